From an optimization exercise on the open Yosys and OpenROAD flow, aimed at small area and a short achievable clock period; shortcuts taken in it are not production practice. Where RTL was checked, it was by simulation tests only, not by an equivalence proof against the original. Order is by start time. A run may have started before the one above it ended, and the first run may already hold edits. The series may have gaps, and a smaller design here may also do less where the tests do not look. For runs 5 to 7, only the layout was checked, not whether the RTL still works. Power is estimated from default activity; no workload was simulated.

==> run.sh <==
#!/bin/bash
# synth_recipe.tcl (not shown) runs the flow's synth.tcl, then flattens the netlist and writes it again
# the make line also repeats each setting of config.mk as NAME=value (left out here)
make -C /OpenROAD-flow-scripts/flow DESIGN_CONFIG=/design/flow/config.mk WORK_HOME=/design/flow/orfs CLKGATE_MAP_FILE= SYNTH_SCRIPT=/design/flow/synth_recipe.tcl finish
==> config.mk <==
export PLATFORM = sky130hd
export DESIGN_NAME = rfid_core
export DESIGN_NICKNAME = rfid_core
export VERILOG_FILES = /design/flow/design.v
export SDC_FILE = /design/flow/constraint.sdc
export NUM_CORES = 4
export LEC_CHECK = 0
export CAP_MARGIN = 20
export CORE_MARGIN = 2
export CORE_UTILIZATION = 35
export SLEW_MARGIN = 20
==> constraint.sdc <==
create_clock -name core_clock -period 12.0 [get_ports {clk}]
set_input_delay 2.4000 -clock core_clock [delete_from_list [all_inputs] [get_ports {clk}]]
set_output_delay 2.4000 -clock core_clock [all_outputs]
set_load 0.01 [all_outputs]
==> design.v <==
module rfid_core (
    input  wire        clk,
    input  wire        rst,
    input  wire        tick,
    input  wire        rx,
    input  wire        cancel_in,
    input  wire        bus_valid,
    input  wire        bus_we,
    input  wire [19:0] bus_addr,
    input  wire [31:0] bus_wdata,
    output reg  [31:0] bus_rdata,
    output wire        pin
);
  localparam integer N_MAX = 16;
  localparam integer AW = 4;   
  localparam [2:0] R_IDLE = 3'd0, R_A = 3'd1, R_B = 3'd2, R_GAP = 3'd3,
                   R_SETTLE = 3'd4, R_SCAN = 3'd5;
  localparam [7:0] C_NOP = 8'h00, C_START = 8'h01, C_STOP = 8'h02,
                   C_PROCESS = 8'h03, C_EMULATE = 8'h04, C_CARRIER_ON = 8'h05,
                   C_CARRIER_OFF = 8'h06, C_MOD_A = 8'h07, C_MOD_B = 8'h08;
  reg        mode;
  reg        busy, complete;
  reg [15:0] count;
  reg [31:0] edge_ticks;
  reg        out_en, mod_level;
  reg [2:0]  c_phase;
  reg [2:0]  r_phase;
  reg [15:0] r_idx, r_len;
  reg [30:0] r_half;
  reg [31:0] r_timer;
  reg        cancelled;
  reg [31:0] pass_count;
  reg [31:0] min_pulse, silence, sane_min, sane_max, gap, settle;
  reg [3:0]  duty_a, duty_b;
  reg [15:0] replay_len;
  reg        rx_q;
  reg [31:0] cap_buf   [0:N_MAX-1];
  reg [31:0] replay_buf[0:N_MAX-1];
  wire replay_busy = (r_phase != R_IDLE);
  wire [3:0] duty_sel = mod_level ? duty_a : duty_b;
  assign pin = out_en & (mode ? ({1'b0, c_phase} < duty_sel) : mod_level);
  wire [31:0] status = {24'd0, cancel_in, pin, mod_level, out_en, cancelled,
                        replay_busy, complete, busy};
  reg [31:0] rd_val;
  always @* begin
    rd_val = 32'd0;
    if (bus_addr[1:0] == 2'b00) begin
      if (bus_addr[19:18] == 2'b01) begin
        if (bus_addr[17:2] < N_MAX) rd_val = cap_buf[bus_addr[AW+1:2]];
      end else if (bus_addr[19:18] == 2'b10) begin
        if (bus_addr[17:2] < N_MAX) rd_val = replay_buf[bus_addr[AW+1:2]];
      end else if (bus_addr[19:18] == 2'b00) begin
        case (bus_addr[17:0])
          18'h000: rd_val = {31'd0, mode};
          18'h008: rd_val = status;
          18'h00C: rd_val = {16'd0, count};
          18'h010: rd_val = edge_ticks;
          18'h014: rd_val = min_pulse;
          18'h018: rd_val = silence;
          18'h01C: rd_val = sane_min;
          18'h020: rd_val = sane_max;
          18'h024: rd_val = gap;
          18'h028: rd_val = settle;
          18'h02C: rd_val = {20'd0, duty_b, 4'd0, duty_a};
          18'h030: rd_val = {16'd0, replay_len};
          18'h034: rd_val = pass_count;
          18'h038: rd_val = {8'd0, 8'd8, N_MAX[15:0]};
          default: rd_val = 32'd0;
        endcase
      end
    end
  end
  always @(posedge clk) begin
    if (rst) bus_rdata <= 32'd0;
    else if (bus_valid && !bus_we) bus_rdata <= rd_val;
    else bus_rdata <= 32'd0;
  end
  reg        mode_n, busy_n, complete_n;
  reg [15:0] count_n;
  reg [31:0] edge_ticks_n;
  reg        out_en_n, mod_level_n;
  reg [2:0]  c_phase_n, r_phase_n;
  reg [15:0] r_idx_n, r_len_n;
  reg [30:0] r_half_n;
  reg [31:0] r_timer_n;
  reg        cancelled_n;
  reg [31:0] pass_count_n;
  reg [31:0] min_pulse_n, silence_n, sane_min_n, sane_max_n, gap_n, settle_n;
  reg [3:0]  duty_a_n, duty_b_n;
  reg [15:0] replay_len_n;
  reg          cap_we;
  reg [AW-1:0] cap_waddr;
  reg [31:0]   cap_wdata;
  reg          rep_we;
  reg [31:0] s;
  reg [31:0] d;
  wire        host_wr   = bus_valid && bus_we && (bus_addr[1:0] == 2'b00);
  wire        edge_ev   = (rx != rx_q);
  wire [7:0]  cmd_code  = bus_wdata[7:0];
  wire        cmd_ok    = (bus_wdata[31:8] == 24'd0);
  always @* begin
    mode_n       = mode;
    busy_n       = busy;
    complete_n   = complete;
    count_n      = count;
    edge_ticks_n = edge_ticks;
    out_en_n     = out_en;
    mod_level_n  = mod_level;
    c_phase_n    = c_phase;
    r_phase_n    = r_phase;
    r_idx_n      = r_idx;
    r_len_n      = r_len;
    r_half_n     = r_half;
    r_timer_n    = r_timer;
    cancelled_n  = cancelled;
    pass_count_n = pass_count;
    min_pulse_n  = min_pulse;
    silence_n    = silence;
    sane_min_n   = sane_min;
    sane_max_n   = sane_max;
    gap_n        = gap;
    settle_n     = settle;
    duty_a_n     = duty_a;
    duty_b_n     = duty_b;
    replay_len_n = replay_len;
    cap_we       = 1'b0;
    cap_waddr    = count[AW-1:0];
    cap_wdata    = edge_ticks;
    rep_we       = 1'b0;
    s            = edge_ticks;
    d            = replay_buf[r_idx[AW-1:0]];
    if (r_phase == R_SCAN) begin
      if (r_idx < r_len) begin
        if (cancel_in) begin
          out_en_n    = 1'b0;
          mod_level_n = 1'b0;
          cancelled_n = 1'b1;
          if (settle == 32'd0) begin
            r_phase_n = R_IDLE;
          end else begin
            r_phase_n = R_SETTLE;
            r_timer_n = settle;
          end
        end else if (sane_min <= d && d <= sane_max && d[31:1] != 31'd0) begin
          r_half_n  = d[31:1];
          r_timer_n = {1'b0, d[31:1]};
          r_phase_n = R_A;
          if (!out_en) c_phase_n = 3'd0;
          out_en_n    = 1'b1;
          mod_level_n = 1'b1;
        end else begin
          r_idx_n = r_idx + 16'd1;
        end
      end else begin
        if (pass_count != 32'hFFFF_FFFF) pass_count_n = pass_count + 32'd1;
        r_phase_n   = R_GAP;
        r_timer_n   = (gap == 32'd0) ? 32'd1 : gap;
        out_en_n    = 1'b0;
        mod_level_n = 1'b0;
      end
    end
    if (host_wr) begin
      if (bus_addr[19:18] == 2'b10) begin
        if (bus_addr[17:2] < N_MAX && r_phase_n == R_IDLE) rep_we = 1'b1;
      end else if (bus_addr[19:0] == 20'h00004) begin
        if (cmd_ok && cmd_code != C_NOP && cmd_code <= C_MOD_B &&
            r_phase_n == R_IDLE) begin
          case (cmd_code)
            C_START: begin
              if (!busy_n) begin
                count_n      = 16'd0;
                complete_n   = 1'b0;
                edge_ticks_n = 32'd0;
                busy_n       = 1'b1;
                if (mode_n) begin
                  if (!out_en_n) c_phase_n = 3'd0;
                  out_en_n    = 1'b1;
                  mod_level_n = 1'b1;
                end
              end
            end
            C_STOP: begin
              busy_n      = 1'b0;
              out_en_n    = 1'b0;
              mod_level_n = 1'b0;
            end
            C_PROCESS: begin
              if (busy_n && count_n >= 16'd1 && edge_ticks_n >= silence_n) begin
                busy_n     = 1'b0;
                complete_n = 1'b1;
              end
            end
            C_EMULATE: begin
              if (!busy_n && replay_len_n <= N_MAX) begin
                r_len_n      = replay_len_n;
                r_idx_n      = 16'd0;
                pass_count_n = 32'd0;
                cancelled_n  = 1'b0;
                r_phase_n    = R_SCAN;
              end
            end
            C_CARRIER_ON: begin
              if (!out_en_n) c_phase_n = 3'd0;
              out_en_n = 1'b1;
            end
            C_CARRIER_OFF: begin
              out_en_n    = 1'b0;
              mod_level_n = 1'b0;
            end
            C_MOD_A: mod_level_n = 1'b1;
            C_MOD_B: mod_level_n = 1'b0;
            default: ;
          endcase
        end
      end else if (!busy_n && r_phase_n == R_IDLE) begin
        case (bus_addr[19:0])
          20'h00000: mode_n       = bus_wdata[0];
          20'h00014: min_pulse_n  = bus_wdata;
          20'h00018: silence_n    = bus_wdata;
          20'h0001C: sane_min_n   = bus_wdata;
          20'h00020: sane_max_n   = bus_wdata;
          20'h00024: gap_n        = bus_wdata;
          20'h00028: settle_n     = bus_wdata;
          20'h0002C: begin
            duty_a_n = bus_wdata[3:0];
            duty_b_n = bus_wdata[11:8];
          end
          20'h00030: replay_len_n = bus_wdata[15:0];
          default: ;
        endcase
      end
    end
    if (edge_ev && busy_n) begin
      s            = edge_ticks_n;
      edge_ticks_n = 32'd0;
      if (s >= min_pulse_n) begin
        cap_we    = 1'b1;
        cap_waddr = count_n[AW-1:0];
        cap_wdata = s;
        count_n   = count_n + 16'd1;
        if (count_n == N_MAX) begin
          busy_n     = 1'b0;
          complete_n = 1'b1;
        end
      end
    end
    if (tick) begin
      if (edge_ticks_n != 32'hFFFF_FFFF) edge_ticks_n = edge_ticks_n + 32'd1;
      if (out_en_n) c_phase_n = c_phase_n + 3'd1;
      if (r_phase_n != R_IDLE && r_phase_n != R_SCAN) begin
        r_timer_n = r_timer_n - 32'd1;
        if (r_timer_n == 32'd0) begin
          case (r_phase_n)
            R_A: begin
              r_phase_n   = R_B;
              r_timer_n   = {1'b0, r_half_n};
              out_en_n    = 1'b1;
              mod_level_n = 1'b0;
            end
            R_B: begin
              r_idx_n   = r_idx_n + 16'd1;
              r_phase_n = R_SCAN;
            end
            R_GAP: begin
              if (cancel_in) begin
                out_en_n    = 1'b0;
                mod_level_n = 1'b0;
                cancelled_n = 1'b1;
                if (settle_n == 32'd0) begin
                  r_phase_n = R_IDLE;
                end else begin
                  r_phase_n = R_SETTLE;
                  r_timer_n = settle_n;
                end
              end else begin
                r_idx_n   = 16'd0;
                r_phase_n = R_SCAN;
              end
            end
            R_SETTLE: r_phase_n = R_IDLE;
            default: ;
          endcase
        end
      end
    end
  end
  always @(posedge clk) begin
    if (rst) begin
      mode       <= 1'b0;
      busy       <= 1'b0;
      complete   <= 1'b0;
      count      <= 16'd0;
      edge_ticks <= 32'd0;
      out_en     <= 1'b0;
      mod_level  <= 1'b0;
      c_phase    <= 3'd0;
      r_phase    <= R_IDLE;
      r_idx      <= 16'd0;
      r_len      <= 16'd0;
      r_half     <= 31'd0;
      r_timer    <= 32'd0;
      cancelled  <= 1'b0;
      pass_count <= 32'd0;
      min_pulse  <= 32'd100;
      silence    <= 32'd20000;
      sane_min   <= 32'd100;
      sane_max   <= 32'd50000;
      gap        <= 32'd10000;
      settle     <= 32'd200000;
      duty_a     <= 4'd4;
      duty_b     <= 4'd0;
      replay_len <= 16'd0;
      rx_q       <= rx;
    end else begin
      mode       <= mode_n;
      busy       <= busy_n;
      complete   <= complete_n;
      count      <= count_n;
      edge_ticks <= edge_ticks_n;
      out_en     <= out_en_n;
      mod_level  <= mod_level_n;
      c_phase    <= c_phase_n;
      r_phase    <= r_phase_n;
      r_idx      <= r_idx_n;
      r_len      <= r_len_n;
      r_half     <= r_half_n;
      r_timer    <= r_timer_n;
      cancelled  <= cancelled_n;
      pass_count <= pass_count_n;
      min_pulse  <= min_pulse_n;
      silence    <= silence_n;
      sane_min   <= sane_min_n;
      sane_max   <= sane_max_n;
      gap        <= gap_n;
      settle     <= settle_n;
      duty_a     <= duty_a_n;
      duty_b     <= duty_b_n;
      replay_len <= replay_len_n;
      rx_q       <= rx;
    end
  end
  always @(posedge clk) begin
    if (!rst && cap_we) cap_buf[cap_waddr] <= cap_wdata;
    if (!rst && rep_we) replay_buf[bus_addr[AW+1:2]] <= bus_wdata;
  end
endmodule
==> results of run 1 <==
## critical path, delay by kind of cell, from the launching register on
kind / cells / cell delay [ns]
AO/OA/AOI/OAI: 15 / 3.21
adder cells (fa/ha/maj): 2 / 0.74
buffers and inverters: 8 / 2.35
flip-flops: 1 / 0.91
multiplexers: 3 / 0.80
AND/OR/NAND/NOR: 11 / 2.28
## final cells by class
type	instances	area, um^2
Inverter	211	792
Clock inverter	83	911
Antenna cell	6	15.0
Sequential cell	1460	39500
Timing Repair Buffer	270	2320
Clock buffer	210	4360
Tap cell	2640	3300
Fill cell	18400	118000
Multi-Input combinational cell	3233	27900
## worst max path at each step
stage                            endpoint  slack, ns  cells past startpoint
after global placement    cap_buf[12][30]       1.45                     38
after CTS                 cap_buf[12][22]       1.45                     39
after global routing       cap_buf[12][6]       0.78                     39
after detailed placement   cap_buf[12][0]       1.51                     39
after floorplan             cap_buf[3][0]       0.40                     38
final                      cap_buf[12][5]       1.25                     39
## Yosys cell counts, types with 22 or more instances
cell and number:
o22ai_1 54, buf_1 46, a21oi_1 305, edfxtp_1 1024
clkbuf_1 246, and2_1 94, inv_1 210, nand3_1 100
xnor2_1 57, nand2_1 542, a221oi_1 48, dfxtp_1 436
buf_2 28, nor3_1 62, ha_1 153, nor4_1 51
a21o_1 39, nand4_1 91, xor2_1 60, a22o_1 37
a222oi_1 22, mux2i_1 121, mux4_2 446, nor2_1 339
o21ai_0 83, o211ai_1 29, nand2b_1 37, and3_1 28
nor2b_1 23, a22oi_1 134
## report_power, final
group	switching, mW	internal (mW)	total (mW)	leakage (nW)
clock	2.13	2.86	4.98	2.58
combinational	0.286	0.150	0.436	10.7
sequential	0.000679	5.35	5.36	13.0
total	2.41	8.36	10.8	26.2
## logic make-up after synthesis
| logic type | count (synthesis) |
|---|---|
| DFF | 1460 |
| adders and majority gates | 153 |
| and+or+nand+nor | 1478 |
| xor gates and xnor gates | 117 |
| buffers and inverters | 551 |
| AOI/OAI and AO/OA | 908 |
| muxes | 577 |
## layer usage
layer	global-route usage, %	part of all wire [%]	up-vias
met5	0	0.017	-
met2	36.4	45	2999
met1	31.9	39	25000
met4	12.4	5.8	6
met3	5.43	10	526
li1	-	-	20400
==> impl_metrics.toml, run 1 <==
[sta]
setup_ws_ns = 1.25
post-route-period-util_pct = 89.6
maxSlewHeadroom_pct = 14.8
grt_setup_unrepaired = "false"
hold_slack_ns = 0.440
setup-tns-final_ns = 0
timing.fmax_mhz = 93.0
drv_slew = 0
skew_ns = 0.0429
final_hold_viol_count = 0
min_period_ns = 10.75
tightest_slew_ns = 1.28
setup_violations = 0

[worst_hold_path]
hold_path_end = "r_len[5]"
hold_class = "reg2reg"
worstHoldStart = "r_len[5]"
holdPathStages = 2

[routing]
drc_errors = 0
finalWirelength_um = 248000
drtAntennaViolNets = 0
vias = 49000
first_pass_iters = 6
wl_per_cell_um = 30.5
dr.first_iter.drc_count = 7260
vias_per_cell = 6.04

[global_route]
grt_pass1_vias = 47000
antenna_found_initial = 15
grt_usage_pct = 23.9
grt_pass1_wl_um = 349000
grt_overflow = 0
grt_max_degree = 129

[clock_network]
cts.sink_count = 1460
root_buffer = "clkbuf_16"
cts_resized = 0
clk_latency_ns = 0.82
htree_levels = 4
tritoncts = "built"
clkTransAtPathRegs_ns = 0.06
clk_path_buf_depth = 3
cts_setup_buffers = 0
cts-buffers-inserted = 158
hold_buffers = 0

[logic_synthesis]
ys_async_sr_fraction_pct = 0
ys_seq_area_share_pct = 57.0
synth_comb_area_leader = "multiplexers"
syn_nets = 5456
synthAdderAreaFrac_pct = 2.76
netlist_top_cells_area = "edfxtp_1 44%, mux4_2 15%, dfxtp_1 13%"
syn_avg_cell_area_um2 = 13.2
synth-compound-area-share_pct = 8.89
synth_top_area_share_pct = 44.4
yosysWarnings = 1
netlist_area_um2 = 69300
yosysUniqueCellTypes = 99
yosysTopAreaCell = "edfxtp_1"
syn_inst = 5244
synth-simple-area-share_pct = 10.3
synth_edf_count = 1024
synthXorXnorAreaFrac_pct = 1.48
synth-seq-cells = 1460
synthFlopType = "edfxtp_1"
synth_mux_area_share_pct = 16.4

[setup_path]
start_kind = "register"
cp_max_fo = 27
cp-end-kind = "register"
required_ns = 12.48
slowest_stage = "dfxtp_1"
reg2regPathDepth = 39
cp_common_cell = "buf_4"
worstReg2RegStart = "r_idx[2]"
ff2ff_setup_slack_ns = 1.25
crit_path_start = "r_idx[2]"
crit_type = "reg2reg"
critPathMaxStageDelay_ns = 0.91
rr_endpoint = "cap_buf[12][5]"
critical_path_arrival_ns = 11.24

[cells_and_area]
nets = 5546
utilization_pct = 40.1
final_common_cell = "edfxtp_1"
layout.cells.non_filler = 8113
syn_to_final_growth_pct = 14.1
final_cell_mix = "1,024 x edfxtp_1, 540 x nand2_1, 446 x mux4_2"
final_area_um2 = 79000
drive_gt1_share_pct = 18.4

[floorplanning]
dieArea_um2 = 201000
io_pins = 92
dieHeight_um = 449
row_count = 163
fp.dieW_um = 449
start_util_pct = 35.2
core_area_um2 = 197000

[placed_design]
post-place-cells = 7814
finalWeightedCongestion = 0.993
hpwl_um = 166000
io_buffers = 91
placed_area_um2 = 73800
dp_slack_ns = 1.51

[power_and_ir_drop]
finalPower_mw = 10.8
power.density_nw_per_um2 = 136
leakagePower_nw = 26.2
ir_drop_mv = 0.136

[outcome]
outcome = "timing/DRC/antenna clean"

[flow_run]
max_cap_viol_count = 0
==> run 2, diff against run 1 <==
==> design.v (replaced) <==
module rfid_core (
    input  wire        clk,
    input  wire        rst,
    input  wire        tick,
    input  wire        rx,
    input  wire        cancel_in,
    input  wire        bus_valid,
    input  wire        bus_we,
    input  wire [19:0] bus_addr,
    input  wire [31:0] bus_wdata,
    output reg  [31:0] bus_rdata,
    output wire        pin
);
  localparam integer N_MAX = 16;
  reg        mode;
  reg        busy, complete;
  reg [4:0]  count;
  reg [31:0] edge_ticks;
  reg        out_en, mod_level;
  reg [2:0]  c_phase;
  reg        ph_scan, ph_a, ph_b, ph_gap, ph_set;
  reg [4:0]  r_idx, r_len;
  reg [31:0] r_cnt;
  reg        cancelled;
  reg [31:0] pass_count;
  reg [31:0] min_pulse, silence, sane_min, sane_max, gap, settle;
  reg [3:0]  duty_a, duty_b;
  reg [15:0] replay_len;
  reg        rx_q;
  reg [31:0] cap_buf   [0:N_MAX-1];
  reg [31:0] replay_buf[0:N_MAX-1];
  wire replay_busy = ph_scan | ph_a | ph_b | ph_gap | ph_set;
  wire ph_timed    = ph_a | ph_b | ph_gap | ph_set;
  wire [3:0] duty_sel = mod_level ? duty_a : duty_b;
  assign pin = out_en & (mode ? ({1'b0, c_phase} < duty_sel) : mod_level);
  wire [31:0] status = {24'd0, cancel_in, pin, mod_level, out_en, cancelled,
                        replay_busy, complete, busy};
  reg [31:0] reg_rd;
  always @* begin
    case (bus_addr[5:2])
      4'h0: reg_rd = {31'd0, mode};
      4'h2: reg_rd = status;
      4'h3: reg_rd = {27'd0, count};
      4'h4: reg_rd = edge_ticks;
      4'h5: reg_rd = min_pulse;
      4'h6: reg_rd = silence;
      4'h7: reg_rd = sane_min;
      4'h8: reg_rd = sane_max;
      4'h9: reg_rd = gap;
      4'hA: reg_rd = settle;
      4'hB: reg_rd = {20'd0, duty_b, 4'd0, duty_a};
      4'hC: reg_rd = {16'd0, replay_len};
      4'hD: reg_rd = pass_count;
      4'hE: reg_rd = {8'd0, 8'd8, 16'd16};
      default: reg_rd = 32'd0;
    endcase
  end
  wire [31:0] cap_rd = cap_buf[bus_addr[5:2]];
  wire [31:0] rep_rd = replay_buf[bus_addr[5:2]];
  wire word_ok = (bus_addr[1:0] == 2'b00) && (bus_addr[17:6] == 12'd0);
  wire rd_en   = bus_valid && !bus_we && word_ok;
  reg [31:0] rd_val;
  always @* begin
    case (bus_addr[19:18])
      2'b00:   rd_val = reg_rd;
      2'b01:   rd_val = cap_rd;
      2'b10:   rd_val = rep_rd;
      default: rd_val = 32'd0;
    endcase
  end
  always @(posedge clk) begin
    if (rst || !rd_en) bus_rdata <= 32'd0;
    else bus_rdata <= rd_val;
  end
  wire wr_en   = bus_valid && bus_we && word_ok;
  wire a_reg   = wr_en && bus_addr[19:18] == 2'b00;
  wire a_rep   = wr_en && bus_addr[19:18] == 2'b10;
  wire cmd_wr  = a_reg && bus_addr[5:2] == 4'h1 && bus_wdata[31:4] == 28'd0;
  wire c_start = cmd_wr && bus_wdata[3:0] == 4'd1;
  wire c_stop  = cmd_wr && bus_wdata[3:0] == 4'd2;
  wire c_proc  = cmd_wr && bus_wdata[3:0] == 4'd3;
  wire c_emu   = cmd_wr && bus_wdata[3:0] == 4'd4;
  wire c_con   = cmd_wr && bus_wdata[3:0] == 4'd5;
  wire c_coff  = cmd_wr && bus_wdata[3:0] == 4'd6;
  wire c_moda  = cmd_wr && bus_wdata[3:0] == 4'd7;
  wire c_modb  = cmd_wr && bus_wdata[3:0] == 4'd8;
  wire [31:0] d      = replay_buf[r_idx[3:0]];
  wire        lt     = r_idx < r_len;
  wire        set_z  = (settle == 32'd0);
  wire        sane   = (sane_min <= d) && (d <= sane_max) && (d[31:1] != 31'd0);
  wire        s_can  = ph_scan & lt & cancel_in;           
  wire        s_acc  = ph_scan & lt & ~cancel_in & sane;   
  wire        s_skip = ph_scan & lt & ~cancel_in & ~sane;  
  wire        s_end  = ph_scan & ~lt;                      
  wire rb1   = replay_busy & ~(s_can & set_z);
  wire idle1 = ~rb1;
  wire oe1   = out_en & ~s_can;
  wire cmd_ok = idle1;
  wire do_start = c_start & cmd_ok & ~busy;
  wire do_stop  = c_stop  & cmd_ok;
  wire do_proc  = c_proc  & cmd_ok & busy & (count != 5'd0) &
                  (edge_ticks >= silence);
  wire do_emu   = c_emu   & cmd_ok & ~busy & (replay_len <= 16'd16);
  wire do_con   = c_con   & cmd_ok;
  wire do_coff  = c_coff  & cmd_ok;
  wire do_moda  = c_moda  & cmd_ok;
  wire do_modb  = c_modb  & cmd_ok;
  wire cfg_wr   = a_reg & ~busy & idle1;
  wire rep_we   = a_rep & idle1;
  wire busy2 = (busy & ~do_stop & ~do_proc) | do_start;
  wire edge_ev = rx ^ rx_q;
  wire ge      = do_start ? (min_pulse == 32'd0) : (edge_ticks >= min_pulse);
  wire e_clr   = edge_ev & busy2;
  wire cap_we  = e_clr & ge;
  wire [4:0]  count2    = do_start ? 5'd0 : count;
  wire [31:0] cap_wdata = do_start ? 32'd0 : edge_ticks;
  wire        cap_full  = cap_we & (count2[3:0] == 4'hF);
  wire et_sat = (edge_ticks == 32'hFFFF_FFFF);
  wire [30:0] half   = d[31:1];
  wire        eq_h   = (r_cnt == {1'b0, half});
  wire        eq_g   = (r_cnt == gap) | (gap == 32'd0);   
  wire        eq_s   = (r_cnt == settle);
  wire        a_end  = tick & ph_a & eq_h;
  wire        b_end  = tick & ph_b & eq_h;
  wire        g_end  = tick & ph_gap & eq_g;
  wire        st_end = tick & ph_set & eq_s;
  wire        half1  = (d[31:2] == 30'd0);            
  wire        gap1   = (gap[31:1] == 31'd0);           
  wire        set1   = (settle == 32'd1);
  wire        sa_end = tick & s_acc & half1;           
  wire        se_end = tick & s_end & gap1;            
  wire        sc_end = tick & s_can & set1;            
  wire        ge_any = g_end | se_end;                 
  wire        g_can  = ge_any & cancel_in;             
  wire        g_scan = ge_any & ~cancel_in;            
  reg        mode_n, busy_n, complete_n;
  reg [4:0]  count_n;
  reg [31:0] edge_ticks_n;
  reg        out_en_n, mod_level_n;
  reg [2:0]  c_phase_n;
  reg        ph_scan_n, ph_a_n, ph_b_n, ph_gap_n, ph_set_n;
  reg [4:0]  r_idx_n, r_len_n;
  reg [31:0] r_cnt_n;
  reg        cancelled_n;
  reg [31:0] pass_count_n;
  always @* begin
    busy_n     = busy2;
    complete_n = complete;
    count_n    = count2;
    if (do_start) complete_n = 1'b0;
    if (do_proc)  complete_n = 1'b1;
    if (cap_we)   count_n    = count2 + 5'd1;
    if (cap_full) begin
      busy_n     = 1'b0;
      complete_n = 1'b1;
    end
    if (e_clr | do_start) edge_ticks_n = {31'd0, tick};
    else if (tick & ~et_sat) edge_ticks_n = edge_ticks + 32'd1;
    else edge_ticks_n = edge_ticks;
    ph_scan_n = (ph_scan & ~s_can & ~s_acc & ~s_end) | do_emu | b_end | g_scan;
    ph_a_n    = (ph_a & ~a_end) | (s_acc & ~sa_end);
    ph_b_n    = (ph_b & ~b_end) | a_end | sa_end;
    ph_gap_n  = (ph_gap & ~g_end) | (s_end & ~se_end);
    ph_set_n  = (ph_set & ~st_end) | (s_can & ~set_z & ~sc_end) |
                (g_can & ~set_z);
    r_idx_n = r_idx;
    if (s_skip | b_end) r_idx_n = r_idx + 5'd1;
    if (do_emu | g_scan) r_idx_n = 5'd0;
    r_len_n = r_len;
    if (do_emu) r_len_n = replay_len[4:0];
    if (a_end | sa_end | g_can) r_cnt_n = 32'd1;
    else if (s_acc | s_can | s_end) r_cnt_n = tick ? 32'd2 : 32'd1;
    else if (tick) r_cnt_n = r_cnt + 32'd1;
    else r_cnt_n = r_cnt;
    cancelled_n = cancelled;
    if (s_can) cancelled_n = 1'b1;
    if (do_emu) cancelled_n = 1'b0;
    if (g_can) cancelled_n = 1'b1;
    pass_count_n = pass_count;
    if (s_end && pass_count != 32'hFFFF_FFFF) pass_count_n = pass_count + 32'd1;
    if (do_emu) pass_count_n = 32'd0;
    out_en_n    = out_en;
    mod_level_n = mod_level;
    c_phase_n   = c_phase;
    if (s_acc | (do_start & mode) | do_con) begin
      if (!oe1) c_phase_n = 3'd0;
    end
    if (s_can | s_end | do_stop | do_coff) begin
      out_en_n    = 1'b0;
      mod_level_n = 1'b0;
    end
    if (s_acc | (do_start & mode)) begin
      out_en_n    = 1'b1;
      mod_level_n = 1'b1;
    end
    if (do_con)  out_en_n    = 1'b1;
    if (do_moda) mod_level_n = 1'b1;
    if (do_modb) mod_level_n = 1'b0;
    if (tick & out_en_n) c_phase_n = c_phase_n + 3'd1;
    if (a_end | sa_end) begin
      out_en_n    = 1'b1;
      mod_level_n = 1'b0;
    end
    if (g_can) begin
      out_en_n    = 1'b0;
      mod_level_n = 1'b0;
    end
  end
  always @(posedge clk) begin
    if (rst) begin
      mode       <= 1'b0;
      busy       <= 1'b0;
      complete   <= 1'b0;
      count      <= 5'd0;
      edge_ticks <= 32'd0;
      out_en     <= 1'b0;
      mod_level  <= 1'b0;
      c_phase    <= 3'd0;
      ph_scan    <= 1'b0;
      ph_a       <= 1'b0;
      ph_b       <= 1'b0;
      ph_gap     <= 1'b0;
      ph_set     <= 1'b0;
      r_idx      <= 5'd0;
      r_len      <= 5'd0;
      r_cnt      <= 32'd0;
      cancelled  <= 1'b0;
      pass_count <= 32'd0;
      min_pulse  <= 32'd100;
      silence    <= 32'd20000;
      sane_min   <= 32'd100;
      sane_max   <= 32'd50000;
      gap        <= 32'd10000;
      settle     <= 32'd200000;
      duty_a     <= 4'd4;
      duty_b     <= 4'd0;
      replay_len <= 16'd0;
      rx_q       <= rx;
    end else begin
      busy       <= busy_n;
      complete   <= complete_n;
      count      <= count_n;
      edge_ticks <= edge_ticks_n;
      out_en     <= out_en_n;
      mod_level  <= mod_level_n;
      c_phase    <= c_phase_n;
      ph_scan    <= ph_scan_n;
      ph_a       <= ph_a_n;
      ph_b       <= ph_b_n;
      ph_gap     <= ph_gap_n;
      ph_set     <= ph_set_n;
      r_idx      <= r_idx_n;
      r_len      <= r_len_n;
      r_cnt      <= r_cnt_n;
      cancelled  <= cancelled_n;
      pass_count <= pass_count_n;
      rx_q       <= rx;
      if (cfg_wr) begin
        case (bus_addr[5:2])
          4'h0: mode       <= bus_wdata[0];
          4'h5: min_pulse  <= bus_wdata;
          4'h6: silence    <= bus_wdata;
          4'h7: sane_min   <= bus_wdata;
          4'h8: sane_max   <= bus_wdata;
          4'h9: gap        <= bus_wdata;
          4'hA: settle     <= bus_wdata;
          4'hB: begin
            duty_a <= bus_wdata[3:0];
            duty_b <= bus_wdata[11:8];
          end
          4'hC: replay_len <= bus_wdata[15:0];
          default: ;
        endcase
      end
    end
  end
  always @(posedge clk) begin
    if (!rst && cap_we) cap_buf[count2[3:0]] <= cap_wdata;
    if (!rst && rep_we) replay_buf[bus_addr[5:2]] <= bus_wdata;
  end
endmodule
==> run 2 against run 1 <==
Net effect:
- clock-buffer cell count is 20 lower
- sequential power is 4% lower
- utilization hardly changed
- largest power group unchanged
- clock power is 8.4% lower
- non-clock buffer count is 26 lower
- critical endpoint is now cap_buf[9][2]
- combinational power is 8.9% lower
- global-route usage is 1.2 points higher
- register-to-register slack better by 3.9 ns
- fmax is 50% higher
- final cell count is 8.9% lower
==> impl_metrics.toml, run 2 <==
[clock_network]
root_buffer = "clkbuf_16"
hold_buffers = 0
cts_setup_buffers = 0
clkTransAtPathRegs_ns = 0.06
tritoncts = "built"
cts-buffers-inserted = 147
clk_path_buf_depth = 3
cts.sink_count = 1402
clk_latency_ns = 0.85
cts_resized = 0
htree_levels = 4

[global_route]
grt_max_degree = 97
grt_overflow = 0
grt_pass1_vias = 42900
antenna_found_initial = 13
grt_usage_pct = 25.1
grt_pass1_wl_um = 338000

[logic_synthesis]
synthFlopType = "edfxtp_1"
synth_comb_area_leader = "multiplexers"
syn_avg_cell_area_um2 = 13.9
synth-simple-area-share_pct = 8.87
synthAdderAreaFrac_pct = 2.74
yosysTopAreaCell = "edfxtp_1"
ys_seq_area_share_pct = 58.6
yosysWarnings = 1
synth_commonest_cells = "1,024 x edfxtp_1, 550 x nand2_1, 443 x mux4_2"
netlist_top_cells_area = "edfxtp_1 47%, mux4_2 15%, dfxtp_1 12%"
synth_edf_count = 1024
synth_top_area_share_pct = 47.0
yosysUniqueCellTypes = 85
syn_inst = 4694
yosysMostFrequentCell = "edfxtp_1"
ys_async_sr_fraction_pct = 0
synthXorXnorAreaFrac_pct = 2.80
syn_nets = 4896
synth-seq-cells = 1402
synth_mux_area_share_pct = 17.2
synth-compound-area-share_pct = 6.81
netlist_area_um2 = 65400

[routing]
vias = 45000
dr.first_iter.drc_count = 6827
first_pass_iters = 8
vias_per_cell = 6.08
drtAntennaViolNets = 0
drc_errors = 0
finalWirelength_um = 243000
wl_per_cell_um = 32.8

[outcome]
outcome = "timing/DRC/antenna clean"

[sta]
timing.fmax_mhz = 140
grt_setup_unrepaired = "false"
maxSlewHeadroom_pct = 22.4
min_period_ns = 7.15
drv_slew = 0
setup_violations = 0
tightest_slew_ns = 1.16
final_hold_viol_count = 0
setup-tns-final_ns = 0
post-route-period-util_pct = 59.6
hold_slack_ns = 0.463
skew_ns = 0.0340

[setup_path]
ff2ff_setup_slack_ns = 5.19
reg2regPathDepth = 19
crit_type = "in2reg"
start_kind = "primary input"
cp-end-kind = "register"
rr_endpoint = "c_phase[1]"
crit_path_start = "bus_addr[10]"
cp-endpoint = "cap_buf[9][2]"
required_ns = 12.50
cp_max_fo = 26
critical_path_arrival_ns = 7.65

[power_and_ir_drop]
ir_drop_mv = 0.158
leakagePower_nw = 22.4
power.density_nw_per_um2 = 136

[floorplanning]
dieArea_um2 = 190000
row_count = 158
io_pins = 92
start_util_pct = 35.2
fp.dieW_um = 436
core_area_um2 = 186000
dieHeight_um = 436

[worst_hold_path]
hold_class = "reg2reg"

[placed_design]
io_buffers = 91
finalWeightedCongestion = 1.02
hpwl_um = 164000

[flow_run]
max_cap_viol_count = 0

[cells_and_area]
regArea_um2 = 38300
nets = 4983
syn_to_final_growth_pct = 13.8
final_cell_mix = "1,024 x edfxtp_1, 548 x nand2_1, 443 x mux4_2"
nFillCells = 17000
multi_input_area_um2 = 25400
final_common_cell = "edfxtp_1"
drive_gt1_share_pct = 18.5
run 2: changes by cell type after synthesis, sizes merged, moves of 31 or more:
cell and change:
nor2 -111, xnor2 +77, dfxtp -58, and2 -56, a22oi -51, inv -48
clkbuf -45, o22ai -45, a21oi -38, o21ai -37, mux2i -31
run 2: layout make-up:
cell class / instances / area share, %
timing repair buffer: 244 / 2.86
antenna: 9 / 0.0303
inverter: 165 / 0.832
clock buffer: 190 / 5.31
sequential: 1402 / 51.5
clock inverter: 78 / 1.09
tap: 2480 / 4.17
multi-input combinational: 2821 / 34.2
run 2: worst max-delay path, stage by stage:
cell and delay [ns]:
clkdlybuf4s50_1 0.42, nor4_1 0.45, nand4_1 0.35, nor4_1 0.36
a41oi_1 0.09, buf_4 0.22, nor2_1 0.50, nand3_1 0.70
buf_4 0.46, a22oi_1 0.24, nand4b_1 0.44, nor2_4 0.55
buf_4 0.44
run 2: cells by family after synthesis:
| kind of cell | Yosys count |
|---|---|
| AOI/OAI and AO/OA | 669 |
| xor gates and xnor gates | 209 |
| adders and majority gates | 143 |
| buffers and inverters | 471 |
| DFF | 1402 |
| muxes | 555 |
| and+or+nand+nor | 1245 |
run 2: per-layer routing:
| metal | wire [um] | vias up | track usage (%) |
|---|---|---|---|
| met2 | 107000 | 2809 | 37.2 |
| met1 | 95000 | 23200 | 33.8 |
| li1 | - | 18400 | - |
| met3 | 26100 | 515 | 6.22 |
| met5 | 30 | - | 0 |
| met4 | 14500 | 6 | 13.3 |
run 2: how the worst min path moves through the flow:
stage,start,end,slack [ns],cells after the start
after floorplan,sane_max[19],sane_max[19],0.43,2
after global placement,sane_max[10],sane_max[10],0.44,2
after detailed placement,sane_max[19],sane_max[19],0.45,2
after CTS,sane_max[19],sane_max[19],0.46,2
after global routing,sane_max[10],sane_max[10],0.49,2
final,sane_max[10],sane_max[10],0.46,2
run 2: power by group:
part	total (mW)	internal [mW]	switching, mW	leakage [nW]
Clock	4.56	2.51	2.04	2.32
Sequential	5.17	5.16	0.00377	11.5
Combinational	0.397	0.130	0.267	8.63
Total	10.1	7.81	2.31	22.4
run 2: through the flow:
stage / total power [mW] / setup slack, ns / cell area [um^2] / utilization [%] / cells
after global routing: 10.4 / 4.59 / 74400 / 40.1 / 7383
after global placement: 5.66 / 4.21 / 69600 / 37.5 / 7111
after CTS: 10.2 / 4.89 / 74400 / 40.1 / 7380
after floorplan: 5.47 / 5.60 / 65400 / - / 4694
final: 10.1 / 4.85 / 74400 / 40.1 / 7389
after detailed placement: 5.66 / 4.01 / 69600 / 37.5 / 7112
==> run 3, diff against run 2 <==
--- a/config.mk
+++ b/config.mk
@@ -6,6 +6,8 @@
 export NUM_CORES = 4
 export LEC_CHECK = 0
+export ABC_CLOCK_PERIOD_IN_PS = 3000
 export CAP_MARGIN = 20
 export CORE_MARGIN = 2
 export CORE_UTILIZATION = 35
+export SETUP_SLACK_MARGIN = 5
 export SLEW_MARGIN = 20
==> run 3 against run 2 <==
Net effect:
- power is essentially flat
- die area unchanged
- combinational power hardly changed
- sequential share of layout area is essentially flat
- critical path type is now reg2reg
- highest routed layer unchanged
==> impl_metrics.toml, run 3 <==
[clock_network]
clk_latency_ns = 0.83
tritoncts = "built"
root_buffer = "clkbuf_16"
clkTransAtPathRegs_ns = 0.06
htree_levels = 4
cts.sink_count = 1402
cts-buffers-inserted = 147
clk_path_buf_depth = 3

[sta]
grt_setup_unrepaired = "false"
skew_ns = 0.0330
post-route-period-util_pct = 56.0
tightest_slew_ns = 1.14
timing.fmax_mhz = 149
final_hold_viol_count = 0
drv_slew = 0
setup-tns-final_ns = 0
setup_violations = 0
maxSlewHeadroom_pct = 23.8
min_period_ns = 6.72

[global_route]
grt_max_degree = 97
grt_use_met1_pct = 33.8
grt_usage_pct = 25.1
grt.busiest_layer = "met2"
grt_pass1_wl_um = 338000
use_met3_pct = 6.27
grt_pass1_vias = 42900
grt_overflow = 0
antenna_found_initial = 13
grt_use_met2_pct = 37.4

[placed_design]
finalWeightedCongestion = 1.02
hpwl_um = 164000
post-place-cells = 7112
io_buffers = 91

[logic_synthesis]
synth_edf_count = 1024
synth-seq-cells = 1402
synthFlopType = "edfxtp_1"
netlist_area_um2 = 65400
syn_avg_cell_area_um2 = 13.9
synth_commonest_cells = "1,024 x edfxtp_1, 550 x nand2_1, 443 x mux4_2"
synth_top_area_share_pct = 47.0
yosysUniqueCellTypes = 85
yosysWarnings = 1
yosysMostFrequentCell = "edfxtp_1"
ys_async_sr_fraction_pct = 0
syn_inst = 4694
yosysTopAreaCell = "edfxtp_1"
syn_nets = 4896
ys_seq_area_share_pct = 58.6
netlist_top_cells_area = "edfxtp_1 47%, mux4_2 15%, dfxtp_1 12%"

[power_and_ir_drop]
seq_power_share_pct = 51.0
clkPwrFrac_pct = 45.0
combPwrFrac_pct = 3.9
leakagePower_nw = 22.4
intPower_mw = 7.81
power.density_nw_per_um2 = 136
swShare_pct = 22.9
ir_drop_mv = 0.157
netSwitchingPower_mw = 2.31

[routing]
drtAntennaViolNets = 0
finalWirelength_um = 243000
vias_per_cell = 6.08
vias = 45000
dr.first_iter.drc_count = 6676
wl_per_cell_um = 32.8
drc_errors = 0
first_pass_iters = 9

[cells_and_area]
nets = 4986
final_cell_mix = "1,024 x edfxtp_1, 548 x nand2_1, 443 x mux4_2"
syn_to_final_growth_pct = 13.9
layout.cells.non_filler = 7395
final_common_cell = "edfxtp_1"
drive_gt1_share_pct = 18.6

[setup_path]
required_ns = 12.73
cp_top_family = "simple AND/OR/NAND/NOR gates"
slowest_stage = "and2_1"
critPathMaxStageDelay_ns = 0.67
crit_type = "reg2reg"
cp-end-kind = "register"
start_kind = "register"
critical_path_arrival_ns = 7.46
cp_max_fo = 91
path_cells = "buf_12 > and2_1 > a22oi_1 > nand3_1 > o21ai_0 > inv_1 > ha_1 > nor2b_1 > o21a_1 > o21ai_0 > a21oi_1 > or4_1 > nand3_1 > and3_1 > and2_1 > a2bb2oi_1 > nor2b_1 > ha_1 > inv_1 > o32ai_1"
path_buf_inv = 3

[floorplanning]
start_util_pct = 35.2
core_area_um2 = 186000
dieHeight_um = 436
fp.dieW_um = 436
row_count = 158
dieArea_um2 = 190000
io_pins = 92

[outcome]
outcome = "timing/DRC/antenna clean"

[flow_run]
max_cap_viol_count = 0

[worst_hold_path]
hold_class = "reg2reg"
## run 3: kinds of logic after synthesis
logic type               synth area share (%)
flip-flops                               58.6
AND/OR/NAND/NOR                          8.87
AO/OA/AOI/OAI                            6.81
multiplexers                             17.2
buffers and inverters                    3.00
XOR/XNOR                                 2.80
adder cells (fa/ha/maj)                  2.74
## run 3: repair_timing
| item | 4_1_cts | 5_1_grt |
|---|---|---|
| setup buffers | 0 | 3 |
| gates resized for setup | 1 | 3 |
| hold buffers | 0 | 0 |
| endpoints found under the setup margin | 46 | 48 |
| pin swaps | 0 | 1 |
## run 3: routing by layer
layer	vias up	share of wire, %
met1	23200	39
met3	514	11
met2	2837	44
li1	18400	-
met5	-	0.0095
met4	4	5.7
## run 3: stage by stage
stage	total power [mW]	setup slack (ns)	area, um^2	utilization, %	hold WS, ns
2_1_floorplan	5.47	5.60	65400	-	0.432
3_3_place_gp	5.66	4.21	69600	37.5	0.438
3_5_place_dp	5.66	4.01	69600	37.5	0.446
4_1_cts	10.2	5.17	74400	40.1	0.457
5_1_grt	10.4	5.17	74500	40.1	0.485
6_report	10.1	5.28	74500	40.1	0.458
## run 3: final cells by class
| cell class | instances | area (um^2) |
|---|---|---|
| sequential | 1402 | 38300 |
| inverter | 165 | 619 |
| tap | 2480 | 3100 |
| timing repair buffer | 247 | 2170 |
| fill | 17000 | 111000 |
| clock buffer | 190 | 3950 |
| multi-input combinational | 2821 | 25500 |
| antenna | 12 | 30.0 |
| clock inverter | 78 | 812 |
## run 3: worst register-to-register path: stages (launching register included)
cell	delay (ns)
dfxtp_4	0.56
buf_12	0.34
and2_1	1.10
a22oi_1	0.29
nand3_1	0.14
o21ai_0	0.34
inv_1	0.20
ha_1	0.25
nor2b_1	0.13
o21a_1	0.15
o21ai_0	0.37
a21oi_1	0.11
or4_1	0.53
nand3_1	0.25
and3_1	0.58
and2_1	0.37
a2bb2oi_1	0.26
nor2b_1	0.08
ha_1	0.27
inv_1	0.04
o32ai_1	0.25
## run 3: power by group through the flow
stage	Combinational [mW]	Sequential (mW)	Clock (mW)
finish	0.395	5.17	4.56
global route	0.406	5.16	4.79
CTS	0.394	5.17	4.60
detailed placement	0.393	5.27	0
global placement	0.390	5.27	0
floorplan	0.199	5.27	0
## run 3: worst paths after layout
path                                    from            to  slack (ns)  depth (start not counted)
worst max-delay path                register    c_phase[1]        5.28                         20
worst min-delay path            sane_max[10]  sane_max[10]        0.46                          2
worst min register to register  sane_max[10]  sane_max[10]        0.46                          2
worst max register to register      register    c_phase[1]        5.28                         20
==> run 4, diff against run 3 <==
--- a/config.mk
+++ b/config.mk
@@ -6,5 +6,4 @@
 export NUM_CORES = 4
 export LEC_CHECK = 0
-export ABC_CLOCK_PERIOD_IN_PS = 3000
 export CAP_MARGIN = 20
 export CORE_MARGIN = 2
==> run 4 against run 3 <==
Net effect:
- largest power group unchanged
- sequential share of layout area did not move
- area after synthesis did not move
- largest cell class unchanged
- non-clock buffer count did not move
- final cell count did not move
- global-route usage did not move
==> impl_metrics.toml, run 4 <==
[outcome]
outcome = "timing/DRC/antenna clean"

[placed_design]
io_buffers = 91
finalWeightedCongestion = 1.02
hpwl_um = 164000

[setup_path]
critPathMaxStageDelay_ns = 0.67
cp_top_family = "simple AND/OR/NAND/NOR gates"
cp_max_fo = 91
reg2regPathDepth = 20
start_kind = "register"
path_cells = "buf_12 > and2_1 > a22oi_1 > nand3_1 > o21ai_0 > inv_1 > ha_1 > nor2b_1 > o21a_1 > o21ai_0 > a21oi_1 > or4_1 > nand3_1 > and3_1 > and2_1 > a2bb2oi_1 > nor2b_1 > ha_1 > inv_1 > o32ai_1"
crit_type = "reg2reg"
rr_endpoint = "c_phase[1]"
critical_path_arrival_ns = 7.46
path_buf_inv = 3
cp-end-kind = "register"
ff2ff_setup_slack_ns = 5.28
required_ns = 12.73
slowest_stage = "and2_1"

[worst_hold_path]
hold_class = "reg2reg"
holdPathStages = 2
hold_path_end = "sane_max[10]"
worstHoldStart = "sane_max[10]"

[logic_synthesis]
ys_seq_area_share_pct = 58.6
syn_avg_cell_area_um2 = 13.9
yosysTopAreaCell = "edfxtp_1"
synth_top_area_share_pct = 47.0
synth_edf_count = 1024
synth_commonest_cells = "1,024 x edfxtp_1, 550 x nand2_1, 443 x mux4_2"
syn_nets = 4896
yosysUniqueCellTypes = 85
yosysMostFrequentCell = "edfxtp_1"
netlist_area_um2 = 65400
syn_inst = 4694
ys_async_sr_fraction_pct = 0
netlist_top_cells_area = "edfxtp_1 47%, mux4_2 15%, dfxtp_1 12%"
yosysWarnings = 1
synth-seq-cells = 1402
synthFlopType = "edfxtp_1"

[routing]
first_pass_iters = 9
finalWirelength_um = 243000
vias_per_cell = 6.08
dr.first_iter.drc_count = 6676
drc_errors = 0
vias = 45000
wl_per_cell_um = 32.8
drtAntennaViolNets = 0

[clock_network]
clk_path_buf_depth = 3
root_buffer = "clkbuf_16"
cts-buffers-inserted = 147
hold_buffers = 0
clk_latency_ns = 0.83
clkTransAtPathRegs_ns = 0.06
htree_levels = 4
tritoncts = "built"
cts.sink_count = 1402

[sta]
setup-tns-final_ns = 0
hold_slack_ns = 0.458
skew_ns = 0.0330
tightest_slew_ns = 1.14
grt_setup_unrepaired = "false"
post-route-period-util_pct = 56.0
maxSlewHeadroom_pct = 23.8
setup_violations = 0
min_period_ns = 6.72
drv_slew = 0
final_hold_viol_count = 0
timing.fmax_mhz = 149

[power_and_ir_drop]
finalPower_mw = 10.1
ir_drop_mv = 0.157
leakagePower_nw = 22.4
power.density_nw_per_um2 = 136

[cells_and_area]
syn_to_final_growth_pct = 13.9
final_cell_mix = "1,024 x edfxtp_1, 548 x nand2_1, 443 x mux4_2"
final_common_cell = "edfxtp_1"
nets = 4986
drive_gt1_share_pct = 18.6
nFillCells = 17000

[floorplanning]
io_pins = 92
core_area_um2 = 186000
fp.dieW_um = 436
start_util_pct = 35.2
row_count = 158
dieArea_um2 = 190000
dieHeight_um = 436

[global_route]
antenna_found_initial = 13
grt_overflow = 0
grt_pass1_vias = 42900
grt_usage_pct = 25.1
grt_max_degree = 97
grt_pass1_wl_um = 338000

[flow_run]
max_cap_viol_count = 0
==> run 4: cell counts in the layout (fill, tap and decap cells not counted) <==
Identical to the previous run, type by type.
==> run 4: worst min-delay path, cell delays in order, from the launching register on <==
cell     delay, ns
dfxtp_1       0.31
nand2_1       0.05
a21oi_1       0.05
==> run 4: cell families after synthesis <==
family,count (synthesis),share of synthesized area [%]
and+or+nand+nor,1245,8.87
adders and majority gates,143,2.74
buffers and inverters,471,3.00
muxes,555,17.2
DFF,1402,58.6
xor gates and xnor gates,209,2.80
AOI/OAI and AO/OA,669,6.81
==> run 4: final cells by class <==
cell class	count	area (um^2)	share of cell area (%)
inverter	165	619	0.832
antenna	12	30.0	0.0403
timing repair buffer	247	2170	2.91
clock buffer	190	3950	5.31
clock inverter	78	812	1.09
sequential	1402	38300	51.5
multi-input combinational	2821	25500	34.2
tap	2480	3100	4.17
==> run 4: stage by stage <==
stage                     cells  utilization [%]  area [um^2]  setup slack, ns
after floorplan            4694                -        65400             5.60
after global placement     7111             37.5        69600             4.21
after detailed placement   7112             37.5        69600             4.01
after CTS                  7380             40.1        74400             5.17
after global routing       7386             40.1        74500             5.17
final                      7395             40.1        74500             5.28
==> run 4: report_power, final <==
group	internal (mW)	switching (mW)	total, mW
sequential	5.16	0.00384	5.17
combinational	0.130	0.266	0.395
clock	2.51	2.04	4.56
==> run 4: worst max-delay path by stage <==
stage,from,end,slack (ns),cells after the start
6_report,register,c_phase[1],5.28,20
3_3_place_gp,bus_addr[10],cap_buf[2][2],4.21,12
3_5_place_dp,bus_addr[11],cap_buf[9][28],4.01,13
2_1_floorplan,bus_addr[11],cap_buf[4][0],5.60,11
4_1_cts,bus_addr[10],cap_buf[9][23],5.17,13
5_1_grt,register,c_phase[2],5.17,21
==> run 4: repair_timing <==
| item | in CTS | in global routing |
|---|---|---|
| gates cloned | 0 | 0 |
| setup endpoints to repair | 46 | 48 |
| gates resized for setup | 1 | 3 |
| pin swaps | 0 | 1 |
| setup buffers | 0 | 3 |
==> run 4: layer usage <==
layer / up-vias / wire, um / global-route usage (%)
met5: - / 23 / 0
met4: 4 / 13900 / 12.7
met3: 514 / 26100 / 6.27
met2: 2837 / 108000 / 37.4
met1: 23200 / 95200 / 33.8
li1: 18400 / - / -
==> run 5, diff against run 4 <==
--- a/design.v
+++ b/design.v
@@ -32,6 +32,6 @@
   wire replay_busy = ph_scan | ph_a | ph_b | ph_gap | ph_set;
   wire ph_timed    = ph_a | ph_b | ph_gap | ph_set;
-  wire [3:0] duty_sel = mod_level ? duty_a : duty_b;
-  assign pin = out_en & (mode ? ({1'b0, c_phase} < duty_sel) : mod_level);
+  reg pin_q;
+  assign pin = pin_q;
   wire [31:0] status = {24'd0, cancel_in, pin, mod_level, out_en, cancelled,
                         replay_busy, complete, busy};
@@ -73,16 +73,18 @@
     else bus_rdata <= rd_val;
   end
-  wire wr_en   = bus_valid && bus_we && word_ok;
-  wire a_reg   = wr_en && bus_addr[19:18] == 2'b00;
-  wire a_rep   = wr_en && bus_addr[19:18] == 2'b10;
-  wire cmd_wr  = a_reg && bus_addr[5:2] == 4'h1 && bus_wdata[31:4] == 28'd0;
-  wire c_start = cmd_wr && bus_wdata[3:0] == 4'd1;
-  wire c_stop  = cmd_wr && bus_wdata[3:0] == 4'd2;
-  wire c_proc  = cmd_wr && bus_wdata[3:0] == 4'd3;
-  wire c_emu   = cmd_wr && bus_wdata[3:0] == 4'd4;
-  wire c_con   = cmd_wr && bus_wdata[3:0] == 4'd5;
-  wire c_coff  = cmd_wr && bus_wdata[3:0] == 4'd6;
-  wire c_moda  = cmd_wr && bus_wdata[3:0] == 4'd7;
-  wire c_modb  = cmd_wr && bus_wdata[3:0] == 4'd8;
+  wire [8:1]  c_cmd;    
+  wire [15:0] w_reg;    
+  wire [15:0] w_rep;    
+  rfid_core_dec u_dec (
+    .bus_valid(bus_valid), .bus_we(bus_we), .bus_addr(bus_addr),
+    .bus_wdata(bus_wdata), .c_cmd(c_cmd), .w_reg(w_reg), .w_rep(w_rep));
+  wire c_start = c_cmd[1];
+  wire c_stop  = c_cmd[2];
+  wire c_proc  = c_cmd[3];
+  wire c_emu   = c_cmd[4];
+  wire c_con   = c_cmd[5];
+  wire c_coff  = c_cmd[6];
+  wire c_moda  = c_cmd[7];
+  wire c_modb  = c_cmd[8];
   wire [31:0] d      = replay_buf[r_idx[3:0]];
   wire        lt     = r_idx < r_len;
@@ -99,6 +101,4 @@
   wire do_start = c_start & cmd_ok & ~busy;
   wire do_stop  = c_stop  & cmd_ok;
-  wire do_proc  = c_proc  & cmd_ok & busy & (count != 5'd0) &
-                  (edge_ticks >= silence);
   wire do_emu   = c_emu   & cmd_ok & ~busy & (replay_len <= 16'd16);
   wire do_con   = c_con   & cmd_ok;
@@ -106,14 +106,16 @@
   wire do_moda  = c_moda  & cmd_ok;
   wire do_modb  = c_modb  & cmd_ok;
-  wire cfg_wr   = a_reg & ~busy & idle1;
-  wire rep_we   = a_rep & idle1;
-  wire busy2 = (busy & ~do_stop & ~do_proc) | do_start;
+  wire cfg_ok   = ~busy & idle1;
+  wire proc_ok = busy & (count != 5'd0) & (edge_ticks >= silence);
+  wire do_proc = c_proc & cmd_ok & proc_ok;
+  wire kill    = do_stop | do_proc;
   wire edge_ev = rx ^ rx_q;
-  wire ge      = do_start ? (min_pulse == 32'd0) : (edge_ticks >= min_pulse);
-  wire e_clr   = edge_ev & busy2;
-  wire cap_we  = e_clr & ge;
-  wire [4:0]  count2    = do_start ? 5'd0 : count;
-  wire [31:0] cap_wdata = do_start ? 32'd0 : edge_ticks;
-  wire        cap_full  = cap_we & (count2[3:0] == 4'hF);
+  wire ge_r    = (edge_ticks >= min_pulse);
+  wire mp_z    = (min_pulse == 32'd0);
+  wire e_run   = edge_ev & busy & ~kill;            
+  wire w_run   = e_run & ge_r;                      
+  wire w_start = edge_ev & do_start & mp_z;         
+  wire cap_full = w_run & (count[3:0] == 4'hF);
+  wire [31:0] cap_wdata0 = busy ? edge_ticks : 32'd0;
   wire et_sat = (edge_ticks == 32'hFFFF_FFFF);
   wire [30:0] half   = d[31:1];
@@ -134,5 +136,5 @@
   wire        g_can  = ge_any & cancel_in;             
   wire        g_scan = ge_any & ~cancel_in;            
-  reg        mode_n, busy_n, complete_n;
+  reg        busy_n, complete_n;
   reg [4:0]  count_n;
   reg [31:0] edge_ticks_n;
@@ -145,15 +147,18 @@
   reg [31:0] pass_count_n;
   always @* begin
-    busy_n     = busy2;
+    busy_n     = busy ? ~kill : do_start;
     complete_n = complete;
-    count_n    = count2;
-    if (do_start) complete_n = 1'b0;
+    count_n    = count;
+    if (do_start) begin
+      complete_n = 1'b0;
+      count_n    = {4'd0, w_start};
+    end
+    if (w_run)    count_n    = count + 5'd1;
     if (do_proc)  complete_n = 1'b1;
-    if (cap_we)   count_n    = count2 + 5'd1;
     if (cap_full) begin
       busy_n     = 1'b0;
       complete_n = 1'b1;
     end
-    if (e_clr | do_start) edge_ticks_n = {31'd0, tick};
+    if (e_run | do_start) edge_ticks_n = {31'd0, tick};
     else if (tick & ~et_sat) edge_ticks_n = edge_ticks + 32'd1;
     else edge_ticks_n = edge_ticks;
@@ -207,4 +212,10 @@
     end
   end
+  wire       wr_cfg  = cfg_ok;
+  wire       mode_n  = (wr_cfg & w_reg[0])  ? bus_wdata[0]    : mode;
+  wire [3:0] duty_an = (wr_cfg & w_reg[11]) ? bus_wdata[3:0]  : duty_a;
+  wire [3:0] duty_bn = (wr_cfg & w_reg[11]) ? bus_wdata[11:8] : duty_b;
+  wire [3:0] duty_sn = mod_level_n ? duty_an : duty_bn;
+  wire pin_n = out_en_n & (mode_n ? ({1'b0, c_phase_n} < duty_sn) : mod_level_n);
   always @(posedge clk) begin
     if (rst) begin
@@ -237,4 +248,5 @@
       replay_len <= 16'd0;
       rx_q       <= rx;
+      pin_q      <= 1'b0;
     end else begin
       busy       <= busy_n;
@@ -256,26 +268,60 @@
       pass_count <= pass_count_n;
       rx_q       <= rx;
-      if (cfg_wr) begin
-        case (bus_addr[5:2])
-          4'h0: mode       <= bus_wdata[0];
-          4'h5: min_pulse  <= bus_wdata;
-          4'h6: silence    <= bus_wdata;
-          4'h7: sane_min   <= bus_wdata;
-          4'h8: sane_max   <= bus_wdata;
-          4'h9: gap        <= bus_wdata;
-          4'hA: settle     <= bus_wdata;
-          4'hB: begin
-            duty_a <= bus_wdata[3:0];
-            duty_b <= bus_wdata[11:8];
-          end
-          4'hC: replay_len <= bus_wdata[15:0];
-          default: ;
-        endcase
+      if (cfg_ok) begin
+        if (w_reg[0])  mode       <= bus_wdata[0];
+        if (w_reg[5])  min_pulse  <= bus_wdata;
+        if (w_reg[6])  silence    <= bus_wdata;
+        if (w_reg[7])  sane_min   <= bus_wdata;
+        if (w_reg[8])  sane_max   <= bus_wdata;
+        if (w_reg[9])  gap        <= bus_wdata;
+        if (w_reg[10]) settle     <= bus_wdata;
+        if (w_reg[11]) begin
+          duty_a <= bus_wdata[3:0];
+          duty_b <= bus_wdata[11:8];
+        end
+        if (w_reg[12]) replay_len <= bus_wdata[15:0];
       end
+      pin_q <= pin_n;
     end
   end
+  genvar gi;
+  generate
+    for (gi = 0; gi < N_MAX; gi = gi + 1) begin : g_rep
+      always @(posedge clk)
+        if (!rst && w_rep[gi] && idle1) replay_buf[gi] <= bus_wdata;
+    end
+    for (gi = 1; gi < N_MAX; gi = gi + 1) begin : g_cap
+      always @(posedge clk)
+        if (!rst && w_run && count[3:0] == gi) cap_buf[gi] <= edge_ticks;
+    end
+  endgenerate
   always @(posedge clk) begin
-    if (!rst && cap_we) cap_buf[count2[3:0]] <= cap_wdata;
-    if (!rst && rep_we) replay_buf[bus_addr[5:2]] <= bus_wdata;
+    if (!rst && ((w_run && count[3:0] == 4'd0) || w_start)) cap_buf[0] <= cap_wdata0;
   end
 endmodule
+module rfid_core_dec (
+    input  wire        bus_valid,
+    input  wire        bus_we,
+    input  wire [19:0] bus_addr,
+    input  wire [31:0] bus_wdata,
+    output wire [8:1]  c_cmd,
+    output wire [15:0] w_reg,
+    output wire [15:0] w_rep
+);
+  wire wr_ok  = bus_valid & bus_we & (bus_addr[1:0] == 2'b00) &
+                (bus_addr[17:6] == 12'd0);
+  wire reg_ok = wr_ok & (bus_addr[19:18] == 2'b00);
+  wire rep_ok = wr_ok & (bus_addr[19:18] == 2'b10);
+  wire hi_z   = (bus_wdata[31:4] == 28'd0);
+  genvar k;
+  generate
+    for (k = 0; k < 16; k = k + 1) begin : g_slot
+      assign w_reg[k] = reg_ok & (bus_addr[5:2] == k);
+      assign w_rep[k] = rep_ok & (bus_addr[5:2] == k);
+    end
+    for (k = 1; k <= 8; k = k + 1) begin : g_cmd
+      assign c_cmd[k] = reg_ok & (bus_addr[5:2] == 4'd1) & hi_z &
+                        (bus_wdata[3:0] == k);
+    end
+  endgenerate
+endmodule
==> flow/run.sh (new file) <==
#!/bin/bash
set -euo pipefail
MARGIN=$(cat flow/margin.txt)
bash standard.sh SETUP_SLACK_MARGIN=$MARGIN finish > make_finish.log 2>&1
==> flow/margin.txt (new file) <==
8
==> standard.sh (new file) <==
#!/bin/bash
# synth_recipe.tcl (not shown) runs the flow's synth.tcl, then flattens the netlist and writes it again
# the make line also repeats each setting of config.mk as NAME=value (left out here)
make -C /OpenROAD-flow-scripts/flow DESIGN_CONFIG=/design/flow/config.mk WORK_HOME=/design/flow/orfs CLKGATE_MAP_FILE= SYNTH_SCRIPT=/design/flow/synth_recipe.tcl "${@:-finish}"
--- a/config.mk
+++ b/config.mk
@@ -9,4 +9,5 @@
 export CORE_MARGIN = 2
 export CORE_UTILIZATION = 35
-export SETUP_SLACK_MARGIN = 5
 export SLEW_MARGIN = 20
+export SYNTH_HIERARCHICAL = 1
+export SYNTH_MINIMUM_KEEP_SIZE = 0
removed: run.sh
==> run 5 against run 4 <==
Net effect:
- still clean on timing, DRC and antenna
- utilization grew 7.2 points
- die area is 3.9% lower
- final cell count grew 14%
- clock skew increased by 0.0081 ns
- setup slack improved by 0.54 ns
- sequential share of layout area down 6.1 points
- non-clock buffer count up 466
- flip-flop and latch count is 3 lower
- worst hold slack better by 0.024 ns
- fmax rose by 8.7%
- global-route usage increased by 9.5 points
- critical path type unchanged
==> impl_metrics.toml, run 5 <==
[setup_path]
path_buf_inv = 6
crit_type = "reg2reg"
critical_path_arrival_ns = 6.91
cp_top_family = "compound AO/OA/AOI/OAI gates"
start_kind = "register"
required_ns = 12.73
cp-end-kind = "register"
ff2ff_setup_slack_ns = 5.81
cp_max_fo = 7
slowest_stage = "o211ai_1"
critPathMaxStageDelay_ns = 0.79

[cells_and_area]
final_area_um2 = 84500
final_common_cell = "edfxtp_1"
multi_input_area_um2 = 27300
syn_to_final_growth_pct = 34.4
final_cell_mix = "1,024 x edfxtp_1, 503 x a22oi_1, 450 x nand2_1"
drive_gt1_share_pct = 25.9
regArea_um2 = 38300
nFillCells = 15400
nets = 6124

[placed_design]
hpwl_um = 170000
finalWeightedCongestion = 1.02
placed_area_um2 = 67000
io_buffers = 91

[power_and_ir_drop]
finalPower_mw = 10.4
ir_drop_mv = 0.129
power.density_nw_per_um2 = 123
leakagePower_nw = 29.7

[sta]
maxSlewHeadroom_pct = 11.5
skew_ns = 0.0411
timing.fmax_mhz = 162
drv_slew = 0
setup-tns-final_ns = 0
post-route-period-util_pct = 51.5
setup_violations = 0
tightest_slew_ns = 1.33
min_period_ns = 6.19
grt_setup_unrepaired = "true"
final_hold_viol_count = 0

[global_route]
grt_pass1_vias = 52500
grt_usage_pct = 34.6
antenna_found_initial = 41
grt_overflow = 0
grt_pass1_wl_um = 437000
grt_max_degree = 83

[routing]
drc_errors = 0
wl_per_cell_um = 41.4
vias = 58600
finalWirelength_um = 349000
dr.first_iter.drc_count = 11600
vias_per_cell = 6.95
drtAntennaViolNets = 0
first_pass_iters = 13

[floorplanning]
core_area_um2 = 178000
fp.dieW_um = 428
io_pins = 92
start_util_pct = 35.2
dieArea_um2 = 183000
row_count = 155
dieHeight_um = 428

[worst_hold_path]
hold_class = "reg2reg"

[clock_network]
clkTransAtPathRegs_ns = 0.06
htree_levels = 4
tritoncts = "built"
clk_latency_ns = 0.86
cts-buffers-inserted = 149
cts.sink_count = 1399
root_buffer = "clkbuf_16"
clk_path_buf_depth = 3

[logic_synthesis]
netlist_area_um2 = 62800
yosysWarnings = 9
syn_nets = 5599
syn_inst = 5394
syn_avg_cell_area_um2 = 11.7

[flow_run]
max_cap_viol_count = 0

[outcome]
outcome = "timing/DRC/antenna clean"
==> run 5: cell count changes in the layout (fill, tap and decap cells not counted), moves of 83 or more <==
| cell | change |
|---|---|
| a22oi_1 | +419 |
| buf_12 | +177 |
| nand4_1 | +83 |
| nand2_1 | -98 |
| mux4_2 | -443 |
| buf_6 | +128 |
| a21oi_2 | +85 |
==> run 5: per-stage QoR <==
stage	util (%)	setup WS [ns]	cells	hold WS (ns)
after floorplan	-	5.77	5394	0.438
after global placement	37.6	4.35	7563	0.459
after detailed placement	37.5	4.21	7563	0.464
after CTS	45.0	6.17	8242	0.473
after global routing	47.3	5.73	8408	0.500
final	47.3	5.81	8424	0.482
==> run 5: what timing repair did <==
| item | 4_1_cts | 5_1_grt |
|---|---|---|
| setup buffers | 302 | 115 |
| setup endpoints to repair | 1430 | 1396 |
| cloned | 103 | 40 |
| pin swaps | 160 | 207 |
| hold buffers | 0 | 0 |
| resized for setup | 802 | 494 |
==> run 5: layer usage <==
| metal | up-vias | track usage, % | wire length (um) |
|---|---|---|---|
| met1 | 28300 | 41.4 | 112000 |
| li1 | 22200 | - | - |
| met4 | 38 | 27.7 | 38800 |
| met5 | - | 0 | 444 |
| met3 | 2031 | 12.4 | 57400 |
| met2 | 6009 | 50.2 | 140000 |
==> run 5: final cells by class <==
class                           count  area share, %
Sequential cell                  1399           45.3
Antenna cell                       27         0.0800
Timing Repair Buffer              713           12.3
Tap cell                         2355           3.49
Clock buffer                      188           4.69
Multi-Input combinational cell   3484           32.3
Inverter                          172          0.806
Clock inverter                     86           1.06
==> run 5: worst paths after layout <==
check / startpoint / cells after the start / to
max: r_idx[1] / 25 / pin_q
max reg2reg: r_idx[1] / 25 / pin_q
min reg2reg: silence[6] / 2 / silence[6]
min: silence[6] / 2 / silence[6]
==> run 5: worst min-delay path: stages, from the launching register on <==
cell	delay [ns]
dfxtp_1	0.32
nand2_1	0.07
a21oi_2	0.05
==> run 5: power breakdown <==
group / switching, mW / total (mW) / leakage [nW] / internal (mW)
registers: 0.00509 / 5.15 / 13.4 / 5.15
clock network: 2.10 / 4.72 / 2.36 / 2.62
logic: 0.348 / 0.486 / 13.9 / 0.137
==> run 6, diff against run 5 <==
--- a/design.v
+++ b/design.v
@@ -32,6 +32,6 @@
   wire replay_busy = ph_scan | ph_a | ph_b | ph_gap | ph_set;
   wire ph_timed    = ph_a | ph_b | ph_gap | ph_set;
-  reg pin_q;
-  assign pin = pin_q;
+  reg lt_a, lt_b;
+  assign pin = out_en & (mode ? (mod_level ? lt_a : lt_b) : mod_level);
   wire [31:0] status = {24'd0, cancel_in, pin, mod_level, out_en, cancelled,
                         replay_busy, complete, busy};
@@ -88,5 +88,5 @@
   wire c_modb  = c_cmd[8];
   wire [31:0] d      = replay_buf[r_idx[3:0]];
-  wire        lt     = r_idx < r_len;
+  reg         lt;     
   wire        set_z  = (settle == 32'd0);
   wire        sane   = (sane_min <= d) && (d <= sane_max) && (d[31:1] != 31'd0);
@@ -143,4 +143,5 @@
   reg        ph_scan_n, ph_a_n, ph_b_n, ph_gap_n, ph_set_n;
   reg [4:0]  r_idx_n, r_len_n;
+  reg        lt_n;
   reg [31:0] r_cnt_n;
   reg        cancelled_n;
@@ -174,4 +175,8 @@
     r_len_n = r_len;
     if (do_emu) r_len_n = replay_len[4:0];
+    lt_n = lt;
+    if (s_skip | b_end) lt_n = (r_idx + 5'd1 < r_len);
+    if (g_scan) lt_n = (r_len != 5'd0);
+    if (do_emu) lt_n = (replay_len[4:0] != 5'd0);
     if (a_end | sa_end | g_can) r_cnt_n = 32'd1;
     else if (s_acc | s_can | s_end) r_cnt_n = tick ? 32'd2 : 32'd1;
@@ -213,9 +218,8 @@
   end
   wire       wr_cfg  = cfg_ok;
-  wire       mode_n  = (wr_cfg & w_reg[0])  ? bus_wdata[0]    : mode;
   wire [3:0] duty_an = (wr_cfg & w_reg[11]) ? bus_wdata[3:0]  : duty_a;
   wire [3:0] duty_bn = (wr_cfg & w_reg[11]) ? bus_wdata[11:8] : duty_b;
-  wire [3:0] duty_sn = mod_level_n ? duty_an : duty_bn;
-  wire pin_n = out_en_n & (mode_n ? ({1'b0, c_phase_n} < duty_sn) : mod_level_n);
+  wire lt_an = ({1'b0, c_phase_n} < duty_an);
+  wire lt_bn = ({1'b0, c_phase_n} < duty_bn);
   always @(posedge clk) begin
     if (rst) begin
@@ -235,4 +239,5 @@
       r_idx      <= 5'd0;
       r_len      <= 5'd0;
+      lt         <= 1'b0;
       r_cnt      <= 32'd0;
       cancelled  <= 1'b0;
@@ -248,5 +253,6 @@
       replay_len <= 16'd0;
       rx_q       <= rx;
-      pin_q      <= 1'b0;
+      lt_a       <= 1'b1;
+      lt_b       <= 1'b0;
     end else begin
       busy       <= busy_n;
@@ -264,4 +270,5 @@
       r_idx      <= r_idx_n;
       r_len      <= r_len_n;
+      lt         <= lt_n;
       r_cnt      <= r_cnt_n;
       cancelled  <= cancelled_n;
@@ -282,5 +289,6 @@
         if (w_reg[12]) replay_len <= bus_wdata[15:0];
       end
-      pin_q <= pin_n;
+      lt_a <= lt_an;
+      lt_b <= lt_bn;
     end
   end
==> run 6 against run 5 <==
Net effect:
- the flow now stops in 5_1_grt
- area after synthesis shrank 0.90%
- synthesized cell count decreased by 2.3%
==> impl_metrics.toml, run 6 <==
[outcome]
outcome = "stopped before the end"
stop_error = "[ERROR GRT-0232] Routing congestion too high. Check the congestion heatmap in the GUI."
lastStage = "5_1_grt"

[floorplanning]
row_count = 154
fp.dieW_um = 426
io_pins = 92
dieHeight_um = 426
start_util_pct = 35.3

[logic_synthesis]
syn_avg_cell_area_um2 = 11.8
syn_inst = 5269
syn_nets = 5474
netlist_area_um2 = 62300
yosysWarnings = 9

[global_route]
grt_overflow = 2
grt_max_degree = 93
grt_usage_pct = 35.5

[placed_design]
post-place-cells = 7435
placed_area_um2 = 66400
dp_slack_ns = 4.26
hpwl_um = 158000
finalWeightedCongestion = 1.02
io_buffers = 91

[clock_network]
cts-buffers-inserted = 150
root_buffer = "clkbuf_16"
htree_levels = 4
cts.sink_count = 1401
clk_path_buf_depth = 3
[run 6: power by group through the flow]
stage / clock network (mW) / registers (mW) / logic (mW)
after CTS: 4.82 / 5.16 / 0.444
after floorplan: 0 / 5.27 / 0.130
after detailed placement: 0 / 5.27 / 0.313
after global placement: 0 / 5.27 / 0.312
[run 6: worst max-delay path by stage]
stage / start / slack [ns] / depth (start not counted) / to
detailed placement: bus_wdata[26] / 4.26 / 12 / cap_buf[9][24]
CTS: r_idx[1] / 6.57 / 27 / lt_a
floorplan: bus_addr[10] / 6.32 / 14 / lt_a
global placement: bus_wdata[26] / 4.34 / 12 / cap_buf[9][21]
[run 6: repair_timing]
item                       4_1_cts
setup endpoints to repair     1431
setup buffers                  320
cloned                         141
pin swaps                      200
resized for setup             1057
hold buffers                     0
[run 6: layer usage]
layer | overflow | GRT usage (%)
met1 | 1 | 40.2
met2 | 1 | 51.4
met3 | 0 | 15.2
met4 | 0 | 30.5
met5 | 0 | 0.608
==> run 7, diff against run 6 <==
--- a/design.v
+++ b/design.v
@@ -92,6 +92,5 @@
   wire        sane   = (sane_min <= d) && (d <= sane_max) && (d[31:1] != 31'd0);
   wire        s_can  = ph_scan & lt & cancel_in;           
-  wire        s_acc  = ph_scan & lt & ~cancel_in & sane;   
-  wire        s_skip = ph_scan & lt & ~cancel_in & ~sane;  
+  wire        s_step = ph_scan & lt & ~cancel_in;          
   wire        s_end  = ph_scan & ~lt;                      
   wire rb1   = replay_busy & ~(s_can & set_z);
@@ -120,9 +119,10 @@
   wire et_sat = (edge_ticks == 32'hFFFF_FFFF);
   wire [30:0] half   = d[31:1];
-  wire        eq_h   = (r_cnt == {1'b0, half});
+  wire        eq_a   = (r_cnt == {1'b0, half});
+  wire        eq_b   = (r_cnt == {half, 1'b0});
   wire        eq_g   = (r_cnt == gap) | (gap == 32'd0);   
   wire        eq_s   = (r_cnt == settle);
-  wire        a_end  = tick & ph_a & eq_h;
-  wire        b_end  = tick & ph_b & eq_h;
+  wire        a_end  = tick & ph_a & eq_a;
+  wire        b_end  = tick & ph_b & eq_b;
   wire        g_end  = tick & ph_gap & eq_g;
   wire        st_end = tick & ph_set & eq_s;
@@ -130,5 +130,5 @@
   wire        gap1   = (gap[31:1] == 31'd0);           
   wire        set1   = (settle == 32'd1);
-  wire        sa_end = tick & s_acc & half1;           
+  wire        sa1    = tick & half1;                   
   wire        se_end = tick & s_end & gap1;            
   wire        sc_end = tick & s_can & set1;            
@@ -147,4 +147,5 @@
   reg        cancelled_n;
   reg [31:0] pass_count_n;
+  wire       lt_inc = (r_idx + 5'd1 < r_len);
   always @* begin
     busy_n     = busy ? ~kill : do_start;
@@ -164,21 +165,21 @@
     else if (tick & ~et_sat) edge_ticks_n = edge_ticks + 32'd1;
     else edge_ticks_n = edge_ticks;
-    ph_scan_n = (ph_scan & ~s_can & ~s_acc & ~s_end) | do_emu | b_end | g_scan;
-    ph_a_n    = (ph_a & ~a_end) | (s_acc & ~sa_end);
-    ph_b_n    = (ph_b & ~b_end) | a_end | sa_end;
+    ph_scan_n = (ph_scan & ~s_can & ~s_end) | do_emu | b_end | g_scan;
+    ph_a_n    = ph_a & ~a_end;
+    ph_b_n    = (ph_b & ~b_end) | a_end;
     ph_gap_n  = (ph_gap & ~g_end) | (s_end & ~se_end);
     ph_set_n  = (ph_set & ~st_end) | (s_can & ~set_z & ~sc_end) |
                 (g_can & ~set_z);
     r_idx_n = r_idx;
-    if (s_skip | b_end) r_idx_n = r_idx + 5'd1;
+    if (b_end) r_idx_n = r_idx + 5'd1;
     if (do_emu | g_scan) r_idx_n = 5'd0;
     r_len_n = r_len;
     if (do_emu) r_len_n = replay_len[4:0];
     lt_n = lt;
-    if (s_skip | b_end) lt_n = (r_idx + 5'd1 < r_len);
+    if (b_end) lt_n = lt_inc;
     if (g_scan) lt_n = (r_len != 5'd0);
     if (do_emu) lt_n = (replay_len[4:0] != 5'd0);
-    if (a_end | sa_end | g_can) r_cnt_n = 32'd1;
-    else if (s_acc | s_can | s_end) r_cnt_n = tick ? 32'd2 : 32'd1;
+    if (g_can) r_cnt_n = 32'd1;
+    else if (ph_scan) r_cnt_n = tick ? 32'd2 : 32'd1;
     else if (tick) r_cnt_n = r_cnt + 32'd1;
     else r_cnt_n = r_cnt;
@@ -193,5 +194,5 @@
     mod_level_n = mod_level;
     c_phase_n   = c_phase;
-    if (s_acc | (do_start & mode) | do_con) begin
+    if ((do_start & mode) | do_con) begin
       if (!oe1) c_phase_n = 3'd0;
     end
@@ -200,5 +201,5 @@
       mod_level_n = 1'b0;
     end
-    if (s_acc | (do_start & mode)) begin
+    if (do_start & mode) begin
       out_en_n    = 1'b1;
       mod_level_n = 1'b1;
@@ -208,5 +209,5 @@
     if (do_modb) mod_level_n = 1'b0;
     if (tick & out_en_n) c_phase_n = c_phase_n + 3'd1;
-    if (a_end | sa_end) begin
+    if (a_end) begin
       out_en_n    = 1'b1;
       mod_level_n = 1'b0;
@@ -222,4 +223,20 @@
   wire lt_an = ({1'b0, c_phase_n} < duty_an);
   wire lt_bn = ({1'b0, c_phase_n} < duty_bn);
+  wire [2:0] c_acc  = (out_en ? c_phase : 3'd0) + {2'd0, tick};
+  wire [2:0] c_skip = c_phase + {2'd0, tick & out_en};
+  wire       sel_a  = s_step & sane;
+  wire       sel_k  = s_step & ~sane;
+  wire       ph_scan_f = s_step ? ~sane : ph_scan_n;
+  wire       ph_a_f    = s_step ? (sane & ~sa1) : ph_a_n;
+  wire       ph_b_f    = s_step ? (sane & sa1) : ph_b_n;
+  wire [4:0] r_idx_f   = sel_k ? r_idx + 5'd1 : sel_a ? r_idx : r_idx_n;
+  wire       lt_f      = sel_k ? lt_inc : sel_a ? 1'b1 : lt_n;
+  wire       out_en_f  = sel_a ? 1'b1 : sel_k ? out_en : out_en_n;
+  wire       mod_lvl_f = sel_a ? ~sa1 : sel_k ? mod_level : mod_level_n;
+  wire [2:0] c_phase_f = sel_a ? c_acc : sel_k ? c_skip : c_phase_n;
+  wire       lt_a_f    = sel_a ? ({1'b0, c_acc} < duty_a) :
+                         sel_k ? ({1'b0, c_skip} < duty_a) : lt_an;
+  wire       lt_b_f    = sel_a ? ({1'b0, c_acc} < duty_b) :
+                         sel_k ? ({1'b0, c_skip} < duty_b) : lt_bn;
   always @(posedge clk) begin
     if (rst) begin
@@ -260,15 +277,15 @@
       count      <= count_n;
       edge_ticks <= edge_ticks_n;
-      out_en     <= out_en_n;
-      mod_level  <= mod_level_n;
-      c_phase    <= c_phase_n;
-      ph_scan    <= ph_scan_n;
-      ph_a       <= ph_a_n;
-      ph_b       <= ph_b_n;
+      out_en     <= out_en_f;
+      mod_level  <= mod_lvl_f;
+      c_phase    <= c_phase_f;
+      ph_scan    <= ph_scan_f;
+      ph_a       <= ph_a_f;
+      ph_b       <= ph_b_f;
       ph_gap     <= ph_gap_n;
       ph_set     <= ph_set_n;
-      r_idx      <= r_idx_n;
+      r_idx      <= r_idx_f;
       r_len      <= r_len_n;
-      lt         <= lt_n;
+      lt         <= lt_f;
       r_cnt      <= r_cnt_n;
       cancelled  <= cancelled_n;
@@ -289,6 +306,6 @@
         if (w_reg[12]) replay_len <= bus_wdata[15:0];
       end
-      lt_a <= lt_an;
-      lt_b <= lt_bn;
+      lt_a <= lt_a_f;
+      lt_b <= lt_b_f;
     end
   end
==> run 7 against run 6 <==
Net effect:
- now clean on timing, DRC and antenna
- area after synthesis is 2.1% higher
- synthesized cell count grew 3.8%
==> impl_metrics.toml, run 7 <==
[sta]
setup-tns-final_ns = 0
grt_setup_unrepaired = "true"
maxSlewHeadroom_pct = 20.5
timing.fmax_mhz = 188
skew_ns = 0.0556
setup_violations = 0
final_hold_viol_count = 0
min_period_ns = 5.31
post-route-period-util_pct = 44.2
tightest_slew_ns = 1.19
drv_slew = 0
hold_slack_ns = 0.481

[logic_synthesis]
netlist_area_um2 = 63600
syn_inst = 5469
syn_nets = 5688
yosysWarnings = 9
syn_avg_cell_area_um2 = 11.6

[power_and_ir_drop]
ir_drop_mv = 0.119
seq_power_share_pct = 47.8
leakagePower_nw = 30.4
power.density_nw_per_um2 = 125
clkPwrFrac_pct = 44.4
combPwrFrac_pct = 7.8
intPower_mw = 8.13
swShare_pct = 24.7
netSwitchingPower_mw = 2.67

[floorplanning]
start_util_pct = 35.2
dieArea_um2 = 185000
io_pins = 92
dieHeight_um = 430
core_area_um2 = 181000
fp.dieW_um = 430
row_count = 156

[routing]
dr.first_iter.drc_count = 12700
drtAntennaViolNets = 0
drc_errors = 0
vias = 59300
finalWirelength_um = 348000
vias_per_cell = 6.91
first_pass_iters = 13
wl_per_cell_um = 40.6

[clock_network]
tritoncts = "built"
root_buffer = "clkbuf_16"
cts.sink_count = 1401
htree_levels = 4
clk_path_buf_depth = 3
clk_latency_ns = 0.84
clkTransAtPathRegs_ns = 0.07
cts-buffers-inserted = 151
hold_buffers = 0

[setup_path]
start_kind = "primary input"
required_ns = 12.54
cp-end-kind = "register"
crit_type = "in2reg"
critical_path_arrival_ns = 5.85
cp_max_fo = 12

[global_route]
grt_pass1_wl_um = 446000
grt_max_degree = 67
grt_overflow = 0
antenna_found_initial = 24
grt_pass1_vias = 52600
grt_usage_pct = 34.7

[placed_design]
io_buffers = 91
hpwl_um = 178000
finalWeightedCongestion = 1.01
placed_area_um2 = 67900

[cells_and_area]
nets = 6289
syn_to_final_growth_pct = 35.9
drive_gt1_share_pct = 26.8
final_area_um2 = 86400
final_common_cell = "edfxtp_1"
final_cell_mix = "1,024 x edfxtp_1, 470 x a22oi_1, 461 x nand2_1"

[outcome]
outcome = "timing/DRC/antenna clean"

[worst_hold_path]
hold_class = "reg2reg"

[flow_run]
max_cap_viol_count = 0
==> run 7: repair_timing <==
item	CTS	global route
setup endpoints to repair	1398	1392
pin swaps	136	208
gates resized for setup	914	587
cloned	127	42
setup buffers	288	125
==> run 7: area by class of cell <==
cell class / count / area (um^2)
multi-input combinational: 3532 / 27400
fill: 15400 / 94100
clock buffer: 195 / 4100
tap: 2370 / 2970
clock inverter: 84 / 862
antenna: 10 / 25.0
inverter: 178 / 689
sequential: 1401 / 38400
timing repair buffer: 806 / 12000
==> run 7: metal layers <==
metal  vias to the layer above  wire, um  global-route usage, %
li1                      22500         -                      -
met1                     28700    112000                   41.5
met2                      6265    138000                   48.4
met3                      1759     60300                   15.1
met4                        36     37700                   27.9
met5                         -       502                      0
==> run 7: final timing paths <==
kind	start	to	slack [ns]	cells past startpoint
worst max-delay path	bus_wdata[7]	cap_buf[4][14]	6.69	18
worst min-delay path	sane_min[0]	sane_min[0]	0.48	2
worst max register to register	r_idx[1]	lt_a	7.05	22
worst min register to register	sane_min[0]	sane_min[0]	0.48	2
==> run 7: critical path: stages <==
cell	delay [ns]
clkdlybuf4s15_2	0.29
buf_12	0.25
nor4_2	0.09
nand4_1	0.15
buf_12	0.14
buf_12	0.11
nor4_4	0.04
buf_4	0.16
a21o_1	0.16
a31oi_2	0.18
o211ai_1	0.13
buf_4	0.20
nor2_4	0.15
nand4_1	0.19
buf_12	0.24
buf_12	0.13
nor3_4	0.46
clkbuf_16	0.30
==> run 7: through the flow <==
stage          util (%)  setup slack (ns)  std cells  total power, mW
2_1_floorplan         -              6.30       5469             5.52
3_3_place_gp       37.6              4.45       7705             5.78
3_5_place_dp       37.6              4.63       7705             5.79
4_1_cts            45.6              6.86       8399             10.6
5_1_grt            47.9              6.71       8569             10.9
6_report           47.9              6.69       8576             10.8
==> run 7: power by group through the flow <==
| stage | clock network, mW | logic, mW | registers (mW) |
|---|---|---|---|
| 6_report | 4.80 | 0.848 | 5.16 |
| 5_1_grt | 4.94 | 0.833 | 5.16 |
| 4_1_cts | 4.76 | 0.698 | 5.16 |
| 3_5_place_dp | 0 | 0.520 | 5.27 |
| 3_3_place_gp | 0 | 0.514 | 5.27 |
| 2_1_floorplan | 0 | 0.251 | 5.27 |
==> run 8, diff against run 7 <==
==> design.v (replaced) <==
module rfid_core (
    input  wire        clk,
    input  wire        rst,
    input  wire        tick,
    input  wire        rx,
    input  wire        cancel_in,
    input  wire        bus_valid,
    input  wire        bus_we,
    input  wire [19:0] bus_addr,
    input  wire [31:0] bus_wdata,
    output reg  [31:0] bus_rdata,
    output wire        pin
);
  localparam integer N_MAX = 16;
  reg        mode;
  reg        busy, complete;
  reg [4:0]  count;
  reg [31:0] edge_ticks;
  reg        out_en, mod_level;
  reg [2:0]  c_phase;
  reg        ph_scan, ph_a, ph_b, ph_gap, ph_set;
  reg [4:0]  r_idx, r_len;
  reg [31:0] r_cnt;
  reg        cancelled;
  reg [31:0] pass_count;
  reg [31:0] min_pulse, silence, sane_min, sane_max, gap, settle;
  reg [3:0]  duty_a, duty_b;
  reg [15:0] replay_len;
  reg        rx_q;
  reg [31:0] cap_buf   [0:N_MAX-1];
  reg [31:0] replay_buf[0:N_MAX-1];
  wire replay_busy = ph_scan | ph_a | ph_b | ph_gap | ph_set;
  wire ph_timed    = ph_a | ph_b | ph_gap | ph_set;
  wire [3:0] duty_sel = mod_level ? duty_a : duty_b;
  assign pin = out_en & (mode ? ({1'b0, c_phase} < duty_sel) : mod_level);
  wire [31:0] status = {24'd0, cancel_in, pin, mod_level, out_en, cancelled,
                        replay_busy, complete, busy};
  reg [31:0] reg_rd;
  always @* begin
    case (bus_addr[5:2])
      4'h0: reg_rd = {31'd0, mode};
      4'h2: reg_rd = status;
      4'h3: reg_rd = {27'd0, count};
      4'h4: reg_rd = edge_ticks;
      4'h5: reg_rd = min_pulse;
      4'h6: reg_rd = silence;
      4'h7: reg_rd = sane_min;
      4'h8: reg_rd = sane_max;
      4'h9: reg_rd = gap;
      4'hA: reg_rd = settle;
      4'hB: reg_rd = {20'd0, duty_b, 4'd0, duty_a};
      4'hC: reg_rd = {16'd0, replay_len};
      4'hD: reg_rd = pass_count;
      4'hE: reg_rd = {8'd0, 8'd8, 16'd16};
      default: reg_rd = 32'd0;
    endcase
  end
  wire [31:0] cap_rd = cap_buf[bus_addr[5:2]];
  wire [31:0] rep_rd = replay_buf[bus_addr[5:2]];
  wire word_ok = (bus_addr[1:0] == 2'b00) && (bus_addr[17:6] == 12'd0);
  wire rd_en   = bus_valid && !bus_we && word_ok;
  reg [31:0] rd_val;
  always @* begin
    case (bus_addr[19:18])
      2'b00:   rd_val = reg_rd;
      2'b01:   rd_val = cap_rd;
      2'b10:   rd_val = rep_rd;
      default: rd_val = 32'd0;
    endcase
  end
  always @(posedge clk) begin
    if (rst || !rd_en) bus_rdata <= 32'd0;
    else bus_rdata <= rd_val;
  end
  wire wr_en   = bus_valid && bus_we && word_ok;
  wire a_reg   = wr_en && bus_addr[19:18] == 2'b00;
  wire a_rep   = wr_en && bus_addr[19:18] == 2'b10;
  wire cmd_wr  = a_reg && bus_addr[5:2] == 4'h1 && bus_wdata[31:4] == 28'd0;
  wire c_start = cmd_wr && bus_wdata[3:0] == 4'd1;
  wire c_stop  = cmd_wr && bus_wdata[3:0] == 4'd2;
  wire c_proc  = cmd_wr && bus_wdata[3:0] == 4'd3;
  wire c_emu   = cmd_wr && bus_wdata[3:0] == 4'd4;
  wire c_con   = cmd_wr && bus_wdata[3:0] == 4'd5;
  wire c_coff  = cmd_wr && bus_wdata[3:0] == 4'd6;
  wire c_moda  = cmd_wr && bus_wdata[3:0] == 4'd7;
  wire c_modb  = cmd_wr && bus_wdata[3:0] == 4'd8;
  wire [31:0] d      = replay_buf[r_idx[3:0]];
  wire        lt     = r_idx < r_len;
  wire        set_z  = (settle == 32'd0);
  wire        sane   = (sane_min <= d) && (d <= sane_max) && (d[31:1] != 31'd0);
  wire        s_can  = ph_scan & lt & cancel_in;           
  wire        s_acc  = ph_scan & lt & ~cancel_in & sane;   
  wire        s_skip = ph_scan & lt & ~cancel_in & ~sane;  
  wire        s_end  = ph_scan & ~lt;                      
  wire rb1   = replay_busy & ~(s_can & set_z);
  wire idle1 = ~rb1;
  wire oe1   = out_en & ~s_can;
  wire cmd_ok = idle1;
  wire do_start = c_start & cmd_ok & ~busy;
  wire do_stop  = c_stop  & cmd_ok;
  wire do_emu   = c_emu   & cmd_ok & ~busy & (replay_len <= 16'd16);
  wire do_con   = c_con   & cmd_ok;
  wire do_coff  = c_coff  & cmd_ok;
  wire do_moda  = c_moda  & cmd_ok;
  wire do_modb  = c_modb  & cmd_ok;
  wire cfg_wr   = a_reg & ~busy & idle1;
  wire rep_we   = a_rep & idle1;
  wire proc_ok = busy & (count != 5'd0) & (edge_ticks >= silence);
  wire do_proc = c_proc & cmd_ok & proc_ok;
  wire kill    = do_stop | do_proc;
  wire edge_ev = rx ^ rx_q;
  wire ge_r    = (edge_ticks >= min_pulse);
  wire mp_z    = (min_pulse == 32'd0);
  wire e_run   = edge_ev & busy & ~kill;            
  wire w_run   = e_run & ge_r;                      
  wire w_start = edge_ev & do_start & mp_z;         
  wire cap_full = w_run & (count[3:0] == 4'hF);
  wire [31:0] cap_wdata0 = busy ? edge_ticks : 32'd0;
  wire et_sat = (edge_ticks == 32'hFFFF_FFFF);
  wire [30:0] half   = d[31:1];
  wire        eq_h   = (r_cnt == {1'b0, half});
  wire        eq_g   = (r_cnt == gap) | (gap == 32'd0);   
  wire        eq_s   = (r_cnt == settle);
  wire        a_end  = tick & ph_a & eq_h;
  wire        b_end  = tick & ph_b & eq_h;
  wire        g_end  = tick & ph_gap & eq_g;
  wire        st_end = tick & ph_set & eq_s;
  wire        half1  = (d[31:2] == 30'd0);            
  wire        gap1   = (gap[31:1] == 31'd0);           
  wire        set1   = (settle == 32'd1);
  wire        sa_end = tick & s_acc & half1;           
  wire        se_end = tick & s_end & gap1;            
  wire        sc_end = tick & s_can & set1;            
  wire        ge_any = g_end | se_end;                 
  wire        g_can  = ge_any & cancel_in;             
  wire        g_scan = ge_any & ~cancel_in;            
  reg        mode_n, busy_n, complete_n;
  reg [4:0]  count_n;
  reg [31:0] edge_ticks_n;
  reg        out_en_n, mod_level_n;
  reg [2:0]  c_phase_n;
  reg        ph_scan_n, ph_a_n, ph_b_n, ph_gap_n, ph_set_n;
  reg [4:0]  r_idx_n, r_len_n;
  reg [31:0] r_cnt_n;
  reg        cancelled_n;
  reg [31:0] pass_count_n;
  always @* begin
    busy_n     = busy ? ~kill : do_start;
    complete_n = complete;
    count_n    = count;
    if (do_start) begin
      complete_n = 1'b0;
      count_n    = {4'd0, w_start};
    end
    if (w_run)    count_n    = count + 5'd1;
    if (do_proc)  complete_n = 1'b1;
    if (cap_full) begin
      busy_n     = 1'b0;
      complete_n = 1'b1;
    end
    if (e_run | do_start) edge_ticks_n = {31'd0, tick};
    else if (tick & ~et_sat) edge_ticks_n = edge_ticks + 32'd1;
    else edge_ticks_n = edge_ticks;
    ph_scan_n = (ph_scan & ~s_can & ~s_acc & ~s_end) | do_emu | b_end | g_scan;
    ph_a_n    = (ph_a & ~a_end) | (s_acc & ~sa_end);
    ph_b_n    = (ph_b & ~b_end) | a_end | sa_end;
    ph_gap_n  = (ph_gap & ~g_end) | (s_end & ~se_end);
    ph_set_n  = (ph_set & ~st_end) | (s_can & ~set_z & ~sc_end) |
                (g_can & ~set_z);
    r_idx_n = r_idx;
    if (s_skip | b_end) r_idx_n = r_idx + 5'd1;
    if (do_emu | g_scan) r_idx_n = 5'd0;
    r_len_n = r_len;
    if (do_emu) r_len_n = replay_len[4:0];
    if (a_end | sa_end | g_can) r_cnt_n = 32'd1;
    else if (s_acc | s_can | s_end) r_cnt_n = tick ? 32'd2 : 32'd1;
    else if (tick) r_cnt_n = r_cnt + 32'd1;
    else r_cnt_n = r_cnt;
    cancelled_n = cancelled;
    if (s_can) cancelled_n = 1'b1;
    if (do_emu) cancelled_n = 1'b0;
    if (g_can) cancelled_n = 1'b1;
    pass_count_n = pass_count;
    if (s_end && pass_count != 32'hFFFF_FFFF) pass_count_n = pass_count + 32'd1;
    if (do_emu) pass_count_n = 32'd0;
    out_en_n    = out_en;
    mod_level_n = mod_level;
    c_phase_n   = c_phase;
    if (s_acc | (do_start & mode) | do_con) begin
      if (!oe1) c_phase_n = 3'd0;
    end
    if (s_can | s_end | do_stop | do_coff) begin
      out_en_n    = 1'b0;
      mod_level_n = 1'b0;
    end
    if (s_acc | (do_start & mode)) begin
      out_en_n    = 1'b1;
      mod_level_n = 1'b1;
    end
    if (do_con)  out_en_n    = 1'b1;
    if (do_moda) mod_level_n = 1'b1;
    if (do_modb) mod_level_n = 1'b0;
    if (tick & out_en_n) c_phase_n = c_phase_n + 3'd1;
    if (a_end | sa_end) begin
      out_en_n    = 1'b1;
      mod_level_n = 1'b0;
    end
    if (g_can) begin
      out_en_n    = 1'b0;
      mod_level_n = 1'b0;
    end
  end
  always @(posedge clk) begin
    if (rst) begin
      mode       <= 1'b0;
      busy       <= 1'b0;
      complete   <= 1'b0;
      count      <= 5'd0;
      edge_ticks <= 32'd0;
      out_en     <= 1'b0;
      mod_level  <= 1'b0;
      c_phase    <= 3'd0;
      ph_scan    <= 1'b0;
      ph_a       <= 1'b0;
      ph_b       <= 1'b0;
      ph_gap     <= 1'b0;
      ph_set     <= 1'b0;
      r_idx      <= 5'd0;
      r_len      <= 5'd0;
      r_cnt      <= 32'd0;
      cancelled  <= 1'b0;
      pass_count <= 32'd0;
      min_pulse  <= 32'd100;
      silence    <= 32'd20000;
      sane_min   <= 32'd100;
      sane_max   <= 32'd50000;
      gap        <= 32'd10000;
      settle     <= 32'd200000;
      duty_a     <= 4'd4;
      duty_b     <= 4'd0;
      replay_len <= 16'd0;
      rx_q       <= rx;
    end else begin
      busy       <= busy_n;
      complete   <= complete_n;
      count      <= count_n;
      edge_ticks <= edge_ticks_n;
      out_en     <= out_en_n;
      mod_level  <= mod_level_n;
      c_phase    <= c_phase_n;
      ph_scan    <= ph_scan_n;
      ph_a       <= ph_a_n;
      ph_b       <= ph_b_n;
      ph_gap     <= ph_gap_n;
      ph_set     <= ph_set_n;
      r_idx      <= r_idx_n;
      r_len      <= r_len_n;
      r_cnt      <= r_cnt_n;
      cancelled  <= cancelled_n;
      pass_count <= pass_count_n;
      rx_q       <= rx;
      if (cfg_wr) begin
        case (bus_addr[5:2])
          4'h0: mode       <= bus_wdata[0];
          4'h5: min_pulse  <= bus_wdata;
          4'h6: silence    <= bus_wdata;
          4'h7: sane_min   <= bus_wdata;
          4'h8: sane_max   <= bus_wdata;
          4'h9: gap        <= bus_wdata;
          4'hA: settle     <= bus_wdata;
          4'hB: begin
            duty_a <= bus_wdata[3:0];
            duty_b <= bus_wdata[11:8];
          end
          4'hC: replay_len <= bus_wdata[15:0];
          default: ;
        endcase
      end
    end
  end
  genvar gi;
  generate
    for (gi = 1; gi < N_MAX; gi = gi + 1) begin : g_cap
      always @(posedge clk)
        if (!rst && w_run && count[3:0] == gi) cap_buf[gi] <= edge_ticks;
    end
  endgenerate
  always @(posedge clk) begin
    if (!rst && ((w_run && count[3:0] == 4'd0) || w_start)) cap_buf[0] <= cap_wdata0;
    if (!rst && rep_we) replay_buf[bus_addr[5:2]] <= bus_wdata;
  end
endmodule
--- a/config.mk
+++ b/config.mk
@@ -10,4 +10,2 @@
 export CORE_UTILIZATION = 35
 export SLEW_MARGIN = 20
-export SYNTH_HIERARCHICAL = 1
-export SYNTH_MINIMUM_KEEP_SIZE = 0
==> run 8 against run 7 <==
Net effect:
- worst hold slack got worse by 0.00093 ns
- fmax grew 4.9%
- synthesized cell count decreased by 13%
- final area down 3.1%
- flip-flop and latch count is 1 higher
- register-to-register slack better by 0.29 ns
- critical path type unchanged
- largest power group unchanged
- highest routed layer unchanged
==> impl_metrics.toml, run 8 <==
[floorplanning]
row_count = 157
dieArea_um2 = 188000
io_pins = 92
dieHeight_um = 434
start_util_pct = 35.3
core_area_um2 = 183000
fp.dieW_um = 434

[logic_synthesis]
synth-seq-cells = 1402
synth_top_area_share_pct = 47.6
ys_seq_area_share_pct = 59.3
synth_commonest_cells = "1,024 x edfxtp_1, 378 x dfxtp_1, 352 x nor2_1"
syn_inst = 4778
ys_async_sr_fraction_pct = 0
synth_edf_count = 1024
syn_nets = 4980
yosysMostFrequentCell = "edfxtp_1"
yosysTopAreaCell = "edfxtp_1"
syn_avg_cell_area_um2 = 13.5
netlist_area_um2 = 64600
yosysUniqueCellTypes = 100
yosysWarnings = 2
netlist_top_cells_area = "edfxtp_1 48%, dfxtp_1 12%, mux4_2 8.9%"
synthFlopType = "edfxtp_1"

[worst_hold_path]
worstHoldStart = "replay_len[13]"
hold_path_end = "replay_len[13]"
hold_class = "reg2reg"
holdPathStages = 2

[setup_path]
path_cells = "buf_8 > buf_12 > nor4_4 > nand4_1 > nor4_4 > nand2b_1 > nor4b_4 > nand2_2 > nor2_4 > buf_6 > buf_6 > a211oi_4 > nand3_2 > a21oi_4 > buf_12 > buf_6 > buf_12"
cp-end-kind = "register"
critical_path_arrival_ns = 5.60
crit_type = "in2reg"
cp_top_family = "simple AND/OR/NAND/NOR gates"
slowest_stage = "nor4_4"
cp_max_fo = 8
critPathMaxStageDelay_ns = 0.42
start_kind = "primary input"
path_buf_inv = 7
required_ns = 12.54
reg2regPathDepth = 16
ff2ff_setup_slack_ns = 7.34
rr_endpoint = "cap_buf[5][18]"
worstReg2RegStart = "edge_ticks[0]"

[placed_design]
hpwl_um = 141000
post-place-cells = 7146
io_buffers = 91
finalWeightedCongestion = 0.949
dp_slack_ns = 4.89
placed_area_um2 = 69200

[cells_and_area]
syn_to_final_growth_pct = 29.7
layout.cells.non_filler = 7824
final_common_cell = "edfxtp_1"
final_cell_mix = "1,024 x edfxtp_1, 357 x dfxtp_1, 289 x a22oi_1"
nFillCells = 15700
final_area_um2 = 83800
drive_gt1_share_pct = 28.3
nets = 5441

[routing]
drc_errors = 0
vias_per_cell = 6.21
highest_layer = "met5"
wl_met3_um = 29600
dr.first_iter.drc_count = 7344
dr_wl_met2_um = 117000
wl_per_cell_um = 33.2
finalWirelength_um = 260000
met1Wirelength_um = 94200
drtAntennaViolNets = 0
first_pass_iters = 6
vias = 48600

[global_route]
grt_overflow = 0
antenna_found_initial = 9
grt_max_degree = 91
grt_pass1_wl_um = 351000
grt_pass1_vias = 46400
grt_usage_pct = 26.2

[sta]
grt_setup_unrepaired = "true"
skew_ns = 0.0390
final_hold_viol_count = 0
tightest_slew_ns = 1.23
drv_slew = 0
min_period_ns = 5.06
setup-tns-final_ns = 0
maxSlewHeadroom_pct = 17.0
post-route-period-util_pct = 42.2
setup_violations = 0
timing.fmax_mhz = 198
setup_ws_ns = 6.94

[clock_network]
hold_buffers = 0
clkTransAtPathRegs_ns = 0.06
clk_path_buf_depth = 3
cts.sink_count = 1402
clk_latency_ns = 0.82
htree_levels = 4
root_buffer = "clkbuf_16"
tritoncts = "built"
cts-buffers-inserted = 148

[power_and_ir_drop]
ir_drop_mv = 0.130
leakagePower_nw = 29.5
finalPower_mw = 10.4
power.density_nw_per_um2 = 124

[flow_run]
max_cap_viol_count = 0

[outcome]
outcome = "timing/DRC/antenna clean"
==> run 8: cell count changes in the layout (fill, tap and decap cells not counted), moves of 62 or more <==
cell,previous run,this run
nand2_2,75,13
buf_12,207,144
mux2i_1,43,240
mux4_2,4,255
a22oi_1,470,289
a21oi_1,277,116
nand2_1,461,193
a22o_1,107,38
buf_4,268,172
nand3_1,184,110
nor2_1,155,277
==> run 8: where the power goes <==
| part | internal, mW | switching [mW] |
|---|---|---|
| registers | 5.16 | 0.00569 |
| clock network | 2.74 | 2.03 |
| logic | 0.183 | 0.300 |
| total | 8.08 | 2.33 |
==> run 8: through the flow <==
stage	util, %	hold WS [ns]
2_1_floorplan	-	0.440
3_3_place_gp	37.7	0.460
3_5_place_dp	37.8	0.465
4_1_cts	44.5	0.475
5_1_grt	45.7	0.496
6_report	45.7	0.480
==> run 8: layer usage <==
layer  GRT usage (%)  up-vias
met4            14.4        8
met1            33.6    24600
met3            5.98      774
met5               0        -
li1                -    19600
met2            41.1     3566
==> run 8: worst reg2reg max path, cell delays in order (launching register included) <==
cell	delay (ns)
dfxtp_2	0.65
inv_1	0.22
ha_1	0.33
nand2b_1	0.14
a21o_1	0.17
a21oi_1	0.14
o211ai_1	0.21
a31oi_1	0.31
o211ai_1	0.30
a21bo_2	0.36
a2111oi_4	0.50
nand2_2	0.14
buf_6	0.16
buf_6	0.11
nor2_4	0.31
buf_12	0.18
buf_16	0.14
==> run 8: final cells by class <==
class | instances | area [um^2] | share of cell area (%)
Inverter | 168 | 653 | 0.780
Antenna cell | 2 | 5.00 | 0.00597
Clock inverter | 87 | 987 | 1.18
Tap cell | 2464 | 3080 | 3.68
Multi-Input combinational cell | 2902 | 26900 | 32.2
Clock buffer | 182 | 3950 | 4.71
Timing Repair Buffer | 616 | 9790 | 11.7
Sequential cell | 1402 | 38400 | 45.8
Timing Repair inverter | 1 | 8.76 | 0.0105
==> run 8: logic make-up (layout without fill, tap and decap cells) <==
family	Yosys count	after routing	share of synthesized area (%)
DFF	1402	1402	59.3
and+or+nand+nor	1147	1161	8.82
AOI/OAI and AO/OA	829	830	9.34
muxes	568	568	13.9
buffers and inverters	489	1054	3.15
xor gates and xnor gates	200	200	2.71
adders and majority gates	143	143	2.77
other	0	2	0
==> run 8: timing repair <==
action | 4_1_cts | 5_1_grt
resized for setup | 805 | 210
endpoints found under the setup margin | 1432 | 1370
setup buffers | 195 | 73
pin swaps | 131 | 66
gates cloned | 107 | 32
==> run 8: how the worst max path moves through the flow <==
stage	slack (ns)	startpoint	to	cells after the start
after floorplan	6.86	bus_addr[3]	cap_buf[0][0]	8
after global placement	4.91	bus_wdata[20]	cap_buf[0][25]	10
after detailed placement	4.89	bus_wdata[20]	cap_buf[0][25]	10
after CTS	7.06	mod_level	pin	8
after global routing	6.94	bus_wdata[18]	cap_buf[5][18]	17
final	6.94	bus_wdata[18]	cap_buf[0][25]	17
==> run 9, diff against run 8 <==
==> flow/margin.txt (replaced) <==
7
==> run 9 against run 8 <==
Net effect:
- setup slack worse by 0.026 ns
- worst hold slack improved by 0.0021 ns
- critical path type unchanged
- largest cell class unchanged
- sequential power is essentially flat
- combinational power decreased by 11%
- still clean on timing, DRC and antenna
- power shrank 2.8%
- first-iteration DRC count fell by 17%
- synthesized cell count stayed put
- utilization decreased by 3.9 points
- flip-flop and latch count stayed put
- largest power group unchanged
- non-clock buffer count shrank 261
- sequential share of layout area up 4.2 points
==> impl_metrics.toml, run 9 <==
[sta]
setup_violations = 0
final_hold_viol_count = 0
drv_slew = 0
hold_slack_ns = 0.482
grt_setup_unrepaired = "true"
timing.fmax_mhz = 197
setup_ws_ns = 6.91
min_period_ns = 5.09
setup-tns-final_ns = 0
post-route-period-util_pct = 42.4
skew_ns = 0.0375
maxSlewHeadroom_pct = 10.2
tightest_slew_ns = 1.33

[outcome]
outcome = "timing/DRC/antenna clean"

[setup_path]
cp_max_fo = 12
ff2ff_setup_slack_ns = 7.14
cp-endpoint = "cap_buf[0][28]"
rr_endpoint = "mod_level"
cp-end-kind = "register"
crit_type = "in2reg"
critical_path_arrival_ns = 5.58
required_ns = 12.49
crit_path_start = "bus_wdata[24]"
reg2regPathDepth = 20
start_kind = "primary input"

[cells_and_area]
utilization_pct = 41.8
multi_input_area_um2 = 25400
final_cell_mix = "1,024 x edfxtp_1, 373 x dfxtp_1, 325 x nor2_1"
layout.cells.non_filler = 7547
final_area_um2 = 76600
nFillCells = 16700
final_common_cell = "edfxtp_1"
nets = 5165
syn_to_final_growth_pct = 18.6
regArea_um2 = 38300
drive_gt1_share_pct = 20.5

[logic_synthesis]
yosysMostFrequentCell = "edfxtp_1"
synth-compound-area-share_pct = 9.34
synth_commonest_cells = "1,024 x edfxtp_1, 378 x dfxtp_1, 352 x nor2_1"
ys_async_sr_fraction_pct = 0
synth-seq-cells = 1402
syn_avg_cell_area_um2 = 13.5
yosysWarnings = 2
synth_top_area_share_pct = 47.6
netlist_area_um2 = 64600
synth_mux_area_share_pct = 13.9
syn_nets = 4980
yosysTopAreaCell = "edfxtp_1"
ys_seq_area_share_pct = 59.3
synth-simple-area-share_pct = 8.82
yosysUniqueCellTypes = 100
synth_edf_count = 1024
synthXorXnorAreaFrac_pct = 2.71
synthFlopType = "edfxtp_1"
netlist_top_cells_area = "edfxtp_1 48%, dfxtp_1 12%, mux4_2 8.9%"
syn_inst = 4778
synth_comb_area_leader = "multiplexers"
synthAdderAreaFrac_pct = 2.77

[floorplanning]
io_pins = 92
start_util_pct = 35.3
dieArea_um2 = 188000
fp.dieW_um = 434
core_area_um2 = 183000
dieHeight_um = 434
row_count = 157

[global_route]
antenna_found_initial = 16
grt_max_degree = 176
grt_overflow = 0
grt_pass1_wl_um = 327000
grt_pass1_vias = 44100
grt_usage_pct = 24.2

[power_and_ir_drop]
clkPwrFrac_pct = 44.7
intPower_mw = 7.89
finalPower_mw = 10.1
swShare_pct = 22.0
power.density_nw_per_um2 = 132
ir_drop_mv = 0.148
leakagePower_nw = 26.6
seq_power_share_pct = 51.0
combPwrFrac_pct = 4.3
netSwitchingPower_mw = 2.23

[clock_network]
root_buffer = "clkbuf_16"
cts-buffers-inserted = 147
clk_latency_ns = 0.80
htree_levels = 4
hold_buffers = 0
tritoncts = "built"
cts.sink_count = 1402
clk_path_buf_depth = 3
clkTransAtPathRegs_ns = 0.06

[placed_design]
post-place-cells = 7152
placed_area_um2 = 68800
finalWeightedCongestion = 0.954
dp_slack_ns = 4.79
io_buffers = 91
hpwl_um = 143000

[worst_hold_path]
hold_class = "reg2reg"
holdPathStages = 2

[flow_run]
max_cap_viol_count = 0

[routing]
wl_per_cell_um = 30.7
first_pass_iters = 6
dr.first_iter.drc_count = 6098
drtAntennaViolNets = 0
finalWirelength_um = 232000
vias = 45200
vias_per_cell = 5.99
drc_errors = 0
## run 9: metal layers
metal | vias to the layer above | routed length, um | GRT usage [%]
met5 | - | 12 | 0
met4 | 2 | 10100 | 9.66
met3 | 447 | 23500 | 5.06
met2 | 2579 | 108000 | 38.4
met1 | 23200 | 90500 | 32.3
li1 | 19000 | - | -
## run 9: cell type report
class	instances	share of cell area, %
flip-flops and latches	1402	50.0
multi-input cells	2889	33.2
repair buffers	355	5.82
clock buffers	199	5.23
well taps	2464	4.02
clock inverters	68	0.893
inverters	168	0.854
diodes	2	0.00653
## run 9: power groups by stage
stage               Sequential [mW]  Combinational (mW)  Clock [mW]
floorplan                      5.27               0.177           0
global placement               5.27               0.359           0
detailed placement             5.27               0.361           0
CTS                            5.16               0.416        4.58
global route                   5.16               0.444        4.77
finish                         5.16               0.431        4.53
## run 9: cell families (layout without fill, tap and decap cells)
family	count (synthesis)	count (layout)
xor gates and xnor gates	200	200
adders and majority gates	143	143
DFF	1402	1402
buffers and inverters	489	790
AOI/OAI and AO/OA	829	829
other	0	2
muxes	568	568
and+or+nand+nor	1147	1149
## run 9: worst min path at each step
stage	start	end	slack (ns)
2_1_floorplan	replay_len[6]	replay_len[6]	0.44
3_3_place_gp	replay_len[6]	replay_len[6]	0.46
3_5_place_dp	replay_len[6]	replay_len[6]	0.46
4_1_cts	replay_len[6]	replay_len[6]	0.47
5_1_grt	replay_len[10]	replay_len[10]	0.50
6_report	replay_len[13]	replay_len[13]	0.48
## run 9: worst max-delay path: stages
cell,delay (ns)
dlygate4sd2_1,0.33
buf_12,0.19
or4_4,0.57
nor4_4,0.28
buf_4,0.18
nand3b_1,0.17
nor2_1,0.17
nand3_2,0.12
or4_4,0.48
a21oi_4,0.24
buf_6,0.15
buf_12,0.11
buf_16,0.15
## run 9: timing repair
action                                   CTS  global route
setup buffers                             61            26
pin swaps                                 28            16
endpoints found under the setup margin  1009           601
gates resized for setup                  298           110
cloned                                    34             5
==> run 10, diff against run 9 <==
--- a/design.v
+++ b/design.v
@@ -119,9 +119,10 @@
   wire et_sat = (edge_ticks == 32'hFFFF_FFFF);
   wire [30:0] half   = d[31:1];
-  wire        eq_h   = (r_cnt == {1'b0, half});
+  wire        eq_a   = (r_cnt == {1'b0, half});
+  wire        eq_b   = (r_cnt == {half, 1'b0});
   wire        eq_g   = (r_cnt == gap) | (gap == 32'd0);   
   wire        eq_s   = (r_cnt == settle);
-  wire        a_end  = tick & ph_a & eq_h;
-  wire        b_end  = tick & ph_b & eq_h;
+  wire        a_end  = tick & ph_a & eq_a;
+  wire        b_end  = tick & ph_b & eq_b;
   wire        g_end  = tick & ph_gap & eq_g;
   wire        st_end = tick & ph_set & eq_s;
@@ -137,12 +138,9 @@
   reg        mode_n, busy_n, complete_n;
   reg [4:0]  count_n;
-  reg [31:0] edge_ticks_n;
   reg        out_en_n, mod_level_n;
   reg [2:0]  c_phase_n;
   reg        ph_scan_n, ph_a_n, ph_b_n, ph_gap_n, ph_set_n;
   reg [4:0]  r_idx_n, r_len_n;
-  reg [31:0] r_cnt_n;
   reg        cancelled_n;
-  reg [31:0] pass_count_n;
   always @* begin
     busy_n     = busy ? ~kill : do_start;
@@ -159,7 +157,4 @@
       complete_n = 1'b1;
     end
-    if (e_run | do_start) edge_ticks_n = {31'd0, tick};
-    else if (tick & ~et_sat) edge_ticks_n = edge_ticks + 32'd1;
-    else edge_ticks_n = edge_ticks;
     ph_scan_n = (ph_scan & ~s_can & ~s_acc & ~s_end) | do_emu | b_end | g_scan;
     ph_a_n    = (ph_a & ~a_end) | (s_acc & ~sa_end);
@@ -173,15 +168,8 @@
     r_len_n = r_len;
     if (do_emu) r_len_n = replay_len[4:0];
-    if (a_end | sa_end | g_can) r_cnt_n = 32'd1;
-    else if (s_acc | s_can | s_end) r_cnt_n = tick ? 32'd2 : 32'd1;
-    else if (tick) r_cnt_n = r_cnt + 32'd1;
-    else r_cnt_n = r_cnt;
     cancelled_n = cancelled;
     if (s_can) cancelled_n = 1'b1;
     if (do_emu) cancelled_n = 1'b0;
     if (g_can) cancelled_n = 1'b1;
-    pass_count_n = pass_count;
-    if (s_end && pass_count != 32'hFFFF_FFFF) pass_count_n = pass_count + 32'd1;
-    if (do_emu) pass_count_n = 32'd0;
     out_en_n    = out_en;
     mod_level_n = mod_level;
@@ -213,9 +201,7 @@
   always @(posedge clk) begin
     if (rst) begin
-      mode       <= 1'b0;
       busy       <= 1'b0;
       complete   <= 1'b0;
       count      <= 5'd0;
-      edge_ticks <= 32'd0;
       out_en     <= 1'b0;
       mod_level  <= 1'b0;
@@ -228,16 +214,5 @@
       r_idx      <= 5'd0;
       r_len      <= 5'd0;
-      r_cnt      <= 32'd0;
       cancelled  <= 1'b0;
-      pass_count <= 32'd0;
-      min_pulse  <= 32'd100;
-      silence    <= 32'd20000;
-      sane_min   <= 32'd100;
-      sane_max   <= 32'd50000;
-      gap        <= 32'd10000;
-      settle     <= 32'd200000;
-      duty_a     <= 4'd4;
-      duty_b     <= 4'd0;
-      replay_len <= 16'd0;
       rx_q       <= rx;
     end else begin
@@ -245,5 +220,4 @@
       complete   <= complete_n;
       count      <= count_n;
-      edge_ticks <= edge_ticks_n;
       out_en     <= out_en_n;
       mod_level  <= mod_level_n;
@@ -256,26 +230,42 @@
       r_idx      <= r_idx_n;
       r_len      <= r_len_n;
-      r_cnt      <= r_cnt_n;
       cancelled  <= cancelled_n;
-      pass_count <= pass_count_n;
       rx_q       <= rx;
-      if (cfg_wr) begin
-        case (bus_addr[5:2])
-          4'h0: mode       <= bus_wdata[0];
-          4'h5: min_pulse  <= bus_wdata;
-          4'h6: silence    <= bus_wdata;
-          4'h7: sane_min   <= bus_wdata;
-          4'h8: sane_max   <= bus_wdata;
-          4'h9: gap        <= bus_wdata;
-          4'hA: settle     <= bus_wdata;
-          4'hB: begin
-            duty_a <= bus_wdata[3:0];
-            duty_b <= bus_wdata[11:8];
-          end
-          4'hC: replay_len <= bus_wdata[15:0];
-          default: ;
-        endcase
-      end
-    end
+    end
+  end
+  wire et_clr = rst | e_run | do_start;
+  always @(posedge clk)
+    edge_ticks <= et_clr ? {31'd0, tick & ~rst}
+                         : edge_ticks + {31'd0, tick & ~et_sat};
+  always @(posedge clk)
+    r_cnt <= g_can ? 32'd1 : ph_scan ? {30'd0, tick, ~tick} :
+             r_cnt + {31'd0, tick};
+  wire pc_clr = rst | do_emu;
+  wire pc_inc = s_end & (pass_count != 32'hFFFF_FFFF);
+  always @(posedge clk)
+    pass_count <= pc_clr ? 32'd0 : pass_count + {31'd0, pc_inc};
+  wire [3:0] cfg_slot = bus_addr[5:2];
+  wire ld_mode = rst | (cfg_wr & cfg_slot == 4'h0);
+  wire ld_minp = rst | (cfg_wr & cfg_slot == 4'h5);
+  wire ld_sil  = rst | (cfg_wr & cfg_slot == 4'h6);
+  wire ld_smin = rst | (cfg_wr & cfg_slot == 4'h7);
+  wire ld_smax = rst | (cfg_wr & cfg_slot == 4'h8);
+  wire ld_gap  = rst | (cfg_wr & cfg_slot == 4'h9);
+  wire ld_set  = rst | (cfg_wr & cfg_slot == 4'hA);
+  wire ld_duty = rst | (cfg_wr & cfg_slot == 4'hB);
+  wire ld_rlen = rst | (cfg_wr & cfg_slot == 4'hC);
+  always @(posedge clk) begin
+    if (ld_mode) mode       <= rst ? 1'b0          : bus_wdata[0];
+    if (ld_minp) min_pulse  <= rst ? 32'd100       : bus_wdata;
+    if (ld_sil)  silence    <= rst ? 32'd20000     : bus_wdata;
+    if (ld_smin) sane_min   <= rst ? 32'd100       : bus_wdata;
+    if (ld_smax) sane_max   <= rst ? 32'd50000     : bus_wdata;
+    if (ld_gap)  gap        <= rst ? 32'd10000     : bus_wdata;
+    if (ld_set)  settle     <= rst ? 32'd200000    : bus_wdata;
+    if (ld_duty) begin
+      duty_a <= rst ? 4'd4 : bus_wdata[3:0];
+      duty_b <= rst ? 4'd0 : bus_wdata[11:8];
+    end
+    if (ld_rlen) replay_len <= rst ? 16'd0 : bus_wdata[15:0];
   end
   genvar gi;
==> run 10 against run 9 <==
Net effect:
- still clean
- fmax is 1.6% higher
- global-route usage down 0.88 points
- synthesized cell count down 12%
- setup slack gained 0.078 ns
- sequential share of layout area grew 5.2 points
==> impl_metrics.toml, run 10 <==
[power_and_ir_drop]
intPower_mw = 8.21
ir_drop_mv = 0.145
seq_power_share_pct = 51.7
leakagePower_nw = 25.2
combPwrFrac_pct = 5.1
power.density_nw_per_um2 = 145
clkPwrFrac_pct = 43.3
swShare_pct = 22.8
netSwitchingPower_mw = 2.42

[cells_and_area]
nets = 4556
final_area_um2 = 73400
nFillCells = 16200
drive_gt1_share_pct = 19.2
utilization_pct = 41.0
final_common_cell = "edfxtp_1"
final_cell_mix = "1,241 x edfxtp_1, 284 x a22oi_1, 273 x mux4_2"
layout.cells.non_filler = 6831
syn_to_final_growth_pct = 16.3

[routing]
dr.first_iter.drc_count = 5669
drc_errors = 0
vias_per_cell = 6.05
first_pass_iters = 6
wl_per_cell_um = 32.3
finalWirelength_um = 220000
drtAntennaViolNets = 0
vias = 41300

[logic_synthesis]
synth-compound-area-share_pct = 8.45
syn_inst = 4194
synthXorXnorAreaFrac_pct = 3.00
yosysUniqueCellTypes = 86
netlist_area_um2 = 63100
synth_mux_area_share_pct = 11.0
syn_nets = 4399
yosysTopAreaCell = "edfxtp_1"
synth-simple-area-share_pct = 7.84
ys_async_sr_fraction_pct = 0
synth_commonest_cells = "1,241 x edfxtp_1, 285 x a22oi_1, 273 x mux4_2"
yosysMostFrequentCell = "edfxtp_1"
netlist_top_cells_area = "edfxtp_1 59%, mux4_2 9.7%, dfxtp_1 5.1%"
synth_edf_count = 1241
synth-seq-cells = 1402
syn_avg_cell_area_um2 = 15.0
ys_seq_area_share_pct = 64.2
synth_top_area_share_pct = 59.1
synthFlopType = "edfxtp_1"
yosysWarnings = 2
synthAdderAreaFrac_pct = 2.90
synth_comb_area_leader = "multiplexers"

[clock_network]
clk_path_buf_depth = 3
hold_buffers = 0
clkTransAtPathRegs_ns = 0.07
root_buffer = "clkbuf_16"
cts.sink_count = 1402
tritoncts = "built"
htree_levels = 4
cts-buffers-inserted = 150
clk_latency_ns = 0.80

[placed_design]
io_buffers = 91
dp_slack_ns = 4.84
hpwl_um = 139000
finalWeightedCongestion = 0.965
post-place-cells = 6508
placed_area_um2 = 67300

[setup_path]
cp_max_fo = 32
cp-end-kind = "register"
start_kind = "primary input"
critical_path_arrival_ns = 5.43
crit_type = "in2reg"
required_ns = 12.42

[sta]
drv_slew = 0
setup_violations = 0
tightest_slew_ns = 1.15
final_hold_viol_count = 0
grt_setup_unrepaired = "true"
post-route-period-util_pct = 41.8
setup-tns-final_ns = 0
skew_ns = 0.0290
setup_ws_ns = 6.99
maxSlewHeadroom_pct = 23.4
min_period_ns = 5.01
timing.fmax_mhz = 200

[floorplanning]
dieHeight_um = 429
core_area_um2 = 179000
dieArea_um2 = 184000
row_count = 155
io_pins = 92
start_util_pct = 35.3
fp.dieW_um = 429

[flow_run]
max_cap_viol_count = 0

[global_route]
grt_max_degree = 90
grt_overflow = 0
grt_pass1_wl_um = 307000
grt_pass1_vias = 40200
grt_usage_pct = 23.3
antenna_found_initial = 9

[outcome]
outcome = "timing/DRC/antenna clean"

[worst_hold_path]
hold_class = "reg2reg"
-- run 10: changes by cell type in the layout (fill, tap and decap cells not counted), sizes merged, moves of 65 or more --
cell,change
buf,-83
dfxtp,-217
edfxtp,+217
mux2i,-204
nor2,-206
nor2b,+65
-- run 10: per-layer routing --
metal  wire, um  track usage (%)
met5         35                0
met2     101000             36.6
met1      87300             31.3
met3      21400             4.81
met4      10300             10.1
-- run 10: logic make-up (layout without fill, tap and decap cells) --
group | count (synthesis) | in the layout
adders and majority gates | 146 | 146
other | 0 | 2
and+or+nand+nor | 949 | 950
xor gates and xnor gates | 216 | 216
AOI/OAI and AO/OA | 725 | 725
buffers and inverters | 411 | 690
DFF | 1402 | 1402
muxes | 345 | 345
-- run 10: final timing paths --
check	from	endpoint	slack, ns	cells past startpoint
max	cancel_in	replay_buf[13][17]	6.99	9
min	ph_set	ph_set	0.47	2
max reg2reg	register	c_phase[2]	7.15	20
min reg2reg	ph_set	ph_set	0.47	2
-- run 10: cell type report --
class	count	area [um^2]	share of cell area, %
timing repair buffer	260	2670	3.64
clock buffer	208	4180	5.69
clock inverter	67	649	0.885
inverter	155	587	0.800
tap	2355	2950	4.01
multi-input combinational	2382	21900	29.8
sequential	1402	40500	55.2
antenna	2	5.00	0.00682
-- run 10: metrics by stage --
stage               power [mW]  hold slack, ns
finish                    10.6           0.469
floorplan                 5.83           0.433
global route              10.9           0.500
global placement          6.10           0.461
detailed placement        6.11           0.457
CTS                       10.7           0.467
-- run 10: worst max-delay path, stage by stage --
cell             delay [ns]
clkdlybuf4s50_1        0.66
nand2_1                0.12
a311oi_1               0.38
a21oi_1                0.18
or2_4                  0.33
nand3b_1               0.24
buf_4                  0.38
nor3_4                 0.25
buf_8                  0.33
-- run 10: what timing repair did --
item / in CTS / in global routing
gates resized for setup: 120 / 93
setup endpoints to repair: 1366 / 765
pin swaps: 12 / 8
cloned: 4 / 4
setup buffers: 25 / 13
-- run 10: power groups by stage --
stage                     combinational (mW)  clock [mW]  sequential (mW)
after floorplan                        0.327           0             5.50
after global placement                 0.514           0             5.59
after detailed placement               0.522           0             5.59
after CTS                              0.527        4.64             5.49
after global routing                   0.573        4.84             5.49
final                                  0.539        4.60             5.50
==> run 11, diff against run 10 <==
--- a/design.v
+++ b/design.v
@@ -32,6 +32,6 @@
   wire replay_busy = ph_scan | ph_a | ph_b | ph_gap | ph_set;
   wire ph_timed    = ph_a | ph_b | ph_gap | ph_set;
-  wire [3:0] duty_sel = mod_level ? duty_a : duty_b;
-  assign pin = out_en & (mode ? ({1'b0, c_phase} < duty_sel) : mod_level);
+  reg lt_a, lt_b;
+  assign pin = out_en & (mode ? (mod_level ? lt_a : lt_b) : mod_level);
   wire [31:0] status = {24'd0, cancel_in, pin, mod_level, out_en, cancelled,
                         replay_busy, complete, busy};
@@ -90,6 +90,5 @@
   wire        sane   = (sane_min <= d) && (d <= sane_max) && (d[31:1] != 31'd0);
   wire        s_can  = ph_scan & lt & cancel_in;           
-  wire        s_acc  = ph_scan & lt & ~cancel_in & sane;   
-  wire        s_skip = ph_scan & lt & ~cancel_in & ~sane;  
+  wire        s_step = ph_scan & lt & ~cancel_in;          
   wire        s_end  = ph_scan & ~lt;                      
   wire rb1   = replay_busy & ~(s_can & set_z);
@@ -130,5 +129,5 @@
   wire        gap1   = (gap[31:1] == 31'd0);           
   wire        set1   = (settle == 32'd1);
-  wire        sa_end = tick & s_acc & half1;           
+  wire        sa1    = tick & half1;                   
   wire        se_end = tick & s_end & gap1;            
   wire        sc_end = tick & s_can & set1;            
@@ -157,12 +156,12 @@
       complete_n = 1'b1;
     end
-    ph_scan_n = (ph_scan & ~s_can & ~s_acc & ~s_end) | do_emu | b_end | g_scan;
-    ph_a_n    = (ph_a & ~a_end) | (s_acc & ~sa_end);
-    ph_b_n    = (ph_b & ~b_end) | a_end | sa_end;
+    ph_scan_n = (ph_scan & ~s_can & ~s_end) | do_emu | b_end | g_scan;
+    ph_a_n    = ph_a & ~a_end;
+    ph_b_n    = (ph_b & ~b_end) | a_end;
     ph_gap_n  = (ph_gap & ~g_end) | (s_end & ~se_end);
     ph_set_n  = (ph_set & ~st_end) | (s_can & ~set_z & ~sc_end) |
                 (g_can & ~set_z);
     r_idx_n = r_idx;
-    if (s_skip | b_end) r_idx_n = r_idx + 5'd1;
+    if (b_end) r_idx_n = r_idx + 5'd1;
     if (do_emu | g_scan) r_idx_n = 5'd0;
     r_len_n = r_len;
@@ -175,5 +174,5 @@
     mod_level_n = mod_level;
     c_phase_n   = c_phase;
-    if (s_acc | (do_start & mode) | do_con) begin
+    if ((do_start & mode) | do_con) begin
       if (!oe1) c_phase_n = 3'd0;
     end
@@ -182,5 +181,5 @@
       mod_level_n = 1'b0;
     end
-    if (s_acc | (do_start & mode)) begin
+    if (do_start & mode) begin
       out_en_n    = 1'b1;
       mod_level_n = 1'b1;
@@ -190,5 +189,5 @@
     if (do_modb) mod_level_n = 1'b0;
     if (tick & out_en_n) c_phase_n = c_phase_n + 3'd1;
-    if (a_end | sa_end) begin
+    if (a_end) begin
       out_en_n    = 1'b1;
       mod_level_n = 1'b0;
@@ -199,4 +198,34 @@
     end
   end
+  wire       wr_duty = cfg_wr & (bus_addr[5:2] == 4'hB);
+  wire       z_cp    = ((do_start & mode) | do_con) & ~oe1;
+  wire       oe_pre  = ((do_start & mode) | do_con) ? 1'b1 :
+                       (s_can | s_end | do_stop | do_coff) ? 1'b0 : out_en;
+  wire       inc_cp  = tick & oe_pre;
+  wire [2:0] c_p1    = c_phase + 3'd1;
+  wire       la_reg  = z_cp ? (inc_cp ? (duty_a > 4'd1) : (duty_a != 4'd0))
+                            : (inc_cp ? ({1'b0, c_p1} < duty_a)
+                                      : ({1'b0, c_phase} < duty_a));
+  wire       lb_reg  = z_cp ? (inc_cp ? (duty_b > 4'd1) : (duty_b != 4'd0))
+                            : (inc_cp ? ({1'b0, c_p1} < duty_b)
+                                      : ({1'b0, c_phase} < duty_b));
+  wire [2:0] c_wr    = (tick & out_en & ~s_can) ? c_p1 : c_phase;
+  wire       lt_an   = wr_duty ? ({1'b0, c_wr} < bus_wdata[3:0])  : la_reg;
+  wire       lt_bn   = wr_duty ? ({1'b0, c_wr} < bus_wdata[11:8]) : lb_reg;
+  wire [2:0] c_acc  = (out_en ? c_phase : 3'd0) + {2'd0, tick};
+  wire [2:0] c_skip = c_phase + {2'd0, tick & out_en};
+  wire       sel_a  = s_step & sane;
+  wire       sel_k  = s_step & ~sane;
+  wire       ph_scan_f = s_step ? ~sane : ph_scan_n;
+  wire       ph_a_f    = s_step ? (sane & ~sa1) : ph_a_n;
+  wire       ph_b_f    = s_step ? (sane & sa1) : ph_b_n;
+  wire [4:0] r_idx_f   = sel_k ? r_idx + 5'd1 : sel_a ? r_idx : r_idx_n;
+  wire       out_en_f  = sel_a ? 1'b1 : sel_k ? out_en : out_en_n;
+  wire       mod_lvl_f = sel_a ? ~sa1 : sel_k ? mod_level : mod_level_n;
+  wire [2:0] c_phase_f = sel_a ? c_acc : sel_k ? c_skip : c_phase_n;
+  wire       lt_a_f    = sel_a ? ({1'b0, c_acc} < duty_a) :
+                         sel_k ? ({1'b0, c_skip} < duty_a) : lt_an;
+  wire       lt_b_f    = sel_a ? ({1'b0, c_acc} < duty_b) :
+                         sel_k ? ({1'b0, c_skip} < duty_b) : lt_bn;
   always @(posedge clk) begin
     if (rst) begin
@@ -207,4 +236,6 @@
       mod_level  <= 1'b0;
       c_phase    <= 3'd0;
+      lt_a       <= 1'b1;
+      lt_b       <= 1'b0;
       ph_scan    <= 1'b0;
       ph_a       <= 1'b0;
@@ -220,13 +251,15 @@
       complete   <= complete_n;
       count      <= count_n;
-      out_en     <= out_en_n;
-      mod_level  <= mod_level_n;
-      c_phase    <= c_phase_n;
-      ph_scan    <= ph_scan_n;
-      ph_a       <= ph_a_n;
-      ph_b       <= ph_b_n;
+      out_en     <= out_en_f;
+      mod_level  <= mod_lvl_f;
+      c_phase    <= c_phase_f;
+      lt_a       <= lt_a_f;
+      lt_b       <= lt_b_f;
+      ph_scan    <= ph_scan_f;
+      ph_a       <= ph_a_f;
+      ph_b       <= ph_b_f;
       ph_gap     <= ph_gap_n;
       ph_set     <= ph_set_n;
-      r_idx      <= r_idx_n;
+      r_idx      <= r_idx_f;
       r_len      <= r_len_n;
       cancelled  <= cancelled_n;
==> flow/run.sh (replaced) <==
#!/bin/bash
# The standard layout (standard.sh, standard synthesis) with different
# settings for some steps:
#  - timing repair aims at a setup margin of 7.5 ns (SETUP_SLACK_MARGIN)
#  - every port gets a buf_4 as its port buffer
#  - clock tree: clkbuf_8 buffers under a clkbuf_16 root, no dummy loads
# The make output goes to make_finish.log; each step's own log stays under
# orfs/logs/.
set -euo pipefail
bash standard.sh \
  SETUP_SLACK_MARGIN=7.5 \
  "BUFFER_PORTS_ARGS=-buffer_cell sky130_fd_sc_hd__buf_4" \
  "CTS_ARGS=-sink_clustering_enable -repair_clock_nets -dont_use_dummy_load -buf_list sky130_fd_sc_hd__clkbuf_8 -root_buf sky130_fd_sc_hd__clkbuf_16" \
  finish > make_finish.log 2>&1
removed: flow/margin.txt
==> run 11 against run 10 <==
Net effect:
- area after synthesis increased by 0.86%
- critical endpoint is now cap_buf[1][20]
- synthesized cell count increased by 1.1%
- clock power decreased by 27%
- fmax increased by 4.8%
- largest power group unchanged
- die area increased by 0.85%
- clock skew increased by 0.080 ns
- power decreased by 11%
- combinational power increased by 7.8%
- sequential power about the same
- flip-flop and latch count increased by 2
- final cell count increased by 1.4%
- register-to-register slack improved by 0.22 ns
==> impl_metrics.toml, run 11 <==
[setup_path]
start_kind = "primary input"
ff2ff_setup_slack_ns = 7.37
critPathMaxStageDelay_ns = 0.47
critical_path_arrival_ns = 5.31
cp_max_fo = 19
path_cells = "buf_6 > nor4_4 > buf_4 > nand4_1 > nor4_4 > o2111ai_4 > nor2_2 > a31o_2 > or3_4 > buf_12 > nor2_4 > buf_12 > and3_4 > buf_12"
crit_type = "in2reg"
required_ns = 12.52
cp_common_cell = "buf_12"
cp-end-kind = "register"
reg2regPathDepth = 12
slowest_stage = "nor4_4"

[sta]
setup_violations = 0
setup_ws_ns = 7.22
maxSlewHeadroom_pct = 33.7
drv_slew = 0
grt_setup_unrepaired = "true"
final_hold_viol_count = 0
skew_ns = 0.109
hold_slack_ns = 0.503
timing.fmax_mhz = 209
post-route-period-util_pct = 39.8
tightest_slew_ns = 0.994
min_period_ns = 4.78
setup-tns-final_ns = 0

[logic_synthesis]
yosysMostFrequentCell = "edfxtp_1"
syn_avg_cell_area_um2 = 15.0
netlist_top_cells_area = "edfxtp_1 59%, mux4_2 10%, dfxtp_1 5.1%"
syn_inst = 4240
synthFlopType = "edfxtp_1"
synth-seq-cells = 1404
syn_nets = 4468
synth_commonest_cells = "1,241 x edfxtp_1, 291 x a22oi_1, 287 x mux4_2"
yosysWarnings = 2
yosysUniqueCellTypes = 81
synth_edf_count = 1241
netlist_area_um2 = 63600
synth_top_area_share_pct = 58.6
ys_seq_area_share_pct = 63.7
yosysTopAreaCell = "edfxtp_1"
ys_async_sr_fraction_pct = 0

[placed_design]
hpwl_um = 141000
finalWeightedCongestion = 0.964
io_buffers = 91
dp_slack_ns = 5.43

[clock_network]
htree_levels = 4
cts.sink_count = 1404
clk_path_buf_depth = 3
clk_latency_ns = 0.82
tritoncts = "built"
root_buffer = "clkbuf_16"
cts-buffers-inserted = 225
clkTransAtPathRegs_ns = 0.05
hold_buffers = 0

[routing]
drc_errors = 0
wl_per_cell_um = 33.5
drtAntennaViolNets = 0
dr.first_iter.drc_count = 6291
finalWirelength_um = 232000
first_pass_iters = 7
vias = 42900
vias_per_cell = 6.19

[global_route]
grt_pass1_wl_um = 322000
grt_usage_pct = 24.4
grt_pass1_vias = 42100
grt_overflow = 0
antenna_found_initial = 12
grt_max_degree = 70

[floorplanning]
fp.dieW_um = 430
io_pins = 92
start_util_pct = 35.2
dieArea_um2 = 185000
core_area_um2 = 181000
row_count = 156
dieHeight_um = 430

[cells_and_area]
nFillCells = 16300
final_cell_mix = "1,241 x edfxtp_1, 291 x a22oi_1, 287 x mux4_2"
final_common_cell = "edfxtp_1"
utilization_pct = 40.8
nets = 4785
syn_to_final_growth_pct = 16.0
drive_gt1_share_pct = 22.7

[outcome]
outcome = "timing/DRC/antenna clean"

[worst_hold_path]
holdPathStages = 2
hold_class = "reg2reg"

[flow_run]
max_cap_viol_count = 0

[power_and_ir_drop]
leakagePower_nw = 25.4
ir_drop_mv = 0.126
finalPower_mw = 9.47
power.density_nw_per_um2 = 128
==> run 11: changes by cell type in the layout (fill, tap and decap cells not counted), sizes merged, moves of 20 or more <==
cell | before | now
a21o | 33 | 53
clkdlybuf4s50 | 61 | 0
ha | 146 | 169
buf | 167 | 297
nand2 | 195 | 172
and3 | 28 | 61
nor2 | 176 | 206
clkinv | 44 | 1
==> run 11: stage by stage <==
step                instances  cell area, um^2
floorplan                4240            64100
global placement         6556            67500
detailed placement       6557            67600
CTS                      6903            73200
global route             6929            73800
finish                   6930            73800
==> run 11: final timing paths <==
check	start	endpoint
worst min-delay path	r_idx[4]	r_idx[4]
worst max-delay path	bus_wdata[23]	cap_buf[1][20]
worst max register to register	edge_ticks[6]	cap_buf[11][2]
worst min register to register	r_idx[4]	r_idx[4]
==> run 11: cell type report <==
| type | instances | area, um^2 | area share [%] |
|---|---|---|---|
| Antenna cell | 5 | 12.5 | 0.0170 |
| Clock buffer | 225 | 3110 | 4.21 |
| Inverter | 159 | 598 | 0.811 |
| Multi-Input combinational cell | 2461 | 22800 | 30.9 |
| Sequential cell | 1404 | 40500 | 55.0 |
| Tap cell | 2370 | 2970 | 4.02 |
| Timing Repair Buffer | 306 | 3740 | 5.07 |
==> run 11: layer usage <==
metal	global-route usage, %	routed length, um
met2	38.8	108000
met4	11.3	12300
met3	5.66	24700
met5	0	26
met1	31.7	87000
==> run 11: power breakdown <==
group          switching [mW]  internal (mW)  total, mW
logic                   0.360          0.221      0.581
registers               0.135           5.37       5.51
clock network            1.74           1.64       3.38
total                    2.23           7.24       9.47
==> run 11: cell families (layout without fill, tap and decap cells) <==
family          Yosys count  count (layout)  synth area share [%]
other cells               0               5                     0
mux                     343             343                  11.1
compound gates          757             760                  8.65
fa+ha+maj               169             169                  3.32
flops                  1404            1404                  63.7
xor+xnor                223             223                  3.07
buf+inv                 403             690                  2.55
simple gates            941             966                  7.66
==> run 11: what timing repair did <==
action                                  4_1_cts  5_1_grt
setup buffers                                84       18
endpoints found under the setup margin     1389     1297
resized for setup                           233       52
gates cloned                                 37        4
pin swaps                                    51       19
==> run 11: worst max-delay path: cells and delay by family <==
kind                   cells  cell delay [ns]
buffers and inverters      5             0.80
AOI/OAI and AO/OA          2             0.43
and+or+nand+nor            7             1.66

port drivers added, routing unchanged:
In the flow no input, the clock included, has a driving cell. The finished layouts below were timed again as built, in two steps. Step 1, drivers: a clkbuf_16 drives clk and a buf_2 each remaining input, both assumed. Step 2, shift: input delay + t, output delay - t, t = (earliest + latest rising clock arrival at the registers) / 2. This alone moves slack from input paths to output paths. Slacks: no drivers / after step 1 / after step 2; pairs: no drivers / after step 1.
| run | t, ns | setup WS [ns] | hold slack, ns |
|---|---|---|---|
| run 1 | 0.885 | 1.247 / 1.247 / 1.247 | 0.440 / 0.440 / 0.440 |
| run 2 | 0.915 | 4.853 / 4.913 / 3.998 | 0.463 / 0.463 / 0.463 |
| run 3 | 0.904 | 5.276 / 5.276 / 4.534 | 0.458 / 0.458 / 0.458 |
| run 4 | 0.904 | 5.276 / 5.276 / 4.534 | 0.458 / 0.458 / 0.458 |
| run 5 | 0.927 | 5.815 / 5.815 / 5.187 | 0.482 / 0.482 / 0.482 |
| run 7 | 0.904 | 6.691 / 6.751 / 5.847 | 0.481 / 0.481 / 0.481 |
| run 8 | 0.891 | 6.937 / 6.926 / 6.077 | 0.480 / 0.480 / 0.480 |
| run 9 | 0.867 | 6.911 / 6.911 / 6.090 | 0.482 / 0.482 / 0.482 |
| run 10 | 0.867 | 6.990 / 6.895 / 6.028 | 0.469 / 0.469 / 0.469 |
| run 11 | 0.840 | 7.218 / 7.036 / 6.196 | 0.503 / 0.503 / 0.503 |
After both steps every run listed still meets setup and hold. The setup slack of run 11, which loses most, moves by -0.182 ns with the drivers and by -1.022 ns with both steps.
